What follows belongs to an exercise in optimizing a design on an open flow for small area, a short achievable clock period and few clock cycles; a production flow would make more cautious choices.
At most, simulation tests tie the RTL to the original design; equivalence was not proved.
The runs stand in the order in which they began. Some may have run side by side, so a run need not build on the results above it, and the first need not be the original design.
The series may have gaps, and a smaller design here may also do less where the tests do not look.
No functional check of the RTL was part of run 2.
Power is estimated from default activity; no workload was simulated.

===== design/flow/run.sh =====
#!/bin/bash
# synth_recipe.tcl (not shown) runs the flow's synth.tcl, then flattens the netlist and writes it again
# the make line also repeats each setting of config.mk as NAME=value (left out here)
make -C /OpenROAD-flow-scripts/flow DESIGN_CONFIG=/design/flow/config.mk WORK_HOME=/design/flow/orfs CLKGATE_MAP_FILE= SYNTH_SCRIPT=/design/flow/synth_recipe.tcl finish

===== design/flow/design.v =====
module s9core (
    input  wire        clk,
    input  wire        rst,
    input  wire [1:0]  cmd_op,
    input  wire [15:0] cmd_len,
    output wire        busy,
    output wire        done,
    output wire        fault,
    output wire [3:0]  fcode,
    output wire [15:0] finfo,
    output wire [15:0] res_n,
    output wire [18:0] res_bytes,
    output wire [15:0] vin_addr,
    input  wire [31:0] vin_rdata,
    output wire        vout_we,
    output wire [9:0]  vout_addr,
    output wire [31:0] vout_wdata,
    output wire        snk_valid,
    output wire        snk_len,
    output wire [31:0] snk_data,
    input  wire        snk_ready,
    input  wire        snk_fail,
    output wire        src_valid,
    output wire        src_len,
    input  wire        src_ready,
    input  wire        src_fail,
    input  wire [31:0] src_data
);
    localparam [3:0] S_IDLE  = 4'd0,
                     S_ECHK  = 4'd1,
                     S_EHDR  = 4'd2,
                     S_ESCAN = 4'd3,
                     S_EPACK = 4'd4,
                     S_EEMIT = 4'd5,
                     S_DHDR  = 4'd6,
                     S_DWORD = 4'd7,
                     S_DEXT  = 4'd8,
                     S_DONE  = 4'd9,
                     S_FAULT = 4'd10;
    localparam [3:0] F_NONE = 4'd0, F_EMPTY = 4'd1, F_VALUE = 4'd2, F_SEL = 4'd3,
                     F_HDR = 4'd4, F_SINK = 4'd5, F_SOURCE = 4'd6, F_ALLOC = 4'd7;
    localparam OUT_SLOTS = 1024;
    function [4:0] row_cap;
        input [3:0] s;
        case (s)
            4'd0: row_cap = 5'd28;
            4'd1: row_cap = 5'd14;
            4'd2: row_cap = 5'd9;
            4'd3: row_cap = 5'd7;
            4'd4: row_cap = 5'd5;
            4'd5: row_cap = 5'd4;
            4'd6: row_cap = 5'd3;
            4'd7: row_cap = 5'd2;
            default: row_cap = 5'd1;
        endcase
    endfunction
    function [4:0] row_bits;
        input [3:0] s;
        case (s)
            4'd0: row_bits = 5'd1;
            4'd1: row_bits = 5'd2;
            4'd2: row_bits = 5'd3;
            4'd3: row_bits = 5'd4;
            4'd4: row_bits = 5'd5;
            4'd5: row_bits = 5'd7;
            4'd6: row_bits = 5'd9;
            4'd7: row_bits = 5'd14;
            default: row_bits = 5'd28;
        endcase
    endfunction
    reg [3:0]  st;
    reg [1:0]  op;
    reg [15:0] n;
    reg [15:0] icur;
    reg [16:0] ocnt;
    reg [18:0] nbytes;
    reg [31:0] wreg;
    reg [4:0]  kreg;
    reg [15:0] hreg;
    reg [3:0]  hidx;
    reg [3:0]  fcode_r;
    reg [15:0] finfo_r;
    reg [4:0]  j;
    reg [27:0] vbuf [0:27];
    reg [8:0]  fits;
    wire [15:0] rem     = n - icur;
    wire [4:0]  scan_n  = (rem > 16'd28) ? 5'd28 : rem[4:0];
    reg [3:0] sel;
    integer r;
    always @* begin
        sel = 4'd8;
        for (r = 8; r >= 0; r = r - 1)
            if (fits[r]) sel = r[3:0];
    end
    wire [4:0] sel_cap = row_cap(sel);
    wire [4:0] sel_k   = ({11'd0, sel_cap} > rem) ? rem[4:0] : sel_cap;
    reg [31:0] packed_w;
    integer f;
    always @* begin
        packed_w = {28'd0, sel};
        case (sel)
            4'd0: for (f = 0; f < 28; f = f + 1) if (f < sel_k) packed_w[4 + f*1  +: 1]  = vbuf[f][0:0];
            4'd1: for (f = 0; f < 14; f = f + 1) if (f < sel_k) packed_w[4 + f*2  +: 2]  = vbuf[f][1:0];
            4'd2: for (f = 0; f < 9;  f = f + 1) if (f < sel_k) packed_w[4 + f*3  +: 3]  = vbuf[f][2:0];
            4'd3: for (f = 0; f < 7;  f = f + 1) if (f < sel_k) packed_w[4 + f*4  +: 4]  = vbuf[f][3:0];
            4'd4: for (f = 0; f < 5;  f = f + 1) if (f < sel_k) packed_w[4 + f*5  +: 5]  = vbuf[f][4:0];
            4'd5: for (f = 0; f < 4;  f = f + 1) if (f < sel_k) packed_w[4 + f*7  +: 7]  = vbuf[f][6:0];
            4'd6: for (f = 0; f < 3;  f = f + 1) if (f < sel_k) packed_w[4 + f*9  +: 9]  = vbuf[f][8:0];
            4'd7: for (f = 0; f < 2;  f = f + 1) if (f < sel_k) packed_w[4 + f*14 +: 14] = vbuf[f][13:0];
            default: packed_w[31:4] = vbuf[0];
        endcase
    end
    reg [8:0] misfit;
    integer q;
    always @* begin
        for (q = 0; q < 9; q = q + 1)
            misfit[q] = (j < row_cap(q[3:0])) &&
                        ((vin_rdata >> row_bits(q[3:0])) != 32'd0);
    end
    wire [3:0]  dsel     = wreg[3:0];
    wire        dsel_ok  = (dsel <= 4'd8);
    wire [4:0]  dcap     = row_cap(dsel);
    wire [4:0]  dbits    = row_bits(dsel);
    wire [16:0] dleft    = {1'b0, n} - (ocnt - {12'd0, j});    
    wire [4:0]  dlim     = (op == 2'd2 && {12'd0, dcap} > dleft) ? dleft[4:0] : dcap;
    wire [9:0]  dshift   = 10'd4 + j * dbits;
    wire [31:0] dmask    = (32'd1 << dbits) - 32'd1;
    wire [31:0] dfield   = (wreg >> dshift) & dmask;
    wire [7:0]  hbyte    = src_data[7:0];
    wire        hbad     = (hidx == 4'd2) && (hbyte[6:2] != 5'd0);
    wire [15:0] hnew     = hreg | ({9'd0, hbyte[6:0]} << (7 * hidx));
    wire [16:0] hneed    = {1'b0, hnew} + ((op == 2'd3) ? 17'd27 : 17'd0);
    wire        start    = (st == S_IDLE || st == S_DONE) && (cmd_op != 2'd0);
    always @(posedge clk) begin
        if (rst) begin
            st      <= S_IDLE;
            op      <= 2'd0;
            n       <= 16'd0;
            icur    <= 16'd0;
            ocnt    <= 17'd0;
            nbytes  <= 19'd0;
            wreg    <= 32'd0;
            kreg    <= 5'd0;
            hreg    <= 16'd0;
            hidx    <= 4'd0;
            fcode_r <= F_NONE;
            finfo_r <= 16'd0;
            j       <= 5'd0;
            fits    <= 9'h1ff;
        end else begin
            case (st)
                S_IDLE, S_DONE: begin
                    if (start) begin
                        op      <= cmd_op;
                        icur    <= 16'd0;
                        ocnt    <= 17'd0;
                        nbytes  <= 19'd0;
                        wreg    <= 32'd0;
                        kreg    <= 5'd0;
                        hidx    <= 4'd0;
                        fcode_r <= F_NONE;
                        finfo_r <= 16'd0;
                        j       <= 5'd0;
                        if (cmd_op == 2'd1) begin
                            n    <= cmd_len;
                            hreg <= cmd_len;
                            if (cmd_len == 16'd0) begin
                                fcode_r <= F_EMPTY;
                                st      <= S_FAULT;
                            end else begin
                                st <= S_ECHK;
                            end
                        end else begin
                            n    <= 16'd0;
                            hreg <= 16'd0;
                            st   <= S_DHDR;
                        end
                    end
                end
                S_ECHK: begin
                    if (vin_rdata[31:28] != 4'd0) begin
                        fcode_r <= F_VALUE;
                        finfo_r <= icur;
                        st      <= S_FAULT;
                    end else if (icur == n - 16'd1) begin
                        icur <= 16'd0;
                        st   <= S_EHDR;
                    end else begin
                        icur <= icur + 16'd1;
                    end
                end
                S_EHDR: begin
                    if (snk_ready) begin
                        if (snk_fail) begin
                            fcode_r <= F_SINK;
                            st      <= S_FAULT;
                        end else begin
                            nbytes <= nbytes + 19'd1;
                            hidx   <= hidx + 4'd1;
                            hreg   <= hreg >> 7;
                            if (hreg < 16'd128) begin
                                j    <= 5'd0;
                                fits <= 9'h1ff;
                                st   <= S_ESCAN;
                            end
                        end
                    end
                end
                S_ESCAN: begin
                    vbuf[j] <= vin_rdata[27:0];
                    fits    <= fits & ~misfit;
                    if (j == scan_n - 5'd1)
                        st <= S_EPACK;
                    else
                        j <= j + 5'd1;
                end
                S_EPACK: begin
                    wreg <= packed_w;
                    kreg <= sel_k;
                    st   <= S_EEMIT;
                end
                S_EEMIT: begin
                    if (snk_ready) begin
                        if (snk_fail) begin
                            fcode_r <= F_SINK;
                            st      <= S_FAULT;
                        end else begin
                            nbytes <= nbytes + 19'd4;
                            icur   <= icur + {11'd0, kreg};
                            j      <= 5'd0;
                            fits   <= 9'h1ff;
                            if (icur + {11'd0, kreg} == n)
                                st <= S_DONE;
                            else
                                st <= S_ESCAN;
                        end
                    end
                end
                S_DHDR: begin
                    if (src_ready) begin
                        if (src_fail) begin
                            fcode_r <= F_SOURCE;
                            st      <= S_FAULT;
                        end else begin
                            nbytes <= nbytes + 19'd1;
                            if (hbad) begin
                                fcode_r <= F_HDR;
                                finfo_r <= {12'd0, hidx};
                                st      <= S_FAULT;
                            end else begin
                                hreg <= hnew;
                                hidx <= hidx + 4'd1;
                                if (hbyte[7]) begin
                                    if (hidx == 4'd2) begin
                                        fcode_r <= F_HDR;
                                        finfo_r <= {12'd0, hidx};
                                        st      <= S_FAULT;
                                    end
                                end else begin
                                    n <= hnew;
                                    if (hneed > OUT_SLOTS) begin
                                        fcode_r <= F_ALLOC;
                                        finfo_r <= hnew;
                                        st      <= S_FAULT;
                                    end else if (hnew == 16'd0) begin
                                        st <= S_DONE;
                                    end else begin
                                        st <= S_DWORD;
                                    end
                                end
                            end
                        end
                    end
                end
                S_DWORD: begin
                    if (src_ready) begin
                        if (src_fail) begin
                            fcode_r <= F_SOURCE;
                            st      <= S_FAULT;
                        end else begin
                            wreg   <= src_data;
                            nbytes <= nbytes + 19'd4;
                            j      <= 5'd0;
                            st     <= S_DEXT;
                        end
                    end
                end
                S_DEXT: begin
                    if (!dsel_ok) begin
                        fcode_r <= F_SEL;
                        finfo_r <= {12'd0, dsel};
                        st      <= S_FAULT;
                    end else begin
                        ocnt <= ocnt + 17'd1;
                        j    <= j + 5'd1;
                        if (j == dlim - 5'd1) begin
                            if (ocnt + 17'd1 >= {1'b0, n})
                                st <= S_DONE;
                            else
                                st <= S_DWORD;
                        end
                    end
                end
                default: ;  
            endcase
        end
    end
    assign busy      = (st != S_IDLE) && (st != S_DONE) && (st != S_FAULT);
    assign done      = (st == S_DONE);
    assign fault     = (st == S_FAULT);
    assign fcode     = fcode_r;
    assign finfo     = finfo_r;
    assign res_n     = n;
    assign res_bytes = nbytes;
    assign vin_addr  = (st == S_ESCAN) ? icur + {11'd0, j} : icur;
    assign vout_we    = (st == S_DEXT) && dsel_ok;
    assign vout_addr  = ocnt[9:0];
    assign vout_wdata = dfield;
    assign snk_valid = (st == S_EHDR) || (st == S_EEMIT);
    assign snk_len   = (st == S_EEMIT);
    assign snk_data  = (st == S_EEMIT) ? wreg :
                       {24'd0, (hreg >= 16'd128), hreg[6:0]};
    assign src_valid = (st == S_DHDR) || (st == S_DWORD);
    assign src_len   = (st == S_DWORD);
endmodule

===== design/flow/constraint.sdc =====
create_clock -name core_clock -period 10.0 [get_ports {clk}]
set_input_delay 2.0000 -clock core_clock [delete_from_list [all_inputs] [get_ports {clk}]]
set_output_delay 2.0000 -clock core_clock [all_outputs]
set_load 0.01 [all_outputs]

===== design/flow/config.mk =====
export PLATFORM = sky130hd
export DESIGN_NAME = s9core
export DESIGN_NICKNAME = s9core
export VERILOG_FILES = /design/flow/design.v
export SDC_FILE = /design/flow/constraint.sdc
export NUM_CORES = 4
export LEC_CHECK = 0
export CAP_MARGIN = 20
export CORE_MARGIN = 2
export CORE_UTILIZATION = 40
export PLACE_DENSITY = 0.6
export SLEW_MARGIN = 20

==> impl_metrics.toml, run 1 <==
[critical_path]
worst_ep_arrival_time_ns = 6.48
critPathCaptureType = "primary output"
critPathBufInv = 2
critPathMaxFanout = 24
crit_slowest_cell = "dfxtp_1"
worstSetupPathType = "register to primary output"
cp.required_ns = 8.00
critPathLaunchType = "register"
crit_family = "compound AO/OA/AOI/OAI gates"
path_cells = "o21ai_0, fa_1, fa_1, fa_1, inv_1, ha_1, a21boi_0, o21a_1, nor2_1, o21bai_1, a221o_1, or2_2, a2111oi_0, clkdlybuf4s50_1"
cpMostUsedCell = "fa_1"
max_stage_delay_ns = 0.91

[clocking]
clockRootBuffer = "clkbuf_16"
cts_resized = 0
insertion_delay_ns = 0.57
clock_sinks = 273
cts_hold_buffers = 0
htreeDepth = 2
cts_buffer_depth = 3
cts_setup_buffers = 0
clk_pin_slew_ns = 0.06
cts_buffers = 35
cts_tree = "built"

[global_routing]
grt_pass1_vias = 23000
grt_overflow = 0
grt_pass1_wl_um = 147000
grt_usage = 0.337
antenna_found_initial = 0
grt_max_degree = 78

[synthesis]
ys_seq_area_frac = 0.291
synth_area_per_cell_um2 = 7.72
syn_inst = 2884
synth-seq-cells = 273
ys_warn_count = 1
synth_top_cell_area_share = 0.155
ys_top_cells_by_area = "dfxtp_1 (15%), edfxtp_1 (14%), ha_1 (6.6%)"
synth_edf_count = 101
synth_async_sr_flop_share = 0
yosysTopAreaCell = "dfxtp_1"
ys_types = 91
synthesis.area_um2 = 22300
synth_top_flop_cell = "dfxtp_1"

[timing]
hold_viol_final = 0
fin_ws_ns = 1.52
finalCritPeriodShare = 0.848
min_period_ns = 8.48
fin_tns_setup_ns = 0
rsz0062_at_grt = "false"
worst_pin_slew_ns = 1.14
maxSlewViolCount = 0
fmax_mhz = 118
worst_clock_skew_ns = 0.0382
setup_viol = 0
relSlewSlack = 0.235

[final_layout]
nNetsFinal = 3246
syn_to_final_growth_pct = 18.5
drive_gt1_frac = 0.0564
regArea_um2 = 6480
multi_input_area_um2 = 14700
n_antenna_cell = 0
final_core_util = 0.479
num-fill-cells = 5509

[detailed_routing]
ant_nets = 0
drc = 0
totalWireLength_um = 99300
initialDrtViolationCount = 2548
wl_per_cell_um = 26.2
vias_per_cell = 6.28
dr.pass1.iters = 8
vias = 23900

[flow_run]
cap_violations = 0

[placed_design]
portBuffers = 236
routabilityCongestion = 0.972
dp_hpwl_um = 76200
pre_cts_slack_ns = 2.10

[floorplanning]
core-area_um2 = 55100
io_pins = 241
die_area_um2 = 57600
rows = 86
fp.dieH_um = 240
die_w_um = 240
start_util = 0.404

[hold_path]
min_path_type = "register to register"

[power]
ir_worst_vdd_mv = 0.126
p_leak_nw = 9.63
powerDensity_nw_per_um2 = 301

[outcome]
status = "finished clean"
==> cells in the final DEF (no fill, tap or decap), types with 48 or more instances in the layout <==
cell type	count
nor3_1	84
a21oi_1	229
edfxtp_1	101
and3_1	73
a211oi_1	64
xnor2_1	80
nor2_1	357
o21ai_0	164
buf_4	54
a31oi_1	48
clkdlybuf4s50_1	235
nand3_1	101
nand2_1	273
dfxtp_1	172
ha_1	117
inv_1	112
mux2i_1	85
==> worst paths after layout <==
check	start	endpoint	slack [ns]	cells past startpoint
hold reg to reg	fcode_r[0]$_SDFFE_PP0P_	fcode_r[0]$_SDFFE_PP0P_	0.46	2
hold / removal	fcode_r[0]$_SDFFE_PP0P_	fcode_r[0]$_SDFFE_PP0P_	0.46	2
setup reg to reg	j[2]$_SDFFE_PP0P_	st[0]$_SDFFE_PP0P_	2.86	18
setup / recovery	j[2]$_SDFFE_PP0P_	vout_wdata[14]	1.52	14
==> Yosys cell counts, types with 8 or more instances <==
cell and count:
a31oi_1 48, nor2b_1 26, o221ai_1 13, nand4_1 30, nor4_1 36, and3_1 73, or4_1 9, nand2b_1 22
a211o_1 14, nand2_1 273, clkbuf_1 164, o21a_1 11, nand3b_1 8, xor2_1 27, o31ai_1 8, a21o_1 24
dfxtp_1 172, ha_1 117, a222oi_1 8, edfxtp_1 101, a21oi_1 229, o2111ai_1 9, o22ai_1 24, inv_1 112
nor2_1 362, nand3_1 101, fa_1 17, xnor2_1 80, a221oi_1 28, a2111oi_0 13, mux2i_1 85, and2_1 25
o21bai_1 8, o211ai_1 27, o21ai_0 165, buf_1 8, a22oi_1 32, a21boi_0 10, nor3_1 86, a211oi_1 66
a311oi_1 11, a32oi_1 10, or2_2 20, or3_1 26, buf_4 15
==> cell type report <==
| type | instances | share of cell area |
|---|---|---|
| Clock buffer | 43 | 0.0362 |
| Clock inverter | 19 | 0.00588 |
| Inverter | 119 | 0.0169 |
| Multi-Input combinational cell | 2305 | 0.555 |
| Sequential cell | 273 | 0.245 |
| Tap cell | 748 | 0.0355 |
| Timing Repair Buffer | 290 | 0.105 |
==> tightest hold or removal path, delay by kind of cell, from the launching register on <==
family	cells	cell delay [ns]
DFF	1	0.31
and+or+nand+nor	1	0.06
AOI/OAI and AO/OA	1	0.05
==> registers in the layout (all words and copies together), names as in the netlist, 8 cells and up, named ones only <==
signal   flops
fits         8
vbuf       101
icur        16
hreg        16
finfo_r     16
n           16
nbytes      19
wreg        32
ocnt        17
==> routing by layer <==
layer / routed length (um) / GRT usage / vias to the layer above
li1: - / - / 10900
met1: 40200 / 0.417 / 11600
met2: 47300 / 0.573 / 1121
met3: 6450 / 0.0480 / 257
met4: 5400 / 0.167 / 0
met5: 0 / 0 / -
==> logic make-up (layout without fill, tap and decap cells) <==
kind of cell | Yosys count | in the layout | share of synthesized area
multiplexers | 92 | 92 | 0.0417
other | 1 | 4 | 0.000168
AO/OA/AOI/OAI | 835 | 835 | 0.247
adder cells (fa/ha/maj) | 134 | 134 | 0.0810
buffers and inverters | 309 | 471 | 0.0548
flip-flops | 273 | 273 | 0.291
XOR/XNOR | 108 | 108 | 0.0428
AND/OR/NAND/NOR | 1132 | 1132 | 0.242
==> power by group <==
part	leakage (nW)	switching, mW	total (mW)	internal, mW
combinational	6.77	3.20	5.07	1.87
sequential	2.31	0.301	1.62	1.32
clock	0.548	0.541	1.27	0.732
total	9.63	4.04	7.96	3.91
==> per-stage QoR <==
stage,hold slack (ns),instances,area (um^2),total power [mW]
5_1_grt,0.486,3797,26400,8.47
6_report,0.457,3797,26400,7.96
3_5_place_dp,0.455,3735,25300,6.57
4_1_cts,0.461,3797,26400,7.87
3_3_place_gp,0.441,3734,25300,6.51
2_1_floorplan,0.436,2887,22300,4.90
Testbench counts, summed over its fixed seeds: cycles 205,811.
==> run 2, diff against run 1 <==
==> design/flow/design.v (replaced) <==
module s9core (
    input  wire        clk,
    input  wire        rst,
    input  wire [1:0]  cmd_op,
    input  wire [15:0] cmd_len,
    output wire        busy,
    output wire        done,
    output wire        fault,
    output wire [3:0]  fcode,
    output wire [15:0] finfo,
    output wire [15:0] res_n,
    output wire [18:0] res_bytes,
    output wire [15:0] vin_addr,
    input  wire [31:0] vin_rdata,
    output wire        vout_we,
    output wire [9:0]  vout_addr,
    output wire [31:0] vout_wdata,
    output wire        snk_valid,
    output wire        snk_len,
    output wire [31:0] snk_data,
    input  wire        snk_ready,
    input  wire        snk_fail,
    output wire        src_valid,
    output wire        src_len,
    input  wire        src_ready,
    input  wire        src_fail,
    input  wire [31:0] src_data
);
    localparam [3:0] S_IDLE  = 4'd0,
                     S_DONE  = 4'd1,
                     S_ECHK  = 4'd2,
                     S_ESCAN = 4'd3,
                     S_DHDR  = 4'd4,
                     S_DWORD = 4'd5,
                     S_DEXT  = 4'd6;
    localparam [3:0] F_EMPTY = 4'd9,  F_VALUE = 4'd10, F_SEL   = 4'd11,
                     F_HDR   = 4'd12, F_SINK  = 4'd13, F_SOURCE = 4'd14,
                     F_ALLOC = 4'd15;
    function [4:0] row_cap;
        input integer s;
        case (s)
            0: row_cap = 5'd28;
            1: row_cap = 5'd14;
            2: row_cap = 5'd9;
            3: row_cap = 5'd7;
            4: row_cap = 5'd5;
            5: row_cap = 5'd4;
            6: row_cap = 5'd3;
            7: row_cap = 5'd2;
            default: row_cap = 5'd1;
        endcase
    endfunction
    function integer row_bits;
        input integer s;
        case (s)
            0: row_bits = 1;
            1: row_bits = 2;
            2: row_bits = 3;
            3: row_bits = 4;
            4: row_bits = 5;
            5: row_bits = 7;
            6: row_bits = 9;
            7: row_bits = 14;
            default: row_bits = 28;
        endcase
    endfunction
    reg [3:0]  st;
    reg        fast;      
    reg [15:0] n;         
    reg [15:0] ptr;       
    reg [15:0] words;     
    reg [1:0]  hidx;      
    reg [4:0]  j;         
    reg [27:0] wreg;      
    reg [3:0]  sel;       
    reg [8:0]  live;      
    reg [27:0] v1;
    reg [8:0]  ft1;       
    reg        val1, last1, eof;
    reg        wfull, wlast, pad, hdrp;
    reg        tf;        
    reg        vo;        
    reg        selok;
    wire idle_or_done = (st == S_IDLE) || (st == S_DONE);
    wire start        = idle_or_done && (cmd_op != 2'd0);
    wire vbad         = (vin_rdata[31:28] != 4'd0);
    wire [15:0] ptr_inc = ptr + 16'd1;
    wire        ptr_last = (ptr_inc == n);
    reg [8:0] ft_in;
    integer r;
    always @* begin
        for (r = 0; r < 9; r = r + 1)
            ft_in[r] = ((vin_rdata[27:0] >> row_bits(r)) == 28'd0);
    end
    wire        is_enc   = (st == S_ESCAN);
    wire [8:0]  m        = ft1 & live;
    wire        fits     = ft1 == (ft1 | live);       
    reg  [8:0]  conf;
    always @* begin
        for (r = 0; r < 9; r = r + 1)
            conf[r] = ({1'b0, j} >= {1'b0, row_cap(r)});
    end
    wire        first    = (j == 5'd0);
    wire        kill     = val1 && !pad && !first && !fits;
    wire        ins      = (val1 || pad) && !kill;       
    wire [8:0]  lay_t    = (is_enc && first && !pad) ? m : live;    
    wire [8:0]  lay      = lay_t & ~{lay_t[7:0], 1'b0};               
    reg  [3:0]  lay_bin;
    reg         lay_full;      
    reg         lay_tf;        
    reg  [27:0] shifted;
    reg  [27:0] dmask;
    integer     p, b, top;
    always @* begin
        lay_bin  = 4'd0;
        lay_full = 1'b0;
        lay_tf   = 1'b0;
        shifted  = 28'd0;
        for (r = 0; r < 9; r = r + 1) begin
            b   = row_bits(r);
            top = row_cap(r) * b;
            if (lay[r]) begin
                lay_bin  = lay_bin | r[3:0];
                lay_full = lay_full | (j == row_cap(r) - 5'd1);
                lay_tf   = lay_tf | (j == row_cap(r) - 5'd2);
            end
            for (p = 0; p < 28; p = p + 1) begin
                if (p < top - b)
                    shifted[p] = shifted[p] | (lay[r] & wreg[p + b]);
                else if (p < top)
                    shifted[p] = shifted[p] | (lay[r] & is_enc & !pad & v1[p - top + b]);
            end
        end
    end
    always @* begin
        for (p = 0; p < 28; p = p + 1) begin
            if (p == 0)       dmask[p] = 1'b1;
            else if (p < 2)   dmask[p] = ~live[0];
            else if (p < 3)   dmask[p] = ~live[1];
            else if (p < 4)   dmask[p] = ~live[2];
            else if (p < 5)   dmask[p] = ~live[3];
            else if (p < 7)   dmask[p] = ~live[4];
            else if (p < 9)   dmask[p] = ~live[5];
            else if (p < 14)  dmask[p] = ~live[6];
            else              dmask[p] = ~live[7];
        end
    end
    wire        hcont  = (hidx == 2'd0) ? (n[15:7] != 9'd0) :
                         (hidx == 2'd1) ? (n[15:14] != 2'd0) : 1'b0;
    wire [6:0]  hpay   = (hidx == 2'd0) ? n[6:0] :
                         (hidx == 2'd1) ? n[13:7] : {5'd0, n[15:14]};
    wire        s_take = is_enc && (hdrp || wfull) && snk_ready && !snk_fail;
    wire        w_take = s_take && !hdrp;
    wire        adv    = !wfull || w_take;
    wire [7:0]  hbyte  = src_data[7:0];
    wire [15:0] hnew   = (hidx == 2'd0) ? {9'd0, hbyte[6:0]} :
                         (hidx == 2'd1) ? {2'd0, hbyte[6:0], n[6:0]} :
                                          {hbyte[1:0], n[13:0]};
    wire        hbad   = (hidx == 2'd2) && ((hbyte[6:2] != 5'd0) || hbyte[7]);
    wire        halloc = fast ? (hnew > 16'd997) : (hnew > 16'd1024);
    wire        d_wr    = (st == S_DEXT) && selok;
    wire        d_end   = tf || (!fast && vo);         
    wire        d_fin   = vo && (tf || !fast);         
    wire        d_fetch = tf && !vo;
    wire [3:0]  nsel    = src_data[3:0];
    wire [8:0]  nlive;
    genvar g;
    generate
        for (g = 0; g < 9; g = g + 1) begin : g_nl
            assign nlive[g] = (nsel <= g);
        end
    endgenerate
    always @(posedge clk) begin
        if (rst) begin
            st    <= S_IDLE;
            ptr   <= 16'd0;
            wfull <= 1'b0;
            hdrp  <= 1'b0;
        end else begin
            case (st)
                S_IDLE, S_DONE: begin
                    if (start) begin
                        words <= 16'd0;
                        hidx  <= 2'd0;
                        fast  <= cmd_op[0];
                        if (cmd_op == 2'd1) begin
                            n <= cmd_len;
                            if (cmd_len == 16'd0) begin
                                st <= F_EMPTY;
                            end else if (vbad) begin
                                st <= F_VALUE;         
                            end else if (cmd_len == 16'd1) begin
                                st    <= S_ESCAN;
                                val1  <= 1'b0;
                                eof   <= 1'b0;
                                j     <= 5'd0;
                                pad   <= 1'b0;
                                live  <= 9'h1ff;
                                wfull <= 1'b0;
                                wlast <= 1'b0;
                                hdrp  <= 1'b1;
                            end else begin
                                st  <= S_ECHK;
                                ptr <= 16'd1;
                            end
                        end else begin
                            n  <= 16'd0;
                            st <= S_DHDR;
                        end
                    end
                end
                S_ECHK: begin
                    if (vbad) begin
                        st <= F_VALUE;
                    end else if (ptr_last) begin
                        st    <= S_ESCAN;
                        ptr   <= 16'd0;
                        val1  <= 1'b0;
                        eof   <= 1'b0;
                        j     <= 5'd0;
                        pad   <= 1'b0;
                        live  <= 9'h1ff;
                        wfull <= 1'b0;
                        wlast <= 1'b0;
                        hdrp  <= 1'b1;
                    end else begin
                        ptr <= ptr_inc;
                    end
                end
                S_ESCAN: begin
                    if ((hdrp || wfull) && snk_ready) begin
                        if (snk_fail) begin
                            st <= F_SINK;
                        end else if (hdrp) begin
                            hidx <= hidx + 2'd1;
                            hdrp <= hcont;
                        end else begin
                            words <= words + 16'd1;
                            if (wlast) begin
                                st  <= S_DONE;
                                ptr <= 16'd0;
                            end
                        end
                    end
                    if (adv && !(w_take && wlast)) begin
                        if (w_take) wfull <= 1'b0;
                        if (kill) begin
                            ptr  <= ptr - {11'd0, j} - 16'd1;
                            val1 <= 1'b0;
                            eof  <= 1'b0;
                            j    <= 5'd0;
                            live <= live & (ft1 | conf);
                        end else begin
                            val1 <= !eof;
                            if (!eof) begin
                                v1    <= vin_rdata[27:0];
                                ft1   <= ft_in;
                                last1 <= ptr_last;
                                eof   <= ptr_last;
                                ptr   <= ptr_inc;
                            end
                            if (ins) begin
                                wreg <= shifted;
                                live <= lay_t;
                                if (lay_full) begin
                                    wfull <= 1'b1;
                                    wlast <= last1 || pad;
                                    sel   <= lay_bin;
                                    j     <= 5'd0;
                                    pad   <= 1'b0;
                                    live  <= 9'h1ff;
                                end else begin
                                    j   <= j + 5'd1;
                                    pad <= pad || last1;
                                end
                            end
                        end
                    end
                end
                S_DHDR: begin
                    if (src_ready) begin
                        if (src_fail) begin
                            st <= F_SOURCE;
                        end else begin
                            hidx <= hidx + 2'd1;
                            n    <= hnew;
                            if (hbad)
                                st <= F_HDR;
                            else if (!hbyte[7]) begin
                                if (halloc)
                                    st <= F_ALLOC;
                                else if (hnew == 16'd0)
                                    st <= S_DONE;
                                else
                                    st <= S_DWORD;
                            end
                        end
                    end
                end
                S_DWORD: begin
                    vo <= (ptr_inc >= n);
                    if (src_ready) begin
                        if (src_fail) begin
                            st <= F_SOURCE;
                        end else begin
                            st    <= S_DEXT;
                            wreg  <= src_data[31:4];
                            sel   <= nsel;
                            live  <= nlive;
                            selok <= (nsel <= 4'd8);
                            tf    <= (nsel == 4'd8);
                            j     <= 5'd0;
                            words <= words + 16'd1;
                        end
                    end
                end
                S_DEXT: begin
                    if (!selok) begin
                        st <= F_SEL;
                    end else begin
                        ptr  <= ptr_inc;
                        vo   <= ((ptr_inc + 16'd1) >= n);
                        wreg <= shifted;
                        j    <= j + 5'd1;
                        tf   <= lay_tf;
                        if (d_fin) begin
                            st  <= S_DONE;
                            ptr <= 16'd0;
                        end else if (d_fetch) begin
                            if (src_ready) begin
                                if (src_fail) begin
                                    st <= F_SOURCE;
                                end else begin
                                    wreg  <= src_data[31:4];
                                    sel   <= nsel;
                                    live  <= nlive;
                                    selok <= (nsel <= 4'd8);
                                    tf    <= (nsel == 4'd8);
                                    j     <= 5'd0;
                                    words <= words + 16'd1;
                                end
                            end else begin
                                st <= S_DWORD;
                            end
                        end
                    end
                end
                default: ;  
            endcase
        end
    end
    assign busy      = !st[3] && (st[2:1] != 2'b00);
    assign done      = (st == S_DONE);
    assign fault     = st[3];
    assign fcode     = {1'b0, st[2:0] & {3{st[3]}}};
    assign finfo     = (st == F_VALUE) ? ptr :
                       (st == F_SEL)   ? {12'd0, sel} :
                       (st == F_HDR)   ? 16'd2 :
                       (st == F_ALLOC) ? n : 16'd0;
    assign res_n     = n;
    assign res_bytes = {1'b0, words, hidx};
    assign vin_addr  = ptr;
    assign vout_we    = d_wr;
    assign vout_addr  = ptr[9:0];
    assign vout_wdata = {4'd0, wreg & dmask};
    assign snk_valid = is_enc && (hdrp || wfull);
    assign snk_len   = !hdrp;
    assign snk_data  = hdrp ? {24'd0, hcont, hpay} : {wreg, sel};
    assign src_valid = (st == S_DHDR) || (st == S_DWORD) || (d_wr && d_fetch);
    assign src_len   = (st != S_DHDR);
endmodule
==> run 2 against run 1 <==
- still clean
- largest power group unchanged
- flip-flop and latch count decreased by 126
- first-iteration DRC count decreased by 31%
- non-clock buffer count decreased by 28
- setup slack improved by 3.0 ns
- largest cell class unchanged
- worst hold slack improved by 0.12 ns
- area after synthesis decreased by 46%
- core utilization increased by 3.2 points
==> impl_metrics.toml, run 2 <==
[timing]
relSlewSlack = 0.305
fmax_mhz = 182
hold_viol_final = 0
finalCritPeriodShare = 0.550
worst_pin_slew_ns = 1.04
maxSlewViolCount = 0
rsz0062_at_grt = "false"
setup_viol = 0
min_period_ns = 5.50
fin_tns_setup_ns = 0
worst_clock_skew_ns = 0.0219

[synthesis]
ys_types = 82
yosys.area_share.simple = 0.236
syn_inst = 1436
ys_warn_count = 1
synthesis.area_um2 = 12100
synth_edf_count = 125
synthXorXnorAreaFrac = 0.0341
synthTopCellsByCount = "nor2_1 (150), edfxtp_1 (125), nand2_1 (111), clkbuf_1 (84), nor2b_1 (72)"
synth_top_flop_cell = "edfxtp_1"
synthAdderAreaFrac = 0.0514
synth_async_sr_flop_share = 0
synth_top_cell_area_share = 0.311
synth_compound_area_frac = 0.249
muxShareOfSynthArea = 0.0160
synth-seq-cells = 147
yosysTopAreaCell = "edfxtp_1"
ys_seq_area_frac = 0.347
synth_most_common_cell = "nor2_1"
synth_comb_area_leader = "compound AO/OA/AOI/OAI gates"
ys_top_cells_by_area = "edfxtp_1 (31%), ha_1 (5.0%), nor2_1 (4.7%)"
synth_area_per_cell_um2 = 8.42

[power]
p_total_mw = 2.81
p_comb_frac = 0.406
p_sw_frac = 0.415
powerDensity_nw_per_um2 = 185
p_leak_nw = 5.40
intPower_mw = 1.65
p_sw_mw = 1.17
seqPwrFrac = 0.368
clkPwrFrac = 0.226
ir_worst_vdd_mv = 0.118

[floorplanning]
fp.dieH_um = 178
rows = 63
core-area_um2 = 29700
io_pins = 241
start_util = 0.407
die_area_um2 = 31600
die_w_um = 178

[critical_path]
r2r_end = "ptr[15]$_SDFFE_PP0P_"
r2r_slack_ns = 4.50
worst_ep_arrival_time_ns = 5.83
max_stage_delay_ns = 0.77
critPathCaptureType = "register"
worstSetupPathType = "register to register"
r2r_cells = 14
critPathLaunchType = "register"
crit_slowest_cell = "dfxtp_1"
critPathBufInv = 1
critPathMaxFanout = 17
reg2reg_from = "ptr[0]$_SDFFE_PP0P_"
crit_family = "compound AO/OA/AOI/OAI gates"
path_cells = "ha_1, nand3_1, nor2_2, nand4_1, xor2_1, inv_1, ha_1, nand4_1, or4_1, o211ai_1, o31a_1, o21a_1, o32ai_1, a22o_1"
cp.required_ns = 10.33

[hold_path]
min_to = "wlast$_SDFFCE_PN0P_"
min_path_type = "register to register"
worstHoldStart = "last1$_DFFE_PP_"
holdPathStages = 2

[final_layout]
nNetsFinal = 1730
final_cell_mix = "clkdlybuf4s50_1 (234), nor2_1 (149), edfxtp_1 (125), nand2_1 (111), nor2b_1 (69)"
design_area_um2 = 15200
layout_commonest_cell = "clkdlybuf4s50_1"
num-fill-cells = 2848
reg_top3 = "v1 x28, wreg x28"
syn_to_final_growth_pct = 25.7
drive_gt1_frac = 0.0604
final_core_util = 0.511
n_antenna_cell = 0

[outcome]
status = "finished clean"

[detailed_routing]
initialDrtViolationCount = 1748
wl_met2_um = 20100
vias_per_cell = 6.31
dr.pass1.iters = 7
ant_nets = 0
vias = 12600
wl_met1_um = 21600
met3_length_um = 4800
totalWireLength_um = 47800
top_layer = "met4"
wl_per_cell_um = 23.9
drc = 0

[clocking]
clk_pin_slew_ns = 0.07
htreeDepth = 4
cts_buffers = 17
clockRootBuffer = "clkbuf_16"
cts_resized = 0
cts_setup_buffers = 0
cts_tree = "built"
cts_hold_buffers = 0
cts_buffer_depth = 2
insertion_delay_ns = 0.45
clock_sinks = 147

[placed_design]
placedInstanceArea_um2 = 14600
dp_hpwl_um = 35300
portBuffers = 234
routabilityCongestion = 0.916

[global_routing]
grt_overflow = 0
grt_max_degree = 38
antenna_found_initial = 0
grt_pass1_wl_um = 72200
grt_usage = 0.298
grt_pass1_vias = 11700

[flow_run]
cap_violations = 0
-- run 2: cell types whose count changed in the layout (fill, tap and decap cells not counted), moves of 51 or more --
cell and delta:
a211oi_1 -54, a21oi_1 -163, and3_1 -59, dfxtp_1 -150
ha_1 -69, inv_1 -55, mux2i_1 -69, nand2_1 -162
nor2_1 -208, o21ai_0 -109, xnor2_1 -51
-- run 2: cells by family (layout without fill, tap and decap cells) --
family                     after synthesis  count (layout)
and+or+nand+nor                        568             568
buffers and inverters                  188             353
muxes                                   19              19
DFF                                    147             147
xor gates and xnor gates                47              47
AOI/OAI and AO/OA                      417             417
adders and majority gates               49              49
other                                    1               6
-- run 2: layout make-up --
type / count / area [um^2] / share of cell area
flip-flops and latches: 147 / 4190 / 0.276
repair buffers: 262 / 2550 / 0.168
multi-input cells: 1106 / 7160 / 0.472
clock inverters: 15 / 146 / 0.00964
well taps: 390 / 488 / 0.0321
inverters: 59 / 221 / 0.0146
clock buffers: 17 / 425 / 0.0280
-- run 2: metrics by stage --
| stage | hold WS [ns] | worst slack, ns | std cells |
|---|---|---|---|
| detailed placement | 0.565 | 4.36 | 1964 |
| CTS | 0.585 | 4.43 | 1996 |
| finish | 0.578 | 4.50 | 1996 |
| floorplan | 0.518 | 4.16 | 1441 |
| global route | 0.620 | 4.24 | 1996 |
| global placement | 0.554 | 4.50 | 1964 |
-- run 2: routing by layer --
metal / vias to the layer above / global-route usage
met1: 6014 / 0.449
met2: 775 / 0.432
met5: - / 0
met3: 94 / 0.0499
li1: 5718 / -
met4: 0 / 0.0915
-- run 2: worst min-delay path, cell delays in order, from the launching register on --
cell and delay (ns):
edfxtp_1 0.34, nor2_1 0.05, nor2_1 0.07
-- run 2: how the worst max path moves through the flow --
stage	startpoint	end	slack, ns	cells after the start
after floorplan	snk_fail	ft1[0]$_DFFE_PP_	4.16	4
after detailed placement	vin_rdata[29]	live[8]$_DFFE_PP_	4.36	8
after global routing	ptr[0]$_SDFFE_PP0P_	ptr[15]$_SDFFE_PP0P_	4.24	14
after global placement	vin_rdata[29]	live[8]$_DFFE_PP_	4.50	8
after CTS	ptr[0]$_SDFFE_PP0P_	live[8]$_DFFE_PP_	4.43	13
final	ptr[0]$_SDFFE_PP0P_	ptr[15]$_SDFFE_PP0P_	4.50	14
-- run 2: power groups by stage --
stage	Combinational [mW]	Clock (mW)	Sequential, mW
floorplan	0.717	0	0.926
global placement	1.12	0	1.04
detailed placement	1.12	0	1.04
CTS	1.13	0.642	1.03
global route	1.25	0.664	1.05
finish	1.14	0.635	1.04
==> run 3, diff against run 2 <==
==> design/flow/design.v (replaced) <==
module s9core (
    input  wire        clk,
    input  wire        rst,
    input  wire [1:0]  cmd_op,
    input  wire [15:0] cmd_len,
    output wire        busy,
    output wire        done,
    output wire        fault,
    output wire [3:0]  fcode,
    output wire [15:0] finfo,
    output wire [15:0] res_n,
    output wire [18:0] res_bytes,
    output wire [15:0] vin_addr,
    input  wire [31:0] vin_rdata,
    output wire        vout_we,
    output wire [9:0]  vout_addr,
    output wire [31:0] vout_wdata,
    output wire        snk_valid,
    output wire        snk_len,
    output wire [31:0] snk_data,
    input  wire        snk_ready,
    input  wire        snk_fail,
    output wire        src_valid,
    output wire        src_len,
    input  wire        src_ready,
    input  wire        src_fail,
    input  wire [31:0] src_data
);
    localparam [2:0] F_EMPTY = 3'd1, F_VALUE = 3'd2, F_SEL    = 3'd3,
                     F_HDR   = 3'd4, F_SINK  = 3'd5, F_SOURCE = 3'd6,
                     F_ALLOC = 3'd7;
    function [4:0] row_cap;
        input integer s;
        case (s)
            0: row_cap = 5'd28;
            1: row_cap = 5'd14;
            2: row_cap = 5'd9;
            3: row_cap = 5'd7;
            4: row_cap = 5'd5;
            5: row_cap = 5'd4;
            6: row_cap = 5'd3;
            7: row_cap = 5'd2;
            default: row_cap = 5'd1;
        endcase
    endfunction
    function integer row_bits;
        input integer s;
        case (s)
            0: row_bits = 1;
            1: row_bits = 2;
            2: row_bits = 3;
            3: row_bits = 4;
            4: row_bits = 5;
            5: row_bits = 7;
            6: row_bits = 9;
            7: row_bits = 14;
            default: row_bits = 28;
        endcase
    endfunction
    reg        busy_r, done_r, flt;
    reg [2:0]  fc;
    reg        s_echk, s_escan, s_dhdr, s_dchk, s_dword, s_dext;
    reg        fast;      
    reg [15:0] n;         
    reg [15:0] ptr;       
    reg [15:0] words;     
    reg [1:0]  hidx;      
    reg [7:0]  hb;        
    reg [4:0]  j;         
    reg [27:0] wreg;      
    reg [3:0]  sel;       
    reg [8:0]  live;      
    reg        vbad1;     
    reg [27:0] v1;
    reg [8:0]  ft1;       
    reg        val1;
    reg        wfull, wlast, pad, hdrp;
    reg        tf;        
    reg        vo;        
    reg        selok;
    wire start = !busy_r && !flt && (cmd_op != 2'd0);
    wire [15:0] ptr_inc = ptr + 16'd1;
    wire [15:0] ptr_rew = ptr - {11'd0, j} - 16'd1;
    wire        pend    = (ptr == n);      
    reg [8:0] ft_in;
    integer r;
    always @* begin
        for (r = 0; r < 9; r = r + 1)
            ft_in[r] = ((vin_rdata[27:0] >> row_bits(r)) == 28'd0);
    end
    wire [8:0]  m        = ft1 & live;
    reg  [8:0]  conf;
    always @* begin
        for (r = 0; r < 9; r = r + 1)
            conf[r] = ({1'b0, j} >= {1'b0, row_cap(r)});
    end
    wire        first    = (j == 5'd0);
    wire [8:0]  lay_t    = (s_escan && first && !pad) ? m : live;    
    wire [8:0]  lay      = lay_t & ~{lay_t[7:0], 1'b0};               
    wire        fits     = |(ft1 & lay);
    wire        kill     = val1 && !pad && !first && !fits;
    wire        ins      = (val1 || pad) && !kill;       
    wire        last1    = pend;                         
    reg  [3:0]  lay_bin;
    reg         lay_full;      
    reg         lay_tf;        
    reg  [27:0] shifted;
    reg  [27:0] dmask;
    integer     p, b, top;
    always @* begin
        lay_bin  = 4'd0;
        lay_full = 1'b0;
        lay_tf   = 1'b0;
        shifted  = 28'd0;
        for (r = 0; r < 9; r = r + 1) begin
            b   = row_bits(r);
            top = row_cap(r) * b;
            if (lay[r]) begin
                lay_bin  = lay_bin | r[3:0];
                lay_full = lay_full | (j == row_cap(r) - 5'd1);
                lay_tf   = lay_tf | (j == row_cap(r) - 5'd2);
            end
            for (p = 0; p < 28; p = p + 1) begin
                if (p < top - b)
                    shifted[p] = shifted[p] | (lay[r] & wreg[p + b]);
                else if (p < top)
                    shifted[p] = shifted[p] | (lay[r] & s_escan & !pad & v1[p - top + b]);
            end
        end
    end
    always @* begin
        for (p = 0; p < 28; p = p + 1) begin
            if (p == 0)       dmask[p] = 1'b1;
            else if (p < 2)   dmask[p] = ~live[0];
            else if (p < 3)   dmask[p] = ~live[1];
            else if (p < 4)   dmask[p] = ~live[2];
            else if (p < 5)   dmask[p] = ~live[3];
            else if (p < 7)   dmask[p] = ~live[4];
            else if (p < 9)   dmask[p] = ~live[5];
            else if (p < 14)  dmask[p] = ~live[6];
            else              dmask[p] = ~live[7];
        end
    end
    wire        adv    = !wfull || (snk_ready && !hdrp);    
    wire        w_take = wfull && !hdrp && snk_ready;
    wire [7:0]  hbyte  = src_data[7:0];
    wire [15:0] hnew   = (hidx == 2'd0) ? {9'd0, hbyte[6:0]} :
                         (hidx == 2'd1) ? {2'd0, hbyte[6:0], n[6:0]} :
                                          {hbyte[1:0], n[13:0]};
    wire        hbad   = (hidx == 2'd2) && ((hbyte[6:2] != 5'd0) || hbyte[7]);
    wire        halloc = fast ? (n > 16'd997) : (n > 16'd1024);
    wire        d_fin   = vo && (tf || !fast);         
    wire        d_fetch = tf && !vo;
    wire [3:0]  nsel    = src_data[3:0];
    wire [8:0]  nlive;
    genvar g;
    generate
        for (g = 0; g < 9; g = g + 1) begin : g_nl
            assign nlive[g] = (nsel <= g);
        end
    endgenerate
    task go_fault;
        input [2:0] code;
        begin
            flt     <= 1'b1;
            fc      <= code;
            busy_r  <= 1'b0;
            s_echk  <= 1'b0;
            s_escan <= 1'b0;
            s_dhdr  <= 1'b0;
            s_dchk  <= 1'b0;
            s_dword <= 1'b0;
            s_dext  <= 1'b0;
            hdrp    <= 1'b0;
            wfull   <= 1'b0;
        end
    endtask
    task go_done;
        begin
            done_r  <= 1'b1;
            busy_r  <= 1'b0;
            s_escan <= 1'b0;
            s_dchk  <= 1'b0;
            s_dext  <= 1'b0;
            s_dhdr  <= 1'b0;
            ptr     <= 16'd0;
        end
    endtask
    always @(posedge clk) begin
        vbad1 <= (vin_rdata[31:28] != 4'd0);
        if (rst) begin
            busy_r  <= 1'b0;
            done_r  <= 1'b0;
            flt     <= 1'b0;
            fc      <= 3'd0;
            s_echk  <= 1'b0;
            s_escan <= 1'b0;
            s_dhdr  <= 1'b0;
            s_dchk  <= 1'b0;
            s_dword <= 1'b0;
            s_dext  <= 1'b0;
            ptr     <= 16'd0;
            wfull   <= 1'b0;
            hdrp    <= 1'b0;
        end else begin
            if (start) begin
                done_r <= 1'b0;
                words  <= 16'd0;
                hidx   <= 2'd0;
                j      <= 5'd0;
                fast   <= cmd_op[0];
                if (cmd_op == 2'd1) begin
                    n <= cmd_len;
                    if (cmd_len == 16'd0) begin
                        go_fault(F_EMPTY);
                    end else begin
                        busy_r <= 1'b1;
                        s_echk <= 1'b1;
                        ptr    <= 16'd1;
                    end
                end else begin
                    n      <= 16'd0;
                    busy_r <= 1'b1;
                    s_dhdr <= 1'b1;
                end
            end
            if (s_echk) begin
                if (vbad1) begin
                    go_fault(F_VALUE);
                    ptr <= ptr_rew;                 
                end else if (pend) begin
                    s_echk  <= 1'b0;
                    s_escan <= 1'b1;
                    ptr     <= 16'd0;
                    val1    <= 1'b0;
                    pad     <= 1'b0;
                    live    <= 9'h1ff;
                    wfull   <= 1'b0;
                    wlast   <= 1'b0;
                    hdrp    <= 1'b1;
                    hb      <= {(n[15:7] != 9'd0), n[6:0]};
                end else begin
                    ptr <= ptr_inc;
                end
            end
            if (s_escan) begin
                if (adv) begin
                    if (w_take) wfull <= 1'b0;
                    if (kill) begin
                        ptr  <= ptr_rew;
                        val1 <= 1'b0;
                        j    <= 5'd0;
                        live <= live & (ft1 | conf);
                    end else begin
                        val1 <= !pend;
                        if (!pend) begin
                            v1  <= vin_rdata[27:0];
                            ft1 <= ft_in;
                            ptr <= ptr_inc;
                        end
                        if (ins) begin
                            wreg <= shifted;
                            live <= lay_t;
                            if (lay_full) begin
                                wfull <= 1'b1;
                                wlast <= last1 || pad;
                                sel   <= lay_bin;
                                j     <= 5'd0;
                                pad   <= 1'b0;
                                live  <= 9'h1ff;
                            end else begin
                                j   <= j + 5'd1;
                                pad <= pad || last1;
                            end
                        end
                    end
                end
                if ((hdrp || wfull) && snk_ready) begin
                    if (snk_fail) begin
                        go_fault(F_SINK);
                        ptr <= 16'd0;
                    end else if (hdrp) begin
                        hidx <= hidx + 2'd1;
                        hdrp <= hb[7];
                        hb   <= (hidx == 2'd0) ? {(n[15:14] != 2'd0), n[13:7]}
                                               : {6'd0, n[15:14]};
                    end else begin
                        words <= words + 16'd1;
                        if (wlast) begin
                            go_done;
                            wfull <= 1'b0;
                        end
                    end
                end
            end
            if (s_dhdr && src_ready) begin
                if (src_fail) begin
                    go_fault(F_SOURCE);
                end else begin
                    hidx <= hidx + 2'd1;
                    n    <= hnew;
                    if (hbad) begin
                        go_fault(F_HDR);
                        ptr <= 16'd2;
                    end else if (!hbyte[7]) begin
                        s_dhdr <= 1'b0;
                        s_dchk <= 1'b1;
                    end
                end
            end
            if (s_dchk) begin
                vo <= (n == 16'd1);
                if (halloc) begin
                    go_fault(F_ALLOC);
                    ptr <= n;
                end else if (n == 16'd0) begin
                    go_done;
                end else begin
                    s_dchk  <= 1'b0;
                    s_dword <= 1'b1;
                end
            end
            if (s_dword && src_ready) begin
                if (src_fail) begin
                    go_fault(F_SOURCE);
                    ptr <= 16'd0;
                end else begin
                    s_dword <= 1'b0;
                    s_dext  <= 1'b1;
                    wreg    <= src_data[31:4];
                    sel     <= nsel;
                    live    <= nlive;
                    selok   <= (nsel <= 4'd8);
                    tf      <= (nsel == 4'd8);
                    j       <= 5'd0;
                    words   <= words + 16'd1;
                end
            end
            if (s_dext) begin
                if (!selok) begin
                    go_fault(F_SEL);
                    ptr <= {12'd0, sel};
                end else begin
                    ptr  <= ptr_inc;
                    vo   <= vo || ((ptr[10:0] + 11'd2) == n[10:0]);
                    wreg <= shifted;
                    j    <= j + 5'd1;
                    tf   <= lay_tf;
                    if (d_fin) begin
                        go_done;
                    end else if (d_fetch) begin
                        if (src_ready) begin
                            if (src_fail) begin
                                go_fault(F_SOURCE);
                                ptr <= 16'd0;
                            end else begin
                                wreg  <= src_data[31:4];
                                sel   <= nsel;
                                live  <= nlive;
                                selok <= (nsel <= 4'd8);
                                tf    <= (nsel == 4'd8);
                                j     <= 5'd0;
                                words <= words + 16'd1;
                            end
                        end else begin
                            s_dext  <= 1'b0;
                            s_dword <= 1'b1;
                        end
                    end
                end
            end
        end
    end
    assign busy      = busy_r;
    assign done      = done_r;
    assign fault     = flt;
    assign fcode     = {1'b0, fc};
    assign finfo     = ptr & {16{flt}};
    assign res_n     = n;
    assign res_bytes = {1'b0, words, hidx};
    assign vin_addr  = ptr;
    assign vout_we    = s_dext && selok;
    assign vout_addr  = ptr[9:0];
    assign vout_wdata = {4'd0, wreg & dmask};
    assign snk_valid = hdrp || wfull;
    assign snk_len   = !hdrp;
    assign snk_data  = hdrp ? {24'd0, hb} : {wreg, sel};
    assign src_valid = s_dhdr || s_dword || (s_dext && selok && d_fetch);
    assign src_len   = !s_dhdr;
endmodule
==> design/flow/flow/run.sh (new file) <==
#!/bin/bash
set -euo pipefail
bash standard.sh SETUP_SLACK_MARGIN=6.5 finish > flow_make.log 2>&1
==> design/flow/standard.sh (new file) <==
#!/bin/bash
# synth_recipe.tcl (not shown) runs the flow's synth.tcl, then flattens the netlist and writes it again
# the make line also repeats each setting of config.mk as NAME=value (left out here)
make -C /OpenROAD-flow-scripts/flow DESIGN_CONFIG=/design/flow/config.mk WORK_HOME=/design/flow/orfs CLKGATE_MAP_FILE= SYNTH_SCRIPT=/design/flow/synth_recipe.tcl "${@:-finish}"
removed: design/flow/run.sh
==> run 3 against run 2 <==
- clock-buffer cell count up 1
- core utilization up 7.2 points
- still clean
- first-iteration DRC count up 48%
- sequential share of layout area down 2.6 points
- cell count up 18%
- critical path type is now primary input to register
- combinational power down 18%
- worst hold slack better by 0.0015 ns
- synthesized cell count up 10%
- routed wire length up 28%
- via count up 23%
==> impl_metrics.toml, run 3 <==
[timing]
fin_ws_ns = 6.34
setup_viol = 0
relSlewSlack = 0.287
maxSlewViolCount = 0
worst_pin_slew_ns = 1.06
min_period_ns = 3.66
rsz0062_at_grt = "true"
finalCritPeriodShare = 0.366
worst_clock_skew_ns = 0.0170
hold_viol_final = 0
fmax_mhz = 273
fin_tns_setup_ns = 0

[synthesis]
syn_inst = 1579
yosysTopAreaCell = "edfxtp_1"
synthesis.area_um2 = 13000
synth-seq-cells = 162
synth_area_per_cell_um2 = 8.23
synth_top_flop_cell = "edfxtp_1"
ys_warn_count = 1
ys_types = 81
synth_edf_count = 131
synth_most_common_cell = "nor2_1"
synth_top_cell_area_share = 0.303
ys_seq_area_frac = 0.351
synth_async_sr_flop_share = 0
synthTopCellsByCount = "nor2_1 (158), edfxtp_1 (131), nand2_1 (119), clkbuf_1 (117), a21oi_1 (116)"
ys_top_cells_by_area = "edfxtp_1 (30%), dfxtp_1 (4.8%), nor2_1 (4.6%)"

[critical_path]
worst_ep_arrival_time_ns = 4.02
critPathMaxFanout = 6
crit_family = "simple AND/OR/NAND/NOR gates"
path_cells = "buf_12, or4_4, o31ai_4, buf_6, a21oi_4, nor3_4, a32oi_2, nor3_1, a21oi_1, nor4_1"
critPathLaunchType = "primary input"
critPathBufInv = 2
critPathCaptureType = "register"
crit_slowest_cell = "or4_4"
cp.required_ns = 10.35
max_stage_delay_ns = 0.52
worstSetupPathType = "primary input to register"

[clocking]
cts_buffer_depth = 2
cts_hold_buffers = 0
clock_sinks = 162
cts_buffers = 17
insertion_delay_ns = 0.46
clockRootBuffer = "clkbuf_16"
cts_tree = "built"
clk_pin_slew_ns = 0.07
htreeDepth = 4

[detailed_routing]
ant_nets = 0
drc = 0
dr.pass1.iters = 10
wl_per_cell_um = 26.0
vias_per_cell = 6.60
vias = 15500
initialDrtViolationCount = 2591
totalWireLength_um = 60900

[floorplanning]
io_pins = 241
die_area_um2 = 33900
rows = 65
core-area_um2 = 31800
start_util = 0.408
fp.dieH_um = 184
die_w_um = 184

[placed_design]
pre_cts_slack_ns = 5.10
dp_hpwl_um = 37900
portBuffers = 234
routabilityCongestion = 0.944
placedInstanceArea_um2 = 15500

[global_routing]
grt_usage = 0.342
antenna_found_initial = 3
grt_pass1_vias = 14000
grt_max_degree = 47
grt_pass1_wl_um = 88000
grt_overflow = 0

[final_layout]
design_area_um2 = 18500
layout_commonest_cell = "buf_4"
final_core_util = 0.583
drive_gt1_frac = 0.246
reg_top3 = "v1 x28, wreg x28"
nNetsFinal = 2004
syn_to_final_growth_pct = 42.7
final_cell_mix = "buf_4 (178), nor2_1 (148), edfxtp_1 (131), clkdlybuf4s50_1 (113), a21oi_1 (106)"

[power]
p_total_mw = 2.49
powerDensity_nw_per_um2 = 134
ir_worst_vdd_mv = 0.120
p_leak_nw = 7.19

[flow_run]
cap_violations = 0

[hold_path]
min_path_type = "register to register"

[outcome]
status = "finished clean"
[run 3: cell types whose count changed after synthesis, sizes merged, moves of 17 or more]
cell	previous run	this run
inv	58	29
a21oi	68	116
a211oi	11	28
ha	48	16
o21ai	58	108
clkbuf	84	117
a222oi	5	37
[run 3: final timing paths]
| kind | slack [ns] | startpoint | depth (start not counted) | to |
|---|---|---|---|---|
| max | 6.34 | src_data[6] | 10 | s_dword$_SDFF_PP0_ |
| min | 0.58 | fc[2]$_SDFF_PP0_ | 2 | fc[2]$_SDFF_PP0_ |
| max reg2reg | 6.48 | j[1]$_DFFE_PN_ | 12 | ptr[15]$_SDFF_PP0_ |
| min reg2reg | 0.58 | fc[2]$_SDFF_PP0_ | 2 | fc[2]$_SDFF_PP0_ |
[run 3: layout make-up]
cell class / instances / area, um^2
fill: 2866 / 13300
multi-input combinational: 1231 / 8500
sequential: 162 / 4630
timing repair buffer: 457 / 4170
tap: 435 / 544
clock buffer: 18 / 429
clock inverter: 14 / 144
inverter: 29 / 121
timing repair inverter: 1 / 7.51
antenna: 1 / 2.50
[run 3: per-layer routing]
metal | up-vias | part of all wire | global-route usage
met4 | 6 | 0.054 | 0.142
li1 | 6669 | - | -
met2 | 1246 | 0.43 | 0.522
met1 | 7295 | 0.38 | 0.468
met5 | - | 0.0012 | 0
met3 | 283 | 0.13 | 0.0775
[run 3: cell families (layout without fill, tap and decap cells)]
logic type / Yosys count / after routing / share of synthesized area
mux: 22 / 22 / 0.0177
other cells: 1 / 7 / 0.000289
xor+xnor: 45 / 45 / 0.0303
buf+inv: 196 / 519 / 0.0660
compound gates: 538 / 539 / 0.288
fa+ha+maj: 17 / 17 / 0.0170
simple gates: 598 / 602 / 0.230
flops: 162 / 162 / 0.351
[run 3: through the flow]
step / hold slack [ns] / std cells
final: 0.579 / 2348
after global routing: 0.612 / 2347
after CTS: 0.582 / 2296
after detailed placement: 0.571 / 2107
after global placement: 0.559 / 2107
after floorplan: 0.537 / 1584
[run 3: worst min-delay path: stages (launching register included)]
cell and delay (ns):
dfxtp_1 0.32, a21oi_1 0.13, a211oi_1 0.08
[run 3: report_power, final]
group	internal (mW)	switching, mW
registers	0.799	0.0797
logic	0.415	0.514
clock network	0.352	0.325
total	1.57	0.919
[run 3: what timing repair did]
action	4_1_cts	5_1_grt
gates resized for setup	337	144
cloned	9	3
setup buffers	148	48
pin swaps	47	41
endpoints found under the setup margin	356	161
Testbench counts for the RTL of run 3, summed over its fixed seeds: cycles 105,556.
==> run 4, diff against run 3 <==
==> design/flow/design.v (replaced) <==
module s9core (
    input  wire        clk,
    input  wire        rst,
    input  wire [1:0]  cmd_op,
    input  wire [15:0] cmd_len,
    output wire        busy,
    output wire        done,
    output wire        fault,
    output wire [3:0]  fcode,
    output wire [15:0] finfo,
    output wire [15:0] res_n,
    output wire [18:0] res_bytes,
    output wire [15:0] vin_addr,
    input  wire [31:0] vin_rdata,
    output wire        vout_we,
    output wire [9:0]  vout_addr,
    output wire [31:0] vout_wdata,
    output wire        snk_valid,
    output wire        snk_len,
    output wire [31:0] snk_data,
    input  wire        snk_ready,
    input  wire        snk_fail,
    output wire        src_valid,
    output wire        src_len,
    input  wire        src_ready,
    input  wire        src_fail,
    input  wire [31:0] src_data
);
    localparam [2:0] F_EMPTY = 3'd1, F_VALUE = 3'd2, F_SEL    = 3'd3,
                     F_HDR   = 3'd4, F_SINK  = 3'd5, F_SOURCE = 3'd6,
                     F_ALLOC = 3'd7;
    function [4:0] row_cap;
        input integer s;
        case (s)
            0: row_cap = 5'd28;
            1: row_cap = 5'd14;
            2: row_cap = 5'd9;
            3: row_cap = 5'd7;
            4: row_cap = 5'd5;
            5: row_cap = 5'd4;
            6: row_cap = 5'd3;
            7: row_cap = 5'd2;
            default: row_cap = 5'd1;
        endcase
    endfunction
    function integer row_bits;
        input integer s;
        case (s)
            0: row_bits = 1;
            1: row_bits = 2;
            2: row_bits = 3;
            3: row_bits = 4;
            4: row_bits = 5;
            5: row_bits = 7;
            6: row_bits = 9;
            7: row_bits = 14;
            default: row_bits = 28;
        endcase
    endfunction
    reg        busy_r, done_r, flt;
    reg [2:0]  fc;
    reg        s_echk, s_escan, s_dhdr, s_dchk, s_dword, s_dext;
    reg        fast;      
    reg [15:0] n;         
    reg [15:0] ptr;       
    reg [15:0] words;     
    reg [1:0]  hidx;      
    reg [4:0]  j;         
    reg [27:0] wreg;      
    reg [3:0]  sel;       
    reg [8:0]  live;      
    reg        vbad1;     
    reg [27:0] v1;
    reg [8:0]  ft1;       
    reg        val1;
    reg        wfull, wlast, pad, hdrp;
    reg        tf;        
    reg        vo;        
    reg        selok;
    reg        srcv, wev;     
    reg [7:0]  dm;            
    wire start   = !busy_r && !flt && (cmd_op != 2'd0);
    wire st_enc  = start && (cmd_op == 2'd1);
    wire st_dec  = start && cmd_op[1];
    wire [15:0] ptr_inc = ptr + 16'd1;
    wire [15:0] ptr_rew = ptr - {11'd0, j} - 16'd1;
    wire        pend    = (ptr == n);      
    reg [8:0] ft_in;
    integer r;
    always @* begin
        for (r = 0; r < 9; r = r + 1)
            ft_in[r] = ((vin_rdata[27:0] >> row_bits(r)) == 28'd0);
    end
    wire [8:0]  m        = ft1 & live;
    reg  [8:0]  conf;
    always @* begin
        for (r = 0; r < 9; r = r + 1)
            conf[r] = ({1'b0, j} >= {1'b0, row_cap(r)});
    end
    wire        first    = (j == 5'd0);
    wire [8:0]  lay_t    = (s_escan && first && !pad) ? m : live;    
    wire [8:0]  lay      = lay_t & ~{lay_t[7:0], 1'b0};               
    wire        fits     = |(ft1 & lay);
    wire        kill     = val1 && !pad && !first && !fits;
    wire        ins      = (val1 || pad) && !kill;       
    wire        last1    = pend;                         
    reg  [3:0]  lay_bin;
    reg         lay_full;      
    reg         lay_tf;        
    reg  [27:0] shifted;
    reg  [27:0] dmask;
    integer     p, b, top;
    always @* begin
        lay_bin  = 4'd0;
        lay_full = 1'b0;
        lay_tf   = 1'b0;
        shifted  = 28'd0;
        for (r = 0; r < 9; r = r + 1) begin
            b   = row_bits(r);
            top = row_cap(r) * b;
            if (lay[r]) begin
                lay_bin  = lay_bin | r[3:0];
                lay_full = lay_full | (j == row_cap(r) - 5'd1);
                lay_tf   = lay_tf | (j == row_cap(r) - 5'd2);
            end
            for (p = 0; p < 28; p = p + 1) begin
                if (p < top - b)
                    shifted[p] = shifted[p] | (lay[r] & wreg[p + b]);
                else if (p < top)
                    shifted[p] = shifted[p] | (lay[r] & s_escan & !pad & v1[p - top + b]);
            end
        end
    end
    always @* begin
        for (p = 0; p < 28; p = p + 1) begin
            if (p == 0)       dmask[p] = 1'b1;
            else if (p < 2)   dmask[p] = dm[0];
            else if (p < 3)   dmask[p] = dm[1];
            else if (p < 4)   dmask[p] = dm[2];
            else if (p < 5)   dmask[p] = dm[3];
            else if (p < 7)   dmask[p] = dm[4];
            else if (p < 9)   dmask[p] = dm[5];
            else if (p < 14)  dmask[p] = dm[6];
            else              dmask[p] = dm[7];
        end
    end
    wire        s_req   = hdrp || wfull;
    wire        s_ok    = s_req && snk_ready && !snk_fail;
    wire        s_bad   = s_escan && s_req && snk_ready && snk_fail;
    wire        wblk    = s_req && !(snk_ready && !(hdrp && wreg[3]));   
    wire        adv     = !wblk || !ins;                                   
    wire        e_end   = s_escan && wfull && wlast && snk_ready && !snk_fail;
    wire [7:0]  hbyte  = src_data[7:0];
    wire [15:0] hnew   = (hidx == 2'd0) ? {9'd0, hbyte[6:0]} :
                         (hidx == 2'd1) ? {2'd0, hbyte[6:0], n[6:0]} :
                                          {hbyte[1:0], n[13:0]};
    wire        hbad   = (hidx == 2'd2) && ((hbyte[6:2] != 5'd0) || hbyte[7]);
    wire        halloc = fast ? (n > 16'd997) : (n > 16'd1024);
    wire        nzero  = (n == 16'd0);
    wire        d_fin   = vo && (tf || !fast);         
    wire        d_fetch = tf && !vo;
    wire [3:0]  nsel    = src_data[3:0];
    wire [8:0]  nlive;
    genvar g;
    generate
        for (g = 0; g < 9; g = g + 1) begin : g_nl
            assign nlive[g] = (nsel <= g);
        end
    endgenerate
    wire e_emp     = s_echk && nzero;               
    wire e_chk_bad = s_echk && !nzero && vbad1;
    wire e_chk_end = s_echk && !nzero && !vbad1 && pend;
    wire h_take    = s_dhdr && src_ready && !src_fail;
    wire e_h_fail  = s_dhdr && src_ready && src_fail;
    wire e_h_bad   = h_take && hbad;
    wire e_h_last  = h_take && !hbad && !hbyte[7];
    wire e_alloc   = s_dchk && halloc;
    wire e_zero    = s_dchk && !halloc && nzero;
    wire e_first   = s_dchk && !halloc && !nzero;
    wire w_load    = s_dword && src_ready && !src_fail;
    wire e_w_fail  = s_dword && src_ready && src_fail;
    wire e_selbad  = s_dext && !selok;
    wire x_wr      = s_dext && selok;
    wire e_d_fin   = x_wr && d_fin;
    wire x_fetch   = x_wr && !d_fin && d_fetch;
    wire f_load    = x_fetch && src_ready && !src_fail;
    wire e_f_fail  = x_fetch && src_ready && src_fail;
    wire e_f_wait  = x_fetch && !src_ready;
    wire n_dhdr    = (s_dhdr && !(src_ready && (src_fail || hbad || !hbyte[7]))) || st_dec;
    wire n_dword   = e_first || (s_dword && !src_ready) || e_f_wait;
    wire n_dext    = w_load || (x_wr && !d_fin && !(d_fetch && !(src_ready && !src_fail)));
    wire ld        = w_load || f_load;
    wire n_selok   = ld ? (nsel <= 4'd8) : selok;
    wire n_tf      = ld ? (nsel == 4'd8) : x_wr ? lay_tf : tf;
    wire n_vo      = s_dchk ? (n == 16'd1) :
                     x_wr ? (vo || ((ptr[10:0] + 11'd2) == n[10:0])) : vo;
    wire e_fault   = e_emp || e_chk_bad || s_bad || e_h_fail || e_h_bad ||
                     e_alloc || e_w_fail || e_selbad || e_f_fail;
    wire e_done    = e_end || e_zero || e_d_fin;
    always @(posedge clk) begin
        if (rst) begin
            busy_r  <= 1'b0;
            done_r  <= 1'b0;
            flt     <= 1'b0;
            fc      <= 3'd0;
            s_echk  <= 1'b0;
            s_escan <= 1'b0;
            s_dhdr  <= 1'b0;
            s_dchk  <= 1'b0;
            s_dword <= 1'b0;
            s_dext  <= 1'b0;
            srcv    <= 1'b0;
            wev     <= 1'b0;
        end else begin
            busy_r  <= (busy_r && !e_fault && !e_done) || start;
            done_r  <= (done_r && !start) || e_done;
            flt     <= flt || e_fault;
            fc      <= fc | ({3{e_emp}}     & F_EMPTY)
                          | ({3{e_chk_bad}} & F_VALUE)
                          | ({3{e_selbad}}  & F_SEL)
                          | ({3{e_h_bad}}   & F_HDR)
                          | ({3{s_bad}}     & F_SINK)
                          | ({3{e_h_fail || e_w_fail || e_f_fail}} & F_SOURCE)
                          | ({3{e_alloc}}   & F_ALLOC);
            s_echk  <= (s_echk && !nzero && !vbad1 && !pend) || st_enc;
            s_escan <= (s_escan && !s_bad && !e_end) || e_chk_end;
            s_dhdr  <= n_dhdr;
            s_dchk  <= e_h_last;
            s_dword <= n_dword;
            s_dext  <= n_dext;
            srcv    <= n_dhdr || n_dword || (n_dext && n_selok && n_tf && !n_vo);
            wev     <= n_dext && n_selok;
        end
    end
    always @(posedge clk) begin
        vbad1 <= (vin_rdata[31:28] != 4'd0);
        if (rst || e_emp || e_chk_end || s_bad || e_end || e_zero || e_d_fin ||
            e_w_fail || e_f_fail || e_first || e_h_fail)
            ptr <= 16'd0;
        else if (e_chk_bad || (s_escan && adv && kill))
            ptr <= ptr_rew;
        else if (e_alloc)
            ptr <= n;
        else if (e_selbad)
            ptr <= {12'd0, sel};
        else if (st_enc || (s_echk && !vbad1) || (h_take && hbyte[7] && !hidx[1]) || x_wr ||
                 (s_escan && adv && !pend))
            ptr <= ptr_inc;
        if (rst) begin
            wfull <= 1'b0;
            hdrp  <= 1'b0;
        end else begin
            if (start) begin
                words <= 16'd0;
                hidx  <= 2'd0;
                j     <= 5'd0;
                fast  <= cmd_op[0];
                n     <= st_enc ? cmd_len : 16'd0;
            end
            if (e_chk_end) begin
                val1  <= 1'b0;
                pad   <= 1'b0;
                live  <= 9'h1ff;
                wfull <= 1'b0;
                wlast <= 1'b0;
                hdrp  <= 1'b1;
                wreg  <= {24'd0, (n[15:7] != 9'd0), n[6:4]};
                sel   <= n[3:0];
            end
            if (s_escan) begin
                if (adv) begin
                    if (kill) begin
                        val1 <= 1'b0;
                        j    <= 5'd0;
                        live <= live & (ft1 | conf);
                    end else begin
                        val1 <= !pend;
                        if (!pend) begin
                            v1  <= vin_rdata[27:0];
                            ft1 <= ft_in;
                        end
                        if (ins) begin
                            wreg <= shifted;
                            live <= lay_t;
                            if (lay_full) begin
                                sel   <= lay_bin;
                                j     <= 5'd0;
                                pad   <= 1'b0;
                                live  <= 9'h1ff;
                            end else begin
                                j   <= j + 5'd1;
                                pad <= pad || last1;
                            end
                        end
                    end
                end
                wfull <= (wfull && !(snk_ready && !hdrp)) ||
                         (adv && !kill && ins && lay_full);
                if (adv && !kill && ins && lay_full)
                    wlast <= last1 || pad;
                if (s_ok && hdrp) begin
                    hidx <= hidx + 2'd1;
                    hdrp <= wreg[3];
                    if (wreg[3]) begin
                        if (hidx == 2'd0) begin
                            wreg <= {24'd0, (n[15:14] != 2'd0), n[13:11]};
                            sel  <= n[10:7];
                        end else begin
                            wreg <= 28'd0;
                            sel  <= {2'd0, n[15:14]};
                        end
                    end
                end
                if (s_ok && !hdrp)
                    words <= words + 16'd1;
                if (s_bad) begin
                    hdrp  <= 1'b0;
                    wfull <= 1'b0;
                end
            end
            if (h_take) begin
                hidx <= hidx + 2'd1;
                n    <= hnew;
            end
            vo    <= n_vo;
            selok <= n_selok;
            tf    <= n_tf;
            if (w_load || f_load) begin
                wreg  <= src_data[31:4];
                sel   <= nsel;
                live  <= nlive;
                dm    <= ~nlive[7:0];
                j     <= 5'd0;
                words <= words + 16'd1;
            end else if (x_wr) begin
                wreg <= shifted;
                j    <= j + 5'd1;
            end
        end
    end
    assign busy      = busy_r;
    assign done      = done_r;
    assign fault     = flt;
    assign fcode     = {1'b0, fc};
    assign finfo     = ptr & {16{flt}};
    assign res_n     = n;
    assign res_bytes = {1'b0, words, hidx};
    assign vin_addr  = ptr;
    assign vout_we    = wev;
    assign vout_addr  = ptr[9:0];
    assign vout_wdata = {4'd0, wreg & dmask};
    assign snk_valid = hdrp || wfull;
    assign snk_len   = !hdrp;
    assign snk_data  = {wreg, sel};
    assign src_valid = srcv;
    assign src_len   = !s_dhdr;
endmodule
==> run 4 against run 3 <==
- still clean on timing, DRC and antenna
- non-clock buffer count is 88 lower
- setup slack better by 0.15 ns
- core utilization is 2.5 points lower
- die area is 11% lower
==> impl_metrics.toml, run 4 <==
[placed_design]
pre_cts_slack_ns = 5.13
routabilityCongestion = 0.956
placedInstanceArea_um2 = 14000
dp_hpwl_um = 30900
portBuffers = 234

[clocking]
clockRootBuffer = "clkbuf_16"
clk_pin_slew_ns = 0.08
clock_sinks = 164
insertion_delay_ns = 0.45
cts_buffers = 17
htreeDepth = 4
cts_buffer_depth = 2
cts_tree = "built"
cts_hold_buffers = 0

[critical_path]
worst_ep_arrival_time_ns = 1.51
max_stage_delay_ns = 0.58
critPathBufInv = 1
path_cells = "clkdlybuf4s50_1"
crit_family = "buffers and inverters"
worstSetupPathType = "register to primary output"
critPathLaunchType = "register"
critPathMaxFanout = 2
cp.required_ns = 8.00
critPathCaptureType = "primary output"
crit_slowest_cell = "clkdlybuf4s50_1"

[global_routing]
grt_overflow = 0
grt_max_degree = 61
antenna_found_initial = 0
grt_usage = 0.291
grt_pass1_wl_um = 69500
grt_pass1_vias = 11300

[power]
p_total_mw = 1.98
p_sw_mw = 0.645
p_leak_nw = 6.02
clkPwrFrac = 0.341
p_comb_frac = 0.245
ir_worst_vdd_mv = 0.116
p_sw_frac = 0.326
intPower_mw = 1.33
powerDensity_nw_per_um2 = 124
seqPwrFrac = 0.414

[timing]
maxSlewViolCount = 0
rsz0062_at_grt = "true"
finalCritPeriodShare = 0.351
fin_tns_setup_ns = 0
worst_pin_slew_ns = 0.915
min_period_ns = 3.51
worst_clock_skew_ns = 0.0150
hold_viol_final = 0
fin_ws_ns = 6.49
fmax_mhz = 285
relSlewSlack = 0.387
setup_viol = 0

[final_layout]
multi_input_area_um2 = 6680
layout_commonest_cell = "clkdlybuf4s50_1"
reg_top3 = "v1 x28, wreg x28"
nNetsFinal = 1692
final_core_util = 0.558
drive_gt1_frac = 0.179
regArea_um2 = 4650
design_area_um2 = 15900
num-fill-cells = 2679
n_antenna_cell = 0
final_cell_mix = "clkdlybuf4s50_1 (163), nand2_1 (137), edfxtp_1 (131), buf_4 (117), nor2_1 (101)"
syn_to_final_growth_pct = 37.8

[detailed_routing]
totalWireLength_um = 45700
ant_nets = 0
drc = 0
dr.pass1.iters = 11
wl_per_cell_um = 23.0
initialDrtViolationCount = 2000
vias_per_cell = 6.32
vias = 12500

[synthesis]
synth_top_cell_area_share = 0.340
ys_types = 79
synth_edf_count = 131
ys_top_cells_by_area = "edfxtp_1 (34%), dfxtp_1 (5.7%), a222oi_1 (4.7%)"
synth_top_flop_cell = "edfxtp_1"
synth_area_per_cell_um2 = 8.64
yosysTopAreaCell = "edfxtp_1"
synthesis.area_um2 = 11600
synthTopCellsByCount = "nand2_1 (142), edfxtp_1 (131), nor2_1 (114), clkbuf_1 (113), o21ai_0 (79)"
synth-seq-cells = 164
ys_seq_area_frac = 0.397
ys_warn_count = 1
syn_inst = 1338
synth_async_sr_flop_share = 0
synth_most_common_cell = "nand2_1"

[outcome]
status = "finished clean"

[floorplanning]
core-area_um2 = 28500
fp.dieH_um = 174
start_util = 0.405
die_area_um2 = 30300
rows = 62
die_w_um = 174
io_pins = 241

[hold_path]
min_path_type = "register to register"

[flow_run]
cap_violations = 0
## run 4: path summary, 6_finish.rpt
kind | end | cells after the start | slack, ns | start
max | res_n[1] | 1 | 6.49 | n[1]$_DFFE_PP_
min | done_r$_SDFF_PP0_ | 2 | 0.48 | done_r$_SDFF_PP0_
max reg2reg | live[2]$_DFFE_PN_ | 12 | 6.50 | j[0]$_SDFFCE_PN0N_
min reg2reg | done_r$_SDFF_PP0_ | 2 | 0.48 | done_r$_SDFF_PP0_
## run 4: layout make-up
class,instances,share of cell area
sequential,164,0.292
clock buffer,17,0.0267
timing repair inverter,1,0.000471
inverter,32,0.00833
tap,384,0.0302
clock inverter,15,0.0101
timing repair buffer,369,0.213
multi-input combinational,1002,0.419
## run 4: cell families after synthesis
group,count (synthesis),share of synthesized area
adders and majority gates,17,0.0190
DFF,164,0.397
other,1,0.000324
buffers and inverters,179,0.0662
muxes,15,0.0133
xor gates and xnor gates,39,0.0295
and+or+nand+nor,515,0.221
AOI/OAI and AO/OA,408,0.253
## run 4: repair_timing
action | 4_1_cts | 5_1_grt
setup buffers | 86 | 24
setup endpoints to repair | 352 | 116
gates cloned | 7 | 1
resized for setup | 160 | 69
pin swaps | 12 | 23
## run 4: routing by layer
metal | GRT usage | vias to the layer above | wire length (um)
met5 | 0 | - | 0
li1 | - | 5607 | -
met2 | 0.439 | 806 | 20300
met4 | 0.0938 | 0 | 1420
met1 | 0.426 | 6007 | 19500
met3 | 0.0448 | 115 | 4500
## run 4: power by group through the flow
stage | sequential [mW] | clock (mW) | combinational, mW
after floorplan | 0.831 | 0 | 0.237
after global placement | 0.867 | 0 | 0.379
after detailed placement | 0.867 | 0 | 0.382
after CTS | 0.820 | 0.676 | 0.457
after global routing | 0.825 | 0.703 | 0.517
final | 0.820 | 0.674 | 0.485
## run 4: per-stage QoR
step / hold WS (ns) / cells
2_1_floorplan: 0.477 / 1343
6_report: 0.477 / 1984
3_3_place_gp: 0.453 / 1834
4_1_cts: 0.479 / 1959
5_1_grt: 0.509 / 1984
3_5_place_dp: 0.469 / 1834
Testbench counts for the RTL of run 4, summed over its fixed seeds: cycles 105,556.
==> run 5, diff against run 4 <==
==> design/flow/flow/run.sh (replaced) <==
#!/bin/bash
set -euo pipefail
bash standard.sh SETUP_SLACK_MARGIN=6.5 CORE_UTILIZATION=50 PLACE_DENSITY=0.65 finish > flow_make.log 2>&1
==> run 5 against run 4 <==
- critical path depth increased by 9
- flip-flop and latch count is the same
- die area fell by 20%
- clock skew shrank 0.0019 ns
- area after synthesis did not move
- via count grew 1.7%
- sequential share of layout area grew 0.23 points
==> impl_metrics.toml, run 5 <==
[synthesis]
syn_inst = 1338
synthesis.area_um2 = 11600
yosysTopAreaCell = "edfxtp_1"
ys_types = 79
synth_area_per_cell_um2 = 8.64
yosys.area_share.simple = 0.221
muxShareOfSynthArea = 0.0133
synthTopCellsByCount = "nand2_1 (142), edfxtp_1 (131), nor2_1 (114), clkbuf_1 (113), o21ai_0 (79)"
ys_top_cells_by_area = "edfxtp_1 (34%), dfxtp_1 (5.7%), a222oi_1 (4.7%)"
synth_compound_area_frac = 0.253
synth_top_cell_area_share = 0.340
ys_warn_count = 1
synth_top_flop_cell = "edfxtp_1"
synthXorXnorAreaFrac = 0.0295
ys_seq_area_frac = 0.397
synth_edf_count = 131
synth_comb_area_leader = "compound AO/OA/AOI/OAI gates"
synth-seq-cells = 164
synthAdderAreaFrac = 0.0190
synth_most_common_cell = "nand2_1"
synth_async_sr_flop_share = 0

[clocking]
htreeDepth = 4
clockRootBuffer = "clkbuf_16"
cts_buffers = 17
insertion_delay_ns = 0.44
cts_hold_buffers = 0
clock_sinks = 164
cts_buffer_depth = 2
clk_pin_slew_ns = 0.07
cts_tree = "built"

[power]
ir_worst_vdd_mv = 0.101
seqPwrFrac = 0.413
p_leak_nw = 6.07
powerDensity_nw_per_um2 = 126
clkPwrFrac = 0.346
p_comb_frac = 0.241
intPower_mw = 1.37
p_sw_mw = 0.615
p_sw_frac = 0.310

[placed_design]
routabilityCongestion = 0.978
portBuffers = 234
dp_hpwl_um = 29700
pre_cts_slack_ns = 4.97
placedInstanceArea_um2 = 13800
post-place-cells = 1734

[floorplanning]
die_area_um2 = 24400
rows = 55
fp.dieH_um = 156
start_util = 0.511
io_pins = 241
die_w_um = 156
core-area_um2 = 22600

[critical_path]
worst_ep_arrival_time_ns = 3.81
reg2reg_from = "j[0]$_SDFFCE_PN0N_"
critPathMaxFanout = 8
cp.required_ns = 10.30
worstSetupPathType = "register to register"
critPathCaptureType = "register"
startpoint = "j[0]$_SDFFCE_PN0N_"
critPathLaunchType = "register"

[final_layout]
reg_top3 = "v1 x28, wreg x28"
final_cells = 1880
multi_input_area_um2 = 6680
n_antenna_cell = 0
nNetsFinal = 1687
regArea_um2 = 4650
drive_gt1_frac = 0.174
design_area_um2 = 15800
final_cell_mix = "clkdlybuf4s50_1 (159), nand2_1 (137), edfxtp_1 (131), buf_4 (113), nor2_1 (102)"
num-fill-cells = 1822
layout_commonest_cell = "clkdlybuf4s50_1"
syn_to_final_growth_pct = 36.7

[global_routing]
grt_pass1_vias = 11500
grt_pass1_wl_um = 67500
antenna_found_initial = 0
grt_usage = 0.357
grt_max_degree = 62
grt_overflow = 0

[timing]
worst_pin_slew_ns = 0.872
worst_clock_skew_ns = 0.0131
relSlewSlack = 0.417
rsz0062_at_grt = "true"
finalCritPeriodShare = 0.351
min_period_ns = 3.51
hold_viol_final = 0
fmax_mhz = 285
setup_viol = 0
fin_ws_ns = 6.49
maxSlewViolCount = 0
fin_tns_setup_ns = 0

[hold_path]
worstHoldStart = "done_r$_SDFF_PP0_"
min_path_type = "register to register"

[detailed_routing]
dr.pass1.iters = 14
vias_per_cell = 6.78
drc = 0
ant_nets = 0
initialDrtViolationCount = 2290
vias = 12700
totalWireLength_um = 45400
wl_per_cell_um = 24.2

[outcome]
status = "finished clean"

[flow_run]
cap_violations = 0
[run 5: cell counts after synthesis]
Identical to the previous run, type by type.
[run 5: worst max-delay path, stage by stage, from the launching register on]
cell	delay, ns
edfxtp_1	0.44
inv_4	0.10
ha_4	0.16
or4b_4	0.54
o31a_1	0.35
and4_1	0.22
or4_4	0.44
or2_4	0.28
or3_4	0.46
a21bo_1	0.22
a21oi_2	0.14
[run 5: cell families (layout without fill, tap and decap cells)]
logic type                 count (synthesis)  in the layout
xor gates and xnor gates                  39             39
buffers and inverters                    179            428
adders and majority gates                 17             17
AOI/OAI and AO/OA                        408            408
other                                      1              6
and+or+nand+nor                          515            518
DFF                                      164            164
muxes                                     15             15
[run 5: cell type report]
cell class | count | area share
Timing Repair Buffer | 363 | 0.214
Clock buffer | 18 | 0.0272
Sequential cell | 164 | 0.294
Timing Repair inverter | 1 | 0.000317
Inverter | 32 | 0.00839
Tap cell | 285 | 0.0226
Clock inverter | 14 | 0.0108
Multi-Input combinational cell | 1003 | 0.423
[run 5: path summary, 6_finish.rpt]
check | depth (start not counted) | slack (ns) | end
max | 10 | 6.49 | j[4]$_SDFFCE_PN0N_
min | 2 | 0.46 | done_r$_SDFF_PP0_
max reg2reg | 10 | 6.49 | j[4]$_SDFFCE_PN0N_
min reg2reg | 2 | 0.46 | done_r$_SDFF_PP0_
[run 5: power by group through the flow]
stage / Sequential, mW / Combinational, mW / Clock, mW
final: 0.819 / 0.478 / 0.688
after global routing: 0.824 / 0.509 / 0.718
after CTS: 0.818 / 0.451 / 0.687
after detailed placement: 0.864 / 0.379 / 0
after global placement: 0.864 / 0.374 / 0
after floorplan: 0.831 / 0.237 / 0
[run 5: timing repair]
action	CTS	global route
resized for setup	163	63
setup buffers	93	13
pin swaps	11	13
gates cloned	4	4
endpoints found under the setup margin	325	78
[run 5: stage by stage]
stage          utilization  total power, mW  hold slack (ns)
2_1_floorplan            -             1.07            0.477
3_3_place_gp         0.612             1.24            0.448
3_5_place_dp         0.612             1.24            0.450
4_1_cts              0.684             1.96            0.460
5_1_grt              0.698             2.05            0.478
6_report             0.698             1.98            0.455
[run 5: routing by layer]
| layer | vias to the layer above | global-route usage | part of all wire |
|---|---|---|---|
| li1 | 5587 | - | - |
| met2 | 1011 | 0.545 | 0.44 |
| met5 | - | 0 | 0 |
| met4 | 0 | 0.118 | 0.029 |
| met1 | 6006 | 0.506 | 0.40 |
| met3 | 139 | 0.0758 | 0.13 |
==> run 6, diff against run 5 <==
==> design/flow/flow/run.sh (replaced) <==
#!/bin/bash
set -euo pipefail
bash standard.sh SETUP_SLACK_MARGIN=6.5 "BUFFER_PORTS_ARGS=-buffer_cell sky130_fd_sc_hd__buf_1" finish > flow_make.log 2>&1
==> run 6 against run 5 <==
- global-route usage shrank 8.6 points
- critical endpoint is now live[2]$_DFFE_PN_
- routed wire length shrank 6.5%
- core utilization shrank 21 points
- critical path depth is the same
- synthesized cell count is the same
- cell count grew 1.8%
- final area shrank 12%
- worst hold slack gained 0.00091 ns
- first-iteration DRC count shrank 19%
- non-clock buffer count shrank 65
- clock power shrank 0.9%
- area after synthesis is the same
==> impl_metrics.toml, run 6 <==
[clocking]
clockRootBuffer = "clkbuf_16"
cts_buffers = 17
cts_tree = "built"
insertion_delay_ns = 0.45
htreeDepth = 4
cts_hold_buffers = 0
clock_sinks = 164
clk_pin_slew_ns = 0.07
cts_buffer_depth = 2

[timing]
maxSlewViolCount = 0
worst_pin_slew_ns = 0.946
fin_ws_ns = 6.55
min_period_ns = 3.45
rsz0062_at_grt = "true"
hold_ws_ns = 0.456
finalCritPeriodShare = 0.345
hold_viol_final = 0
worst_clock_skew_ns = 0.0144
setup_viol = 0
fin_tns_setup_ns = 0
fmax_mhz = 290
relSlewSlack = 0.366

[synthesis]
synthTopCellsByCount = "nand2_1 (142), edfxtp_1 (131), nor2_1 (114), clkbuf_1 (113), o21ai_0 (79)"
synth_async_sr_flop_share = 0
synth_top_flop_cell = "edfxtp_1"
ys_types = 79
ys_top_cells_by_area = "edfxtp_1 (34%), dfxtp_1 (5.7%), a222oi_1 (4.7%)"
syn_inst = 1338
ys_warn_count = 1
synth_edf_count = 131
synth_most_common_cell = "nand2_1"
synth-seq-cells = 164
ys_seq_area_frac = 0.397
yosysTopAreaCell = "edfxtp_1"
synth_area_per_cell_um2 = 8.64
synthesis.area_um2 = 11600
synth_top_cell_area_share = 0.340

[final_layout]
nNetsFinal = 1621
drive_gt1_frac = 0.120
syn_to_final_growth_pct = 19.9
layout_commonest_cell = "buf_1"
reg_top3 = "v1 x28, wreg x28"
n_antenna_cell = 0
final_cell_mix = "buf_1 (233), nand2_1 (139), edfxtp_1 (131), nor2_1 (103), o21ai_0 (75)"

[floorplanning]
die_area_um2 = 30300
die_w_um = 174
start_util = 0.405
rows = 62
io_pins = 241
core-area_um2 = 28500
fp.dieH_um = 174

[placed_design]
portBuffers = 234
pre_cts_slack_ns = 5.33
dp_hpwl_um = 29300
routabilityCongestion = 0.937

[power]
p_leak_nw = 4.78
powerDensity_nw_per_um2 = 136
p_total_mw = 1.89
ir_worst_vdd_mv = 0.120

[outcome]
status = "finished clean"

[global_routing]
antenna_found_initial = 0
grt_usage = 0.271
grt_pass1_wl_um = 64400
grt_max_degree = 62
grt_overflow = 0
grt_pass1_vias = 10900

[critical_path]
r2r_end = "live[2]$_DFFE_PN_"
setup.worst_path.end = "live[2]$_DFFE_PN_"
critPathLaunchType = "register"
critPathMaxFanout = 8
critPathCaptureType = "register"
worst_ep_arrival_time_ns = 3.63
r2r_cells = 10
startpoint = "j[0]$_SDFFCE_PN0N_"
reg2reg_from = "j[0]$_SDFFCE_PN0N_"
r2r_slack_ns = 6.55
worstSetupPathType = "register to register"
cp.required_ns = 10.18

[detailed_routing]
dr.pass1.iters = 12
drc = 0
vias = 12100
wl_per_cell_um = 22.2
ant_nets = 0
vias_per_cell = 6.33
totalWireLength_um = 42500
initialDrtViolationCount = 1844

[hold_path]
min_path_type = "register to register"
holdPathStages = 2

[flow_run]
cap_violations = 0
## run 6: changes by cell type in the layout (fill, tap and decap cells not counted), sizes merged
cell	change
buf	+169
clkdlybuf4s50	-159
dlygate4sd2	-55
dlymetal6s2s	-12
inv	-4
clkbuf	-3
clkdlybuf4s15	-3
and3	+1
bufinv	+1
clkinv	-1
clkinvlp	+1
or4b	-1
## run 6: cell families after synthesis
group,Yosys count,share of synthesized area
compound gates,408,0.253
fa+ha+maj,17,0.0190
simple gates,515,0.221
mux,15,0.0133
flops,164,0.397
buf+inv,179,0.0662
xor+xnor,39,0.0295
other cells,1,0.000324
## run 6: power by group
group	internal, mW	switching [mW]	leakage (nW)
registers	0.776	0.0744	1.54
clock network	0.394	0.288	0.273
logic	0.143	0.213	2.97
total	1.31	0.575	4.78
## run 6: routing by layer
layer  up-vias  GRT usage  wire (um)
met5         -          0         12
met1      5796      0.388      18100
met3        76     0.0573       4440
met2       763      0.406      18800
li1       5465          -          -
met4         2     0.0917       1100
## run 6: worst min-delay path by stage
stage                 startpoint                end  slack [ns]
5_1_grt        done_r$_SDFF_PP0_  done_r$_SDFF_PP0_        0.50
4_1_cts        done_r$_SDFF_PP0_  done_r$_SDFF_PP0_        0.46
3_5_place_dp   done_r$_SDFF_PP0_  done_r$_SDFF_PP0_        0.45
2_1_floorplan  done_r$_SDFF_PP0_  done_r$_SDFF_PP0_        0.48
3_3_place_gp   done_r$_SDFF_PP0_  done_r$_SDFF_PP0_        0.45
6_report       done_r$_SDFF_PP0_  done_r$_SDFF_PP0_        0.46
## run 6: what timing repair did
item / CTS / global route
resized for setup: 36 / 58
pin swaps: 6 / 16
setup buffers: 21 / 23
endpoints found under the setup margin: 137 / 91
gates cloned: 2 / 2
## run 6: area by class of cell
class                      count  area (um^2)
multi-input combinational   1003         6600
fill                        2772        14700
inverter                      32          129
clock buffer                  20          437
clock inverter                12          159
timing repair buffer         298         1450
tap                          384          480
sequential                   164         4610
## run 6: through the flow
step	cell area, um^2	utilization	cells
floorplan	11700	-	1343
global placement	12500	0.438	1833
detailed placement	12500	0.438	1833
CTS	13400	0.470	1888
global route	13900	0.486	1913
finish	13900	0.486	1913
## run 6: critical path, stage by stage, from the launching register on
cell and delay (ns):
edfxtp_1 0.43, inv_4 0.11, ha_4 0.16, or4b_4 0.53
o31a_1 0.32, and4_1 0.22, or4_4 0.48, or2_4 0.30
or3_4 0.42, nor4_4 0.16, a211oi_1 0.07
==> run 7, diff against run 6 <==
==> design/flow/flow/run.sh (replaced) <==
#!/bin/bash
set -euo pipefail
bash standard.sh SETUP_SLACK_MARGIN=6.5 "BUFFER_PORTS_ARGS=-buffer_cell sky130_fd_sc_hd__buf_1" CTS_BUF_LIST=sky130_fd_sc_hd__clkbuf_8 finish > flow_make.log 2>&1
==> run 7 against run 6 <==
- still clean on timing, DRC and antenna
- clock skew grew 0.0076 ns
- highest routed layer is now met4
- largest power group unchanged
- critical endpoint is now vout_wdata[6]
- cell count grew 1.2%
- flip-flop and latch count is the same
==> impl_metrics.toml, run 7 <==
[outcome]
status = "finished clean"

[synthesis]
synth_top_cell_area_share = 0.340
synthesis.area_um2 = 11600
yosys.area_share.simple = 0.221
synthAdderAreaFrac = 0.0190
syn_inst = 1338
synth_area_per_cell_um2 = 8.64
synth_compound_area_frac = 0.253
synth_most_common_cell = "nand2_1"
ys_warn_count = 1
ys_types = 79
synthXorXnorAreaFrac = 0.0295
synth_comb_area_leader = "compound AO/OA/AOI/OAI gates"
muxShareOfSynthArea = 0.0133
yosysTopAreaCell = "edfxtp_1"
ys_seq_area_frac = 0.397
ys_top_cells_by_area = "edfxtp_1 (34%), dfxtp_1 (5.7%), a222oi_1 (4.7%)"
synth_edf_count = 131
synth_async_sr_flop_share = 0
synth-seq-cells = 164
synth_top_flop_cell = "edfxtp_1"
synthTopCellsByCount = "nand2_1 (142), edfxtp_1 (131), nor2_1 (114), clkbuf_1 (113), o21ai_0 (79)"

[detailed_routing]
wl_per_cell_um = 22.1
initialDrtViolationCount = 1751
dr.pass1.iters = 14
drc = 0
ant_nets = 0
vias_per_cell = 6.29
totalWireLength_um = 42800
vias = 12200

[floorplanning]
io_pins = 241
core-area_um2 = 28500
fp.dieH_um = 174
die_area_um2 = 30300
start_util = 0.405
rows = 62
die_w_um = 174

[critical_path]
path_cells = "and2_1, buf_1"
critPathLaunchType = "register"
r2r_end = "live[2]$_DFFE_PN_"
worst_ep_arrival_time_ns = 1.49
cp.required_ns = 8.00
critPathMaxFanout = 8
crit_slowest_cell = "edfxtp_1"
r2r_slack_ns = 6.53
r2r_cells = 10
max_stage_delay_ns = 0.58
startpoint = "wreg[6]$_DFFE_PN_"
critPathCaptureType = "primary output"
reg2reg_from = "j[0]$_SDFFCE_PN0N_"
worstSetupPathType = "register to primary output"

[placed_design]
post-place-cells = 1833
dp_hpwl_um = 29300
routabilityCongestion = 0.937
portBuffers = 234

[final_layout]
final_cells = 1936
nNetsFinal = 1644
reg_top3 = "v1 x28, wreg x28"
drive_gt1_frac = 0.139
syn_to_final_growth_pct = 20.2
layout_commonest_cell = "buf_1"
n_antenna_cell = 0
final_cell_mix = "buf_1 (234), nand2_1 (139), edfxtp_1 (131), nor2_1 (103), o21ai_0 (75)"

[timing]
fmax_mhz = 287
hold_viol_final = 0
worst_clock_skew_ns = 0.0220
fin_tns_setup_ns = 0
finalCritPeriodShare = 0.349
setup_viol = 0
relSlewSlack = 0.363
maxSlewViolCount = 0
min_period_ns = 3.49
rsz0062_at_grt = "true"
worst_pin_slew_ns = 0.951

[clocking]
htreeDepth = 4
clockRootBuffer = "clkbuf_8"
insertion_delay_ns = 0.49
clk_pin_slew_ns = 0.10
cts_buffer_depth = 2
cts_buffers = 17
clock_sinks = 164
cts_tree = "built"
cts_hold_buffers = 0

[power]
p_leak_nw = 4.82
powerDensity_nw_per_um2 = 124
ir_worst_vdd_mv = 0.0768

[global_routing]
grt_pass1_vias = 10900
antenna_found_initial = 0
grt_max_degree = 62
grt_overflow = 0
grt_pass1_wl_um = 64500
grt_usage = 0.270

[hold_path]
min_to = "done_r$_SDFF_PP0_"
worstHoldStart = "done_r$_SDFF_PP0_"
min_path_type = "register to register"
holdPathStages = 2

[flow_run]
cap_violations = 0
[run 7: area by class of cell]
cell class                 instances  area (um^2)
inverter                          32          133
timing repair buffer             321         1640
tap                              384          480
sequential                       164         4610
clock buffer                      17          234
fill                            2786        14600
clock inverter                    15          170
multi-input combinational       1003         6640
[run 7: cell families after synthesis]
family	count (synthesis)
xor+xnor	39
flops	164
buf+inv	179
mux	15
simple gates	515
other cells	1
compound gates	408
fa+ha+maj	17
[run 7: metrics by stage]
step | hold slack (ns) | setup slack, ns | power [mW] | utilization | area (um^2)
after CTS | 0.465 | 6.46 | 1.70 | 0.463 | 13200
after detailed placement | 0.453 | 5.33 | 1.18 | 0.438 | 12500
final | 0.460 | 6.51 | 1.73 | 0.487 | 13900
after global placement | 0.450 | 5.36 | 1.18 | 0.438 | 12500
after global routing | 0.507 | 6.45 | 1.80 | 0.487 | 13900
after floorplan | 0.477 | 5.99 | 1.07 | - | 11700
[run 7: per-layer routing]
metal | wire length (um) | vias to the layer above | global-route usage
met5 | 0 | - | 0
met4 | 1130 | 0 | 0.0844
met3 | 4180 | 88 | 0.0527
met2 | 19100 | 751 | 0.405
met1 | 18400 | 5826 | 0.391
li1 | - | 5513 | -
[run 7: worst max-delay path: cells and delay by family, from the launching register on]
family / cells / cell delay (ns)
buf+inv: 1 / 0.17
flops: 1 / 0.58
simple gates: 1 / 0.24
[run 7: report_power, final]
group          switching [mW]  leakage [nW]  total (mW)  internal, mW
registers              0.0681          1.54       0.844         0.775
logic                   0.220          3.08       0.371         0.150
clock network           0.269         0.198       0.514         0.245
total                   0.558          4.82        1.73          1.17
[run 7: worst max-delay path by stage]
stage / end / slack [ns] / depth (start not counted)
2_1_floorplan: ft1[0]$_DFFE_PP_ / 5.99 / 4
3_3_place_gp: v1[16]$_DFFE_PP_ / 5.36 / 6
3_5_place_dp: v1[16]$_DFFE_PP_ / 5.33 / 6
4_1_cts: live[4]$_DFFE_PN_ / 6.46 / 10
5_1_grt: live[4]$_DFFE_PN_ / 6.45 / 11
6_report: vout_wdata[6] / 6.51 / 2
[run 7: timing repair]
item | CTS | global route
gates resized for setup | 36 | 67
gates cloned | 2 | 3
endpoints found under the setup margin | 128 | 110
pin swaps | 5 | 19
setup buffers | 20 | 46

port drivers added, routing unchanged:
The results above use ideal ports. As a check the final layouts listed here were re-extracted and re-timed, cells and wires unchanged. Step 1 (the two cells are an assumption about what drives the block):
set clk [get_ports {clk}]
set_driving_cell -lib_cell sky130_fd_sc_hd__clkbuf_16 $clk
set_driving_cell -lib_cell sky130_fd_sc_hd__buf_2 [delete_from_list [all_inputs] $clk]
Step 2, shift: input delay + t, output delay - t, t = (earliest + latest rising clock arrival at the registers) / 2. This alone moves slack from input paths to output paths. Slacks: ideal / step 1 / step 2; pairs: ideal / step 1.
| run | t, ns | setup WS [ns] | worst setup path at the end | clock arrival spread, ns |
|---|---|---|---|---|
| run 1 | 0.620 | 1.522 / 1.458 / 2.078 | register to output | 0.038 / 0.038 |
| run 2 | 0.491 | 4.502 / 4.502 / 4.502 | register to register | 0.022 / 0.022 |
| run 3 | 0.499 | 6.339 / 6.337 / 5.837 | input to register | 0.017 / 0.017 |
| run 4 | 0.495 | 6.489 / 6.437 / 6.126 | input to register | 0.016 / 0.016 |
| run 5 | 0.487 | 6.492 / 6.467 / 6.084 | input to register | 0.015 / 0.016 |
| run 6 | 0.491 | 6.550 / 6.508 / 6.117 | input to register | 0.015 / 0.015 |
| run 7 | 0.529 | 6.512 / 6.466 / 6.050 | input to register | 0.022 / 0.022 |
After both steps setup and hold are still met in every run listed. For run 3, which loses most, drivers alone change the setup slack by -0.002 ns; drivers and shift together by -0.502 ns.
